Context: an optimization exercise on an open-source flow, tuned for small area. The choices shown serve that exercise and are no tape-out recipe.
RTL that was checked went through simulation tests only; none was proved equivalent to the original.
Runs are listed by start time; runs that overlapped did not see each other's results, and the first one shown may already differ from the original design.
The series may have gaps, and a smaller design here may also do less where the tests do not look.
For run 9, only the layout was checked, not whether the RTL still works. No driver is modelled on the clock port, so clocking that relies on it looks cheaper here than on a real chip.

==> flow/run.sh <==
#!/bin/bash
# synth_recipe.tcl (not shown) runs the flow's synth.tcl, then flattens the netlist and writes it again
# the make line also repeats each setting of config.mk as NAME=value (left out here)
make -C /OpenROAD-flow-scripts/flow DESIGN_CONFIG=/design/flow/config.mk WORK_HOME=/design/flow/orfs CLKGATE_MAP_FILE= SYNTH_SCRIPT=/design/flow/synth_recipe.tcl finish
==> flow/config.mk <==
export PLATFORM = sky130hd
export DESIGN_NAME = ow_emu
export DESIGN_NICKNAME = ow_emu
export VERILOG_FILES = /design/flow/design.v
export SDC_FILE = /design/flow/constraint.sdc
export NUM_CORES = 4
export LEC_CHECK = 0
export CAP_MARGIN = 20
export CORE_MARGIN = 2
export CORE_UTILIZATION = 40
export PLACE_DENSITY = 0.6
export SLEW_MARGIN = 20
==> flow/constraint.sdc <==
create_clock -name core_clock -period 10.0 [get_ports {clk}]
set_input_delay 2.0000 -clock core_clock [delete_from_list [all_inputs] [get_ports {clk}]]
set_output_delay 2.0000 -clock core_clock [all_outputs]
set_load 0.01 [all_outputs]
==> flow/design.v <==
module ow_slave (
    input  wire        clk,
    input  wire        rst,
    input  wire        start,       
    input  wire        stop,        
    input  wire [2:0]  fam,         
    input  wire        ow_in,       
    output reg         ow_pull,     
    output wire        active,      
    input  wire [3:0]  rc,          
    input  wire [7:0]  rom_tap,     
    output wire [2:0]  mem_sel,     
    input  wire [7:0]  mem_tap      
);
    localparam [3:0] S_OFF       = 4'd0,
                     S_WAIT_RST  = 4'd1,
                     S_PDH       = 4'd2,
                     S_PDL       = 4'd3,
                     S_RECV_CMD  = 4'd4,
                     S_SEARCH    = 4'd5,
                     S_SEND_ROM  = 4'd6,
                     S_RECV_ADDR = 4'd7,
                     S_SEND_MEM  = 4'd8;
    reg [3:0]  state;
    reg        rom_st;        
    reg        od;
    reg        sf;            
    reg        f96;           
    reg        f32;           
    reg        line_q;
    reg        low_act;
    reg [10:0] cnt;           
    reg [6:0]  pb;            
    reg [2:0]  jb;            
    reg [1:0]  phase;         
    reg [7:0]  buf_q;
    assign active = (state != S_OFF);
    wire listening = (state != S_OFF) && (state != S_PDH) && (state != S_PDL);
    wire in_pd     = (state == S_PDH) || (state == S_PDL);
    wire recv_cmd  = (state == S_RECV_CMD);
    wire mem_mode  = (state == S_RECV_ADDR) || (state == S_SEND_MEM);
    wire send_mem  = (state == S_SEND_MEM);
    wire sending   = (state == S_SEND_ROM) || send_mem ||
                     ((state == S_SEARCH) && (phase != 2'd2));
    wire fall = line_q & ~ow_in;
    wire rise = low_act & ow_in;
    wire is_std_rst   = (cnt[10:7] == 4'b1111);                  
    wire is_short_rst = od && (cnt >= 11'd192) && (cnt <= 11'd320);
    wire slot_bit     = od ? (cnt < 11'd8) : (cnt < 11'd60);
    wire ev_slot      = listening && rise && !is_std_rst && !is_short_rst;
    wire ev_reset     = listening && rise && (is_std_rst || is_short_rst);
    wire cur_bit = buf_q[jb];
    wire tx_bit  = ((state == S_SEARCH) && (phase == 2'd1)) ? ~cur_bit : cur_bit;
    wire [6:0] pn  = pb + 7'd1;
    wire [6:0] tgt = recv_cmd ? 7'd0 : pb;
    wire m_cur = (rc[2:0] == tgt[2:0]) && (!mem_mode || (rc[3] == tgt[3]));
    wire m_nxt = (rc[2:0] == pn[2:0])  && (!mem_mode || (rc[3] == pn[3]));
    assign mem_sel = m_cur ? pb[6:4] : pn[6:4];
    wire [7:0] src = mem_mode ? mem_tap : rom_tap;
    wire cons_cur = send_mem && (low_act || fall);    
    wire sending_st = (state == S_SEARCH) || (state == S_SEND_ROM) || send_mem;
    integer j;
    always @(posedge clk) begin
        for (j = 0; j < 8; j = j + 1) begin
            if (sending_st && ((j < jb) || ((j == jb) && cons_cur))) begin
                if (m_nxt) buf_q[j] <= src[j];
            end else begin
                if (m_cur) buf_q[j] <= src[j];
            end
        end
    end
    wire [7:0] cmd_byte = {slot_bit, pb};
    wire hold_end = od ? (cnt == 11'd16) : (cnt == 11'd120);
    wire pd_end   = (state == S_PDH) ? (cnt == 11'd119) : (cnt == 11'd479);
    always @(posedge clk) begin
        line_q <= ow_in;
        if (in_pd) begin
            cnt <= pd_end ? 11'd0 : cnt + 11'd1;
        end else if (fall) begin
            cnt <= 11'd1;
        end else if (low_act && !ow_in && !is_std_rst) begin
            cnt <= cnt + 11'd1;
        end
        if (listening) begin
            if (fall)
                low_act <= 1'b1;
            else if (rise)
                low_act <= 1'b0;
        end else begin
            low_act <= 1'b0;
        end
        if (listening && ow_pull) begin
            if (hold_end)
                ow_pull <= 1'b0;
        end else if (listening && fall && sending && !tx_bit) begin
            ow_pull <= 1'b1;
        end
        if (rst) begin
            state   <= S_OFF;
            od      <= 1'b0;
            ow_pull <= 1'b0;
        end else if (stop) begin
            state   <= S_OFF;
            od      <= 1'b0;
            ow_pull <= 1'b0;
            low_act <= 1'b0;
        end else if (start) begin
            state   <= S_WAIT_RST;
            rom_st  <= 1'b0;
            od      <= 1'b0;
            sf      <= (fam == 3'd2) || (fam == 3'd3) || (fam == 3'd4);
            f96     <= (fam == 3'd4);
            f32     <= (fam == 3'd2);
            low_act <= 1'b0;
            ow_pull <= 1'b0;
        end else if (ev_reset) begin
            od      <= 1'b0;
            rom_st  <= 1'b0;
            state   <= S_PDH;
            cnt     <= 11'd0;
            ow_pull <= 1'b0;
        end else begin
            case (state)
                S_PDH: begin
                    if (pd_end) begin
                        state   <= S_PDL;
                        ow_pull <= 1'b1;
                    end
                end
                S_PDL: begin
                    if (pd_end) begin
                        state   <= S_RECV_CMD;
                        ow_pull <= 1'b0;
                        jb      <= 3'd0;
                    end
                end
                S_RECV_CMD: begin
                    if (ev_slot) begin
                        pb <= {slot_bit, pb[6:1]};
                        jb <= jb + 3'd1;
                        if (jb == 3'd7) begin
                            pb    <= 7'd0;
                            phase <= 2'd0;
                            if (sf) begin
                                if (cmd_byte == 8'hF0) begin
                                    state <= rom_st ? S_RECV_ADDR : S_SEARCH;
                                    rom_st <= 1'b1;
                                end else if (cmd_byte == 8'h33 && !rom_st) begin
                                    rom_st <= 1'b1;
                                    state  <= S_SEND_ROM;
                                end else if (cmd_byte == 8'hCC && !rom_st) begin
                                    rom_st <= 1'b1;
                                    state  <= S_RECV_CMD;
                                end else if (cmd_byte == 8'h3C && f96 && !rom_st) begin
                                    rom_st <= 1'b1;
                                    od     <= 1'b1;
                                    state  <= S_RECV_CMD;
                                end else begin
                                    state <= S_WAIT_RST;
                                end
                            end else begin
                                if (cmd_byte == 8'hF0)
                                    state <= S_SEARCH;
                                else if (cmd_byte == 8'h33)
                                    state <= S_SEND_ROM;
                                else
                                    state <= S_WAIT_RST;
                            end
                        end
                    end
                end
                S_SEARCH, S_SEND_ROM: begin
                    if (ev_slot) begin
                        if ((state == S_SEARCH) && (phase != 2'd2)) begin
                            phase <= phase + 2'd1;
                        end else begin
                            phase <= 2'd0;
                            jb    <= jb + 3'd1;
                            if (jb == 3'd7) begin
                                pb <= pn;
                                if (pb[2:0] == 3'd7)
                                    state <= sf ? S_RECV_CMD : S_WAIT_RST;
                            end
                        end
                    end
                end
                S_RECV_ADDR: begin
                    if (ev_slot) begin
                        jb <= jb + 3'd1;
                        if (jb == 3'd7)
                            phase <= 2'd1;
                        if ((phase == 2'd0) && (jb != 3'd7))
                            pb <= {slot_bit, pb[6:1]};
                        else if (slot_bit)
                            rom_st <= 1'b0;
                        if ((phase != 2'd0) && (jb == 3'd7)) begin
                            if (rom_st && !slot_bit && !(f32 && (pb[6:5] != 2'd0)))
                                state <= S_SEND_MEM;
                            else
                                state <= S_WAIT_RST;
                        end
                    end
                end
                S_SEND_MEM: begin
                    if (ev_slot) begin
                        jb <= jb + 3'd1;
                        if (jb == 3'd7) begin
                            pb <= pn;
                            if ((pb[4:0] == 5'd31) && (f32 || (pb[6:5] == 2'd3)))
                                state <= S_WAIT_RST;
                        end
                    end
                end
                default: ;
            endcase
        end
    end
endmodule
module ow_emu (
    input  wire        clk,
    input  wire        rst,
    input  wire [2:0]  fam,
    input  wire        cmd_valid,
    output wire        cmd_ready,
    input  wire [7:0]  opsel,
    input  wire [15:0] a16,
    input  wire [7:0]  d8,
    output reg         rsp_valid,
    output reg  [3:0]  status,
    output reg         ok,
    output reg  [7:0]  rdata,
    input  wire        ow_in,
    output wire        ow_pull
);
    localparam [3:0] ST_OK = 4'd0, ST_ERR_ROLE = 4'd2, ST_ERR_ILLEGAL = 4'd3,
                     ST_ERR_RANGE = 4'd4, ST_ERR_UNSUP = 4'd5;
    localparam [7:0] OP_NOP = 8'h00, OP_CRC_CLR = 8'h01, OP_CRC_BIT = 8'h02,
                     OP_CRC_BYTE = 8'h03, OP_CRC_GET = 8'h05,
                     OP_ROM_WR = 8'h08, OP_ROM_RD = 8'h09, OP_ROM_VALID = 8'h0A,
                     OP_ROM_APPLY = 8'h0B, OP_MEM_WR = 8'h0C, OP_MEM_RD = 8'h0D,
                     OP_AREGS_WR = 8'h0E, OP_AREGS_RD = 8'h0F,
                     OP_EMU_START = 8'h20, OP_EMU_STOP = 8'h21;
    function [7:0] crc8_bit(input [7:0] c, input d);
        begin
            crc8_bit = (c >> 1) ^ ((c[0] ^ d) ? 8'h8C : 8'h00);
        end
    endfunction
    function [7:0] crc8_byte(input [7:0] c, input [7:0] b);
        integer i;
        reg [7:0] t;
        begin
            t = c;
            for (i = 0; i < 8; i = i + 1)
                t = crc8_bit(t, b[i]);
            crc8_byte = t;
        end
    endfunction
    reg [3:0] rc;
    reg [1:0] ac;
    always @(posedge clk) begin
        rc <= rc + 4'd1;
        ac <= (ac == 2'd2) ? 2'd0 : ac + 2'd1;
    end
    reg [7:0] crc;
    reg       cs;             
    wire       slave;
    wire [2:0] sl_msel;
    wire [7:0] sl_mtap;
    reg       legal;
    reg       need_off;       
    reg       in_range;
    reg       is_rom, is_mem, is_areg, is_seq;
    always @(*) begin
        legal    = 1'b1;
        need_off = 1'b0;
        in_range = 1'b1;
        is_rom   = 1'b0;
        is_mem   = 1'b0;
        is_areg  = 1'b0;
        is_seq   = 1'b0;
        case (opsel)
            OP_NOP, OP_CRC_CLR, OP_CRC_BIT, OP_CRC_BYTE, OP_CRC_GET: ;
            OP_ROM_VALID: is_seq = 1'b1;
            OP_ROM_WR: begin need_off = 1'b1; is_rom = 1'b1; in_range = (a16[15:3] == 13'd0); end
            OP_ROM_RD: begin is_rom = 1'b1; in_range = (a16[15:3] == 13'd0); end
            OP_ROM_APPLY: begin need_off = 1'b1; is_seq = 1'b1; end
            OP_MEM_WR, OP_MEM_RD: begin
                need_off = ~opsel[0];
                is_mem   = 1'b1;
                in_range = (a16[15:7] == 9'd0) &&
                           ((fam == 3'd3) || (fam == 3'd4) ||
                            ((fam == 3'd2) && (a16[6:5] == 2'd0)));
            end
            OP_AREGS_WR, OP_AREGS_RD: begin
                need_off = ~opsel[0];
                is_areg  = 1'b1;
                in_range = (a16[15:2] == 14'd0) && (a16[1:0] != 2'd3);
            end
            OP_EMU_START: need_off = 1'b1;
            OP_EMU_STOP: ;
            default: legal = 1'b0;
        endcase
    end
    wire role_bad = (need_off && slave) || (opsel == OP_EMU_STOP && !slave);
    wire unsup    = (opsel == OP_EMU_START) && (fam > 3'd5);
    wire refuse   = !legal || role_bad || unsup || !in_range;
    wire at_rom  = (rc[2:0] == a16[2:0]);
    wire at_mem  = (rc == a16[3:0]);
    wire at_areg = (ac == a16[1:0]);
    wire seq_end = cs && (rc[2:0] == 3'd7);
    wire here    = is_rom ? at_rom : is_mem ? at_mem : is_areg ? at_areg :
                   is_seq ? seq_end : 1'b1;
    assign cmd_ready = !cmd_valid || refuse || here;
    wire go  = cmd_valid && cmd_ready && !rst;
    wire run = go && !refuse;
    wire seq       = cmd_valid && is_seq && !refuse && !rst;
    wire seq_start = seq && !cs && (rc[2:0] == 3'd0);
    wire apply     = opsel[0];    
    reg  [63:0] rom_r;
    reg  [23:0] areg_r;
    wire [7:0]  rom_tap  = rom_r[63:56];
    wire [7:0]  areg_tap = areg_r[23:16];
    wire rom_wr  = (run && opsel == OP_ROM_WR) || (seq && apply && (seq_start || seq_end));
    wire [7:0] rom_wd = seq_end ? crc : d8;
    wire areg_wr = run && opsel == OP_AREGS_WR;
    wire mem_wr  = run && opsel == OP_MEM_WR;
    always @(posedge clk) begin
        rom_r  <= {rom_r[55:0], rom_wr ? rom_wd : rom_tap};
        areg_r <= {areg_r[15:0], areg_wr ? d8 : areg_tap};
    end
    wire [7:0] mem_tap [0:7];
    genvar s;
    generate
        for (s = 0; s < 8; s = s + 1) begin : g_mem
            reg [127:0] r;
            wire wr = mem_wr && (a16[6:4] == s);
            assign mem_tap[s] = r[127:120];
            always @(posedge clk)
                r <= {r[119:0], wr ? d8 : r[127:120]};
        end
    endgenerate
    wire [7:0] port_mtap = mem_tap[a16[6:4]];
    assign sl_mtap = mem_tap[sl_msel];
    wire [7:0] cb_c = seq_start ? 8'h00 : crc;
    wire [7:0] cb_b = (is_seq && !(seq_start && apply)) ? rom_tap : d8;
    wire [7:0] crc_b = crc8_byte(cb_c, cb_b);
    wire [7:0] crc_1 = crc8_bit(crc, d8[0]);
    always @(posedge clk) begin
        if (rst) begin
            crc <= 8'h00;
            cs  <= 1'b0;
        end else begin
            if (seq_start)
                cs <= 1'b1;
            else if (seq_end)
                cs <= 1'b0;
            if (seq && !seq_end)
                crc <= crc_b;
            else if (run) begin
                case (opsel)
                    OP_CRC_CLR:  crc <= 8'h00;
                    OP_CRC_BIT:  crc <= crc_1;
                    OP_CRC_BYTE: crc <= crc_b;
                    default: ;
                endcase
            end
        end
    end
    always @(posedge clk) begin
        rsp_valid <= go;
        status    <= !legal ? ST_ERR_ILLEGAL : role_bad ? ST_ERR_ROLE :
                     unsup ? ST_ERR_UNSUP : !in_range ? ST_ERR_RANGE : ST_OK;
        ok        <= !refuse && ((opsel != OP_ROM_VALID) || (crc == rom_tap));
        rdata     <= 8'h00;
        if (!refuse) begin
            case (opsel)
                OP_CRC_BIT:   rdata <= crc_1;
                OP_CRC_BYTE:  rdata <= crc_b;
                OP_CRC_GET, OP_ROM_VALID, OP_ROM_APPLY: rdata <= crc;
                OP_ROM_RD:    rdata <= rom_tap;
                OP_MEM_RD:    rdata <= port_mtap;
                OP_AREGS_RD:  rdata <= areg_tap;
                default: ;
            endcase
        end
    end
    ow_slave u_slave (
        .clk      (clk),
        .rst      (rst),
        .start    (run && opsel == OP_EMU_START),
        .stop     (run && opsel == OP_EMU_STOP),
        .fam      (fam),
        .ow_in    (ow_in),
        .ow_pull  (ow_pull),
        .active   (slave),
        .rc       (rc),
        .rom_tap  (rom_tap),
        .mem_sel  (sl_msel),
        .mem_tap  (sl_mtap)
    );
endmodule
==> results of run 1 <==
## kinds of logic after synthesis
| family | share of synthesized area |
|---|---|
| buf+inv | 0.01524 |
| compound gates | 0.06646 |
| fa+ha+maj | 0.007352 |
| xor+xnor | 0.01351 |
| simple gates | 0.06505 |
| flops | 0.7897 |
| other cells | 0.0001238 |
| mux | 0.04254 |
## metrics by stage
step	setup WS, ns	instance area [sq um]	std cells
5_1_grt	2.586	35420	3311
3_5_place_dp	2.923	31820	3123
6_report	2.853	35420	3311
3_3_place_gp	3.035	31820	3123
4_1_cts	2.920	35410	3311
2_1_floorplan	4.357	30290	2167
## worst max-delay path: stages
cell,delay (ns)
clkdlybuf4s50_1,0.85
nor2b_1,0.59
o32a_1,0.23
o31ai_1,0.09
a211oi_2,0.36
and2_1,0.38
nand3_1,0.14
clkdlybuf4s50_1,0.51
## worst paths after layout
path                                          to  slack [ns]
worst min register to register    g_mem[6].r[56]        0.31
worst max register to register  u_slave.buf_q[5]        5.93
worst min-delay path              g_mem[6].r[56]        0.31
worst max-delay path                   cmd_ready        2.85
## per-layer routing
metal / track usage / up-vias / part of all wire
met5: 0 / - / 0
met4: 0.06038 / 0 / 0.031
met3: 0.02560 / 119 / 0.046
met2: 0.2273 / 423 / 0.44
met1: 0.2109 / 7582 / 0.48
li1: - / 7588 / -
## cell type report
| class | count | area [sq um] | area share |
|---|---|---|---|
| Clock inverter | 44 | 608.1 | 0.01717 |
| Timing Repair Buffer | 69 | 650.6 | 0.01837 |
| Multi-Input combinational cell | 869 | 5914 | 0.1670 |
| Clock buffer | 144 | 2984 | 0.08426 |
| Inverter | 33 | 123.9 | 0.003497 |
| Sequential cell | 1183 | 23920 | 0.6755 |
| Tap cell | 969 | 1212 | 0.03423 |
## registers in the layout, indices dropped and copies added (netlist names), 2 cells and up
signal         flops
rc                 4
status             3
crc                8
u_slave.pb         7
u_slave.phase      2
rom_r             64
u_slave.buf_q      8
u_slave.state      4
u_slave.cnt       11
g_mem.r         1024
areg_r            24
ac                 2
rdata              8
u_slave.jb         3
## cell usage after synthesis, types with 10 or more instances
library cell | count | area share
ha_1 | 17 | 0.0070
o21ai_0 | 64 | 0.011
nand2_1 | 108 | 0.013
a221oi_1 | 11 | 0.0032
mux2_2 | 74 | 0.028
a31oi_1 | 25 | 0.0052
nor3_1 | 23 | 0.0038
a22oi_1 | 18 | 0.0045
inv_1 | 33 | 0.0041
nor4_1 | 18 | 0.0037
clkbuf_1 | 66 | 0.0082
or3_1 | 10 | 0.0021
a21oi_1 | 71 | 0.012
xnor2_1 | 31 | 0.0090
nand2b_1 | 16 | 0.0033
nor2b_1 | 17 | 0.0035
nor2_1 | 93 | 0.012
and3_1 | 13 | 0.0027
nand4_1 | 15 | 0.0031
mux2i_1 | 32 | 0.011
xor2_1 | 12 | 0.0035
edfxtp_1 | 24 | 0.024
dfxtp_1 | 1159 | 0.77
nand3_1 | 40 | 0.0066
o22ai_1 | 13 | 0.0027
==> impl_metrics.tcl, run 1 <==
set metrics [dict create \
    hold_viol 0 \
    start_util 0.4055 \
    slew_headroom 0.3164 \
    wl_per_cell_microns 17.62 \
    antenna_found_initial 1 \
    setup_violations 0 \
    rsz0062_at_grt "no" \
    postCtsSetupBuffers 0 \
    area_growth_pct 16.91 \
    drive_gt1_frac 0.1230 \
    slew_viol_final 0 \
    drtIter0Drc 995 \
    synth_seq_cells 1183 \
    via_per_inst 4.745 \
    die_w_microns 279.2 \
    ys_types 86 \
    clkTransAtPathRegs_ns 0.06 \
    io_pins 55 \
    globalplace.congestion 0.8968 \
    synth_edf_count 24 \
    arrival_ns 5.15 \
    fmax_ghz 0.1399 \
    clockRootBuffer "clkbuf_16" \
    tightestPinTransition_ns 1.023 \
    cts_max_path_buffers 3 \
    timing.final.crit_share 0.7147 \
    drtPass1Iterations 6 \
    grt_pass1_wl_microns 89710 \
    cts_tree "built" \
    path_class "input port to output pin" \
    grt_overflow_total 0 \
    startpoint_type "input port" \
    layout.nets 2315 \
    postLayoutCoreUtil 0.4741 \
    layout_common_cells "dfxtp_1, nand2_1, clkbuf_16, nor2_1, mux2_2" \
    htreeDepth 3 \
    worstPathRequired_ns 8.00 \
    worstReg2RegStart "u_slave.state[2]" \
    antenna_cells 0 \
    status "finished clean" \
    drc 0 \
    hold_path.class "flop to flop" \
    min-delay-start "g_mem[6].r[48]" \
    fin_crit_ns 7.147 \
    syn_area_per_cell_sq_um 13.98 \
    startpoint "opsel[1]" \
    ys_seq_area_frac 0.7897 \
    synth_area_sq_mm 0.03029 \
    grt_pass1_vias 15290 \
    cts-buffers-inserted 103 \
    cts_sinks 1183 \
    fin_worst_skew_ns 0.02858 \
    die_h_microns 279.2 \
    synth_nets 2223 \
    port_buffers 53 \
    vias 15710 \
    grt_max_degree 33 \
    min_path_cells 0 \
    end_kind "output pin" \
    hold_slack_ns 0.3116 \
    drt-total-wl_microns 58350 \
    fill_cells 6404 \
    die_area_sq_mm 0.07795 \
    path_max_fanout 16 \
    cts_resized 0 \
    track_usage 0.1493 \
    async_flop_share 0 \
    syn_inst 2167 \
    hpwl_microns 37940 \
    core_sq_mm 0.07470 \
    cts.hold.buffers_added 0 \
    fp-row-count 100 \
    synth_warnings 2 \
    fin_setup_tns_ns 0 \
    synth-main-ff-cell "dfxtp_1" \
    clk-insertion-delay-late_ns 0.67 \
    final_common_cell "dfxtp_1" \
    postRouteAntennaNets 0 \
    cap_violations 0 \
    ff2ff_path_depth 11 \
]
Power of run 1 is not shown: the default activity estimate is doubtful for this run.
==> run 2, diff against run 1 <==
--- a/flow/design.v
+++ b/flow/design.v
@@ -255,10 +255,10 @@
             crc8_byte = t;
         end
     endfunction
-    reg [3:0] rc;
+    reg [6:0] rc;
     reg [1:0] ac;
     always @(posedge clk) begin
-        rc <= rc + 4'd1;
+        rc <= rc + 7'd1;
         ac <= (ac == 2'd2) ? 2'd0 : ac + 2'd1;
     end
     reg [7:0] crc;
@@ -305,7 +305,7 @@
     wire unsup    = (opsel == OP_EMU_START) && (fam > 3'd5);
     wire refuse   = !legal || role_bad || unsup || !in_range;
     wire at_rom  = (rc[2:0] == a16[2:0]);
-    wire at_mem  = (rc == a16[3:0]);
+    wire at_mem  = (rc[4:0] == a16[4:0]);
     wire at_areg = (ac == a16[1:0]);
     wire seq_end = cs && (rc[2:0] == 3'd7);
     wire here    = is_rom ? at_rom : is_mem ? at_mem : is_areg ? at_areg :
@@ -318,29 +318,40 @@
     wire apply     = opsel[0];    
     reg  [63:0] rom_r;
     reg  [23:0] areg_r;
-    wire [7:0]  rom_tap  = rom_r[63:56];
-    wire [7:0]  areg_tap = areg_r[23:16];
+    wire [7:0]  rom_tap  = rom_r[7:0];
+    wire [7:0]  areg_tap = areg_r[7:0];
     wire rom_wr  = (run && opsel == OP_ROM_WR) || (seq && apply && (seq_start || seq_end));
     wire [7:0] rom_wd = seq_end ? crc : d8;
     wire areg_wr = run && opsel == OP_AREGS_WR;
     wire mem_wr  = run && opsel == OP_MEM_WR;
     always @(posedge clk) begin
-        rom_r  <= {rom_r[55:0], rom_wr ? rom_wd : rom_tap};
-        areg_r <= {areg_r[15:0], areg_wr ? d8 : areg_tap};
+        rom_r  <= {rom_r[55:8], rom_wr ? rom_wd : rom_tap, rom_r[63:56]};
+        areg_r <= {areg_r[15:8], areg_wr ? d8 : areg_tap, areg_r[23:16]};
     end
-    wire [7:0] mem_tap [0:7];
+    reg  [1023:0] mem_r;
+    wire [1:0]    pk = rc[6:5] - a16[6:5];       
+    wire [2:0]    sk = rc[6:4] - sl_msel;        
+    wire [7:0]    mem_tap [0:7];
     genvar s;
     generate
-        for (s = 0; s < 8; s = s + 1) begin : g_mem
-            reg [127:0] r;
-            wire wr = mem_wr && (a16[6:4] == s);
-            assign mem_tap[s] = r[127:120];
-            always @(posedge clk)
-                r <= {r[119:0], wr ? d8 : r[127:120]};
+        for (s = 0; s < 8; s = s + 1) begin : g_tap
+            assign mem_tap[s] = mem_r[128*s +: 8];
+        end
+        for (s = 0; s < 128; s = s + 1) begin : g_mem
+            if (s == 0) begin : g_wrap
+                always @(posedge clk)
+                    mem_r[7:0] <= mem_r[1023:1016];
+            end else if (s % 32 == 1) begin : g_wr
+                always @(posedge clk)
+                    mem_r[8*s +: 8] <= (mem_wr && (pk == s / 32)) ? d8 : mem_r[8*s-8 +: 8];
+            end else begin : g_shift
+                always @(posedge clk)
+                    mem_r[8*s +: 8] <= mem_r[8*s-8 +: 8];
+            end
         end
     endgenerate
-    wire [7:0] port_mtap = mem_tap[a16[6:4]];
-    assign sl_mtap = mem_tap[sl_msel];
+    wire [7:0] port_mtap = mem_tap[{pk, 1'b0}];
+    assign sl_mtap = mem_tap[sk];
     wire [7:0] cb_c = seq_start ? 8'h00 : crc;
     wire [7:0] cb_b = (is_seq && !(seq_start && apply)) ? rom_tap : d8;
     wire [7:0] crc_b = crc8_byte(cb_c, cb_b);
@@ -393,7 +404,7 @@
         .ow_in    (ow_in),
         .ow_pull  (ow_pull),
         .active   (slave),
-        .rc       (rc),
+        .rc       (rc[3:0]),
         .rom_tap  (rom_tap),
         .mem_sel  (sl_msel),
         .mem_tap  (sl_mtap)
--- a/flow/config.mk
+++ b/flow/config.mk
@@ -5,8 +5,11 @@
 export SDC_FILE = /design/flow/constraint.sdc
 export NUM_CORES = 4
 export LEC_CHECK = 0
+export ABC_AREA = 1
 export CAP_MARGIN = 20
 export CORE_MARGIN = 2
-export CORE_UTILIZATION = 40
-export PLACE_DENSITY = 0.6
+export CORE_UTILIZATION = 55
+export CTS_CLUSTER_DIAMETER = 80
+export CTS_CLUSTER_SIZE = 30
+export PLACE_DENSITY = 0.7
 export SLEW_MARGIN = 20
==> impl_metrics.tcl, run 2 <==
set metrics [dict create \
    path_max_fanout 8 \
    hpwl_microns 39240 \
    yosysTopAreaCell "dfxtp_1" \
    grt_pass1_wl_microns 86760 \
    synth_nets 2399 \
    die_area_sq_mm 0.05593 \
    tightestPinTransition_ns 1.039 \
    grt_max_degree 32 \
    drtIter0Drc 1180 \
    io_pins 55 \
    port_buffers 53 \
    core_sq_mm 0.05360 \
    synth-main-ff-cell "dfxtp_1" \
    slew_viol_final 0 \
    fin_worst_skew_ns 0.02438 \
    arrival_ns 4.58 \
    fmax_ghz 0.1519 \
    ys_types 59 \
    final_common_cell "dfxtp_1" \
    antenna_found_initial 1 \
    drive_gt1_frac 0.04840 \
    synth_area_leaders "dfxtp_1, nand2_1, edfxtp_1" \
    worstReg2RegStart "u_slave.state[2]" \
    fp-row-count 85 \
    ff2ff_path_depth 21 \
    drt-total-wl_microns 55900 \
    setup_violations 0 \
    via_per_inst 4.928 \
    cts_sinks 1186 \
    slew_headroom 0.3023 \
    start_util 0.5547 \
    synth_warnings 2 \
    clkTransAtPathRegs_ns 0.11 \
    end_kind "output pin" \
    synth_area_sq_mm 0.02973 \
    status "finished clean" \
    postRouteAntennaNets 0 \
    die_h_microns 236.5 \
    cts.hold.buffers_added 0 \
    grt_pass1_vias 15340 \
    clk-insertion-delay-late_ns 0.63 \
    synth_seq_cells 1186 \
    fin_crit_ns 6.581 \
    largest_reg_flops 1024 \
    die_w_microns 236.5 \
    hold_path.class "flop to flop" \
    layout.nets 2486 \
    worstSetupEndpoint "cmd_ready" \
    wl_per_cell_microns 17.84 \
    async_flop_share 0 \
    syn_inst 2340 \
    layout_common_cells "dfxtp_1, nand2_1, inv_1, nor2_1, o21ai_0" \
    syn_area_per_cell_sq_um 12.71 \
    drtPass1Iterations 5 \
    track_usage 0.2012 \
    top_regs "mem_r x1024, rom_r x64, areg_r x24" \
    largest-register "mem_r" \
    drc 0 \
    fin_setup_tns_ns 0 \
    reg2reg_to "u_slave.buf_q[1]" \
    cts_resized 0 \
    hold_viol 0 \
    dp_cells 3073 \
    worstPathRequired_ns 8.00 \
    min-delay-start "areg_r[20]" \
    startpoint "opsel[0]" \
    synth_most_common_cell "dfxtp_1" \
    synthTopCellsByCount "dfxtp_1, nand2_1, inv_1, nor2_1, o21ai_0" \
    rsz0062_at_grt "no" \
    cap_violations 0 \
    globalplace.congestion 0.9117 \
    reg2reg_slack_ns 4.12 \
    startpoint_type "input port" \
    antenna_cells 0 \
    htreeDepth 2 \
    cts-buffers-inserted 48 \
    synth_edf_count 24 \
    cts_tree "built" \
    vias 15440 \
    grt_overflow_total 0 \
    postCtsSetupBuffers 0 \
    clockRootBuffer "clkbuf_16" \
    path_class "input port to output pin" \
    timing.final.crit_share 0.6581 \
    fin_cells 3134 \
    area_growth_pct 9.065 \
    ys_seq_area_frac 0.8066 \
    cts_max_path_buffers 3 \
    synth_top_area_frac 0.7824 \
]
run 2: changes by cell type after synthesis, sizes merged, moves of 15 or more:
cell / before / now
a31oi: 25 / 4
nand3: 40 / 87
nor2: 93 / 140
o22ai: 13 / 28
nand2b: 16 / 0
a21oi: 71 / 46
nor2b: 17 / 0
mux2: 74 / 0
clkbuf: 66 / 13
mux2i: 32 / 1
o21ai: 64 / 114
inv: 33 / 194
nand2: 108 / 343
xnor2: 32 / 11
run 2: kinds of logic (layout without fill, tap and decap cells):
logic type | count (synthesis) | in the layout | synth area share
flops | 1186 | 1186 | 0.8066
simple gates | 624 | 624 | 0.09283
compound gates | 262 | 262 | 0.05370
buf+inv | 213 | 311 | 0.02798
xor+xnor | 33 | 33 | 0.009721
fa+ha+maj | 20 | 20 | 0.008669
other cells | 1 | 1 | 0.0001261
mux | 1 | 1 | 0.0003367
run 2: final cells by class:
type / instances / area (sq um)
multi-input combinational: 941 / 4917
clock buffer: 51 / 1212
inverter: 195 / 737.0
sequential: 1186 / 23980
clock inverter: 10 / 161.4
tap: 696 / 870.8
timing repair buffer: 55 / 545.5
fill: 4298 / 21170
run 2: per-layer routing:
layer  share of wire  vias up  routed length [microns]  GRT usage
met5               0        -                        0          0
met4           0.025        0                     1414    0.05715
met3           0.039       91                     2200    0.03264
met2            0.44      337                    24850     0.3141
met1            0.49     7394                    27430     0.2916
li1                -     7621                        -          -
run 2: worst min-delay path by stage:
| stage | end | depth (start not counted) | slack, ns |
|---|---|---|---|
| after global routing | mem_r[6] | 0 | 0.33 |
| final | areg_r[4] | 0 | 0.33 |
| after detailed placement | mem_r[539] | 0 | 0.31 |
| after CTS | mem_r[6] | 0 | 0.33 |
| after floorplan | areg_r[0] | 0 | 0.31 |
| after global placement | rom_r[2] | 0 | 0.31 |
run 2: critical path, stage by stage:
cell and delay [ns]:
clkdlybuf4s50_1 0.74, nand2_2 0.18, nor2_2 0.18, nand2_4 0.11, nand2_4 0.10, nand2_1 0.05
nand2_1 0.07, nand2_1 0.06, a21oi_2 0.20, nand2_4 0.10, nor2_8 0.13, o211ai_1 0.13
clkdlybuf4s50_1 0.51
run 2: stage by stage:
stage               hold WS [ns]  cell area [sq um]  utilization  setup slack, ns
global route              0.3304              32430       0.6050            3.228
finish                    0.3270              32430       0.6050            3.419
CTS                       0.3297              32430       0.6050            3.365
global placement          0.3096              31050       0.5793            3.394
floorplan                 0.3096              29730            -            4.746
detailed placement        0.3121              31050       0.5793            3.363
Power of run 2 is not shown: the default activity estimate is doubtful for this run.
==> run 3, diff against run 2 <==
--- a/flow/config.mk
+++ b/flow/config.mk
@@ -9,7 +9,7 @@
 export CAP_MARGIN = 20
 export CORE_MARGIN = 2
 export CORE_UTILIZATION = 55
-export CTS_CLUSTER_DIAMETER = 80
-export CTS_CLUSTER_SIZE = 30
+export CTS_CLUSTER_DIAMETER = 60
+export CTS_CLUSTER_SIZE = 36
 export PLACE_DENSITY = 0.7
 export SLEW_MARGIN = 20
==> impl_metrics.tcl, run 3 <==
set metrics [dict create \
    synth_area_sq_mm 0.02973 \
    async_flop_share 0 \
    largest-register "mem_r" \
    hold_viol 0 \
    hold_slack_ns 0.3006 \
    final_common_cell "dfxtp_1" \
    grt_max_degree 37 \
    die_w_microns 236.5 \
    vias 15600 \
    rsz0062_at_grt "no" \
    cts.hold.buffers_added 0 \
    status "finished clean" \
    min_path_cells 0 \
    syn_inst 2340 \
    end_kind "output pin" \
    drive_gt1_frac 0.05887 \
    syn_area_per_cell_sq_um 12.71 \
    cts_max_path_buffers 3 \
    htreeDepth 2 \
    port_buffers 53 \
    fmax_ghz 0.1515 \
    timing.final.crit_share 0.6599 \
    path_depth 13 \
    ys_seq_area_frac 0.8066 \
    grt_overflow_total 0 \
    cts-buffers-inserted 52 \
    crit_slowest_cell "clkdlybuf4s50_1" \
    path_class "input port to output pin" \
    start_util 0.5547 \
    fp-row-count 85 \
    drc 0 \
    max_stage_delay_ns 0.75 \
    place_ws_ns 3.363 \
    synthTopCellsByCount "dfxtp_1, nand2_1, inv_1, nor2_1, o21ai_0" \
    use_met2 0.3178 \
    grt_pass1_vias 15400 \
    hold_path.class "flop to flop" \
    grt_pass1_wl_microns 87040 \
    synth_edf_count 24 \
    wl_per_cell_microns 17.81 \
    hpwl_microns 39240 \
    synth_seq_cells 1186 \
    drtIter0Drc 1131 \
    synth_top_area_frac 0.7824 \
    critPathTopFamily "buffers and inverters" \
    synth_most_common_cell "dfxtp_1" \
    globalplace.congestion 0.9117 \
    clk-insertion-delay-late_ns 0.68 \
    fin_crit_ns 6.599 \
    antenna_found_initial 2 \
    area_growth_pct 11.21 \
    slew_headroom 0.3155 \
    fin_worst_skew_ns 0.06299 \
    cts_tree "built" \
    cts_resized 0 \
    tightestPinTransition_ns 1.019 \
    drtPass1Iterations 6 \
    synth_warnings 2 \
    track_usage 0.2025 \
    drt-total-wl_microns 56250 \
    postCtsSetupBuffers 0 \
    via_per_inst 4.939 \
    ys_types 59 \
    postRouteAntennaNets 0 \
    finalWorstSetupSlack_ns 3.401 \
    path_cells "clkdlybuf4s50_1, nand2_2, nor2_2, nand2_4, nand2_4, nand2_1, nand2_1, nand2_1, a21oi_2, nand2_4, nor2_8, o211ai_1, clkdlybuf4s50_1" \
    path_max_fanout 8 \
    clockRootBuffer "clkbuf_16" \
    startpoint_type "input port" \
    cap_violations 0 \
    fin_setup_tns_ns 0 \
    largest_reg_flops 1024 \
    setup_violations 0 \
    slew_viol_final 0 \
    io_pins 55 \
    cts_sinks 1186 \
    yosysTopAreaCell "dfxtp_1" \
    synth_area_leaders "dfxtp_1, nand2_1, edfxtp_1" \
    top_regs "mem_r x1024, rom_r x64, areg_r x24" \
    core_sq_mm 0.05360 \
    worst-path-buf-inv 2 \
    layout.nets 2490 \
    ff2ff_path_depth 21 \
    antenna_cells 0 \
    met3_usage 0.02914 \
    synth_nets 2399 \
    worstPathRequired_ns 8.00 \
    synth-main-ff-cell "dfxtp_1" \
    die_h_microns 236.5 \
    layout_common_cells "dfxtp_1, nand2_1, inv_1, nor2_1, o21ai_0" \
    clkTransAtPathRegs_ns 0.11 \
    grt_use_met1 0.2901 \
    grt_busiest_layer "met2" \
    arrival_ns 4.60 \
    die_area_sq_mm 0.05593 \
]
==> run 3: worst paths after layout <==
path / from / to / slack [ns]
max: opsel[0] / cmd_ready / 3.40
min reg2reg: mem_r[785] / mem_r[793] / 0.30
max reg2reg: u_slave.state[2] / u_slave.buf_q[1] / 4.03
min: mem_r[785] / mem_r[793] / 0.30
==> run 3: per-layer routing <==
| metal | part of all wire | wire length, microns |
|---|---|---|
| met5 | 0 | 0 |
| met4 | 0.027 | 1544 |
| met1 | 0.48 | 26830 |
| met2 | 0.45 | 25060 |
| met3 | 0.050 | 2815 |
==> run 3: logic make-up after synthesis <==
logic type / synth area share
flip-flops: 0.8066
AND/OR/NAND/NOR: 0.09283
XOR/XNOR: 0.009721
buffers and inverters: 0.02798
AO/OA/AOI/OAI: 0.05370
multiplexers: 0.0003367
adder cells (fa/ha/maj): 0.008669
other: 0.0001261
==> run 3: layout make-up <==
type	count	area [sq um]
sequential	1186	23980
fill	4232	20530
multi-input combinational	941	4917
clock buffer	55	1333
tap	696	870.8
inverter	195	737.0
clock inverter	31	680.7
timing repair buffer	55	545.5
==> run 3: stage by stage <==
stage,cells,cell area (sq um),utilization
after floorplan,2340,29730,-
after global placement,3073,31050,0.5793
after detailed placement,3073,31050,0.5793
after CTS,3159,33070,0.6169
after global routing,3159,33070,0.6169
final,3159,33070,0.6169
Power of run 3 is not shown: the default activity estimate is doubtful for this run.
==> run 4, diff against run 3 <==
==> flow/flow/run.sh (new file) <==
#!/bin/bash
# Layout flow: the standard flow (standard synthesis and ORFS steps, unchanged
# scripts), with two settings passed to ORFS through its own variables:
#  - CTS without dummy loads (the clock tree's balancing cells add area only);
#  - port buffers made of the smallest buffer cell.
# make's output goes to standard.log; each ORFS step keeps its own log in orfs/logs/.
set -euo pipefail
cd "$(dirname "$0")/.."
export CTS_ARGS="-sink_clustering_enable -repair_clock_nets -sink_clustering_size ${CTS_SIZE:-30} -sink_clustering_max_diameter ${CTS_DIAM:-80} -dont_use_dummy_load"
export BUFFER_PORTS_ARGS="-buffer_cell sky130_fd_sc_hd__buf_1"
bash standard.sh > standard.log 2>&1
test -f out/final.def
==> flow/standard.sh (new file) <==
#!/bin/bash
# synth_recipe.tcl (not shown) runs the flow's synth.tcl, then flattens the netlist and writes it again
# the make line also repeats each setting of config.mk as NAME=value (left out here)
make -C /OpenROAD-flow-scripts/flow DESIGN_CONFIG=/design/flow/config.mk WORK_HOME=/design/flow/orfs CLKGATE_MAP_FILE= SYNTH_SCRIPT=/design/flow/synth_recipe.tcl "${@:-finish}"
--- a/flow/config.mk
+++ b/flow/config.mk
@@ -9,7 +9,7 @@
 export CAP_MARGIN = 20
 export CORE_MARGIN = 2
 export CORE_UTILIZATION = 55
-export CTS_CLUSTER_DIAMETER = 60
-export CTS_CLUSTER_SIZE = 36
+export CTS_CLUSTER_DIAMETER = 80
+export CTS_CLUSTER_SIZE = 30
 export PLACE_DENSITY = 0.7
 export SLEW_MARGIN = 20
removed: flow/run.sh
==> impl_metrics.tcl, run 4 <==
set metrics [dict create \
    drc 0 \
    startpoint_type "input port" \
    finalInstanceArea_sq_mm 0.03192 \
    synth_top_area_frac 0.7824 \
    postRouteAntennaNets 0 \
    hold_path.class "flop to flop" \
    placed_area_sq_mm 0.03072 \
    synth_edf_count 24 \
    arrival_ns 3.93 \
    cts_max_path_buffers 3 \
    antenna_found_initial 2 \
    timing.final.crit_share 0.5932 \
    die_area_sq_mm 0.05593 \
    drt-total-wl_microns 54250 \
    ys_types 59 \
    async_flop_share 0 \
    hold_slack_ns 0.2965 \
    drtIter0Drc 1271 \
    slew_headroom 0.3618 \
    fin_worst_skew_ns 0.04568 \
    path_class "input port to output pin" \
    antenna_cells 0 \
    end_kind "output pin" \
    syn_inst 2340 \
    clkTransAtPathRegs_ns 0.10 \
    syn_area_per_cell_sq_um 12.71 \
    setup_violations 0 \
    rsz0062_at_grt "no" \
    synth_area_leaders "dfxtp_1, nand2_1, edfxtp_1" \
    hpwl_microns 37770 \
    hold_viol 0 \
    reg2reg_slack_ns 4.44 \
    postCtsSetupBuffers 0 \
    worstPathRequired_ns 8.00 \
    grt_max_degree 31 \
    drtPass1Iterations 6 \
    track_usage 0.1956 \
    reg2reg_to "u_slave.buf_q[7]" \
    layout_common_cells "dfxtp_1, nand2_1, inv_1, nor2_1, o21ai_0" \
    synth_seq_cells 1186 \
    final_common_cell "dfxtp_1" \
    cts_resized 0 \
    cts.hold.buffers_added 0 \
    hold_end "mem_r[1013]" \
    synth_area_sq_mm 0.02973 \
    die_w_microns 236.5 \
    grt_pass1_vias 15030 \
    drive_gt1_frac 0.04454 \
    min_path_cells 0 \
    ys_seq_area_frac 0.8066 \
    path_max_fanout 8 \
    synth_warnings 2 \
    clockRootBuffer "clkbuf_16" \
    layout.nets 2486 \
    vias 15370 \
    area_growth_pct 7.369 \
    grt_pass1_wl_microns 83860 \
    port_buffers 53 \
    die_h_microns 236.5 \
    fmax_ghz 0.1686 \
    core_sq_mm 0.05360 \
    ff2ff_path_depth 21 \
    finalWorstSetupSlack_ns 4.068 \
    grt_overflow_total 0 \
    fin_crit_ns 5.932 \
    tightestPinTransition_ns 0.9573 \
    min-delay-start "mem_r[1005]" \
    cts-buffers-inserted 48 \
    largest-register "mem_r" \
    globalplace.congestion 0.8747 \
    fin_setup_tns_ns 0 \
    top_regs "mem_r x1024, rom_r x64, areg_r x24" \
    io_pins 55 \
    start_util 0.5547 \
    synth-main-ff-cell "dfxtp_1" \
    slew_viol_final 0 \
    status "finished clean" \
    clk-insertion-delay-late_ns 0.61 \
    worstReg2RegStart "u_slave.state[2]" \
    largest_reg_flops 1024 \
    place_ws_ns 4.088 \
    fp-row-count 85 \
    synth_most_common_cell "dfxtp_1" \
    wl_per_cell_microns 17.38 \
    via_per_inst 4.924 \
    synthTopCellsByCount "dfxtp_1, nand2_1, inv_1, nor2_1, o21ai_0" \
    cts_tree "built" \
    htreeDepth 2 \
    synth_nets 2399 \
    cts_sinks 1186 \
    cap_violations 0 \
    yosysTopAreaCell "dfxtp_1" \
]
-- run 4: cell counts after synthesis --
No cell type changed its count.
-- run 4: metal layers --
metal,track usage,part of all wire
met5,0,0
met1,0.2856,0.49
met3,0.02798,0.043
met4,0.07806,0.038
met2,0.2957,0.43
-- run 4: area by class of cell --
class,count,area [sq um]
Timing Repair Buffer,55,214.0
Sequential cell,1186,23980
Multi-Input combinational cell,941,4917
Clock buffer,48,1201
Inverter,195,737.0
Fill cell,4291,21680
Tap cell,696,870.8
-- run 4: worst max-delay path by stage --
stage / cells past startpoint / slack (ns) / from / to
after CTS: 13 / 4.08 / opsel[0] / cmd_ready
after detailed placement: 13 / 4.09 / opsel[0] / cmd_ready
after global placement: 13 / 4.10 / opsel[0] / cmd_ready
after floorplan: 12 / 4.75 / opsel[0] / cmd_ready
final: 13 / 4.07 / opsel[0] / cmd_ready
after global routing: 24 / 3.90 / u_slave.state[2] / u_slave.buf_q[4]
-- run 4: kinds of logic (layout without fill, tap and decap cells) --
kind of cell	count (synthesis)	count (layout)	synth area share
AO/OA/AOI/OAI	262	262	0.05370
XOR/XNOR	33	33	0.009721
adder cells (fa/ha/maj)	20	20	0.008669
buffers and inverters	213	298	0.02798
flip-flops	1186	1186	0.8066
multiplexers	1	1	0.0003367
other	1	1	0.0001261
AND/OR/NAND/NOR	624	624	0.09283
-- run 4: critical path: stages --
cell      delay [ns]
buf_1           0.40
nand2_2         0.19
nor2_2          0.19
nand2_4         0.12
nand2_4         0.10
nand2_1         0.05
nand2_1         0.06
nand2_1         0.05
a21oi_2         0.19
nand2_4         0.10
nor2_8          0.15
o211ai_1        0.16
buf_1           0.16
-- run 4: through the flow --
stage / util / cells
4_1_cts: 0.5956 / 3121
3_5_place_dp: 0.5732 / 3073
2_1_floorplan: - / 2340
3_3_place_gp: 0.5732 / 3073
6_report: 0.5956 / 3121
5_1_grt: 0.5956 / 3121
Power of run 4 is not shown: the default activity estimate is doubtful for this run.
==> run 5, diff against run 4 <==
--- a/flow/design.v
+++ b/flow/design.v
@@ -24,9 +24,9 @@
     reg [3:0]  state;
     reg        rom_st;        
     reg        od;
-    reg        sf;            
-    reg        f96;           
-    reg        f32;           
+    wire       sf  = (fam == 3'd2) || (fam == 3'd3) || (fam == 3'd4);    
+    wire       f96 = (fam == 3'd4);                                      
+    wire       f32 = (fam == 3'd2);                                      
     reg        line_q;
     reg        low_act;
     reg [10:0] cnt;           
@@ -108,9 +108,6 @@
             state   <= S_WAIT_RST;
             rom_st  <= 1'b0;
             od      <= 1'b0;
-            sf      <= (fam == 3'd2) || (fam == 3'd3) || (fam == 3'd4);
-            f96     <= (fam == 3'd4);
-            f32     <= (fam == 3'd2);
             low_act <= 1'b0;
             ow_pull <= 1'b0;
         end else if (ev_reset) begin
@@ -226,9 +223,9 @@
     input  wire [15:0] a16,
     input  wire [7:0]  d8,
     output reg         rsp_valid,
-    output reg  [3:0]  status,
-    output reg         ok,
-    output reg  [7:0]  rdata,
+    output wire [3:0]  status,
+    output wire        ok,
+    output wire [7:0]  rdata,
     input  wire        ow_in,
     output wire        ow_pull
 );
@@ -350,7 +347,6 @@
             end
         end
     endgenerate
-    wire [7:0] port_mtap = mem_tap[{pk, 1'b0}];
     assign sl_mtap = mem_tap[sk];
     wire [7:0] cb_c = seq_start ? 8'h00 : crc;
     wire [7:0] cb_b = (is_seq && !(seq_start && apply)) ? rom_tap : d8;
@@ -377,24 +373,37 @@
             end
         end
     end
+    localparam [2:0] RS_ZERO = 3'd0, RS_CRC = 3'd1, RS_ROM = 3'd2, RS_AREG = 3'd3, RS_MEM = 3'd4;
+    reg [2:0] st_q;
+    reg [2:0] rs;
+    reg [1:0] rk;
+    reg       rvalid;      
     always @(posedge clk) begin
         rsp_valid <= go;
-        status    <= !legal ? ST_ERR_ILLEGAL : role_bad ? ST_ERR_ROLE :
-                     unsup ? ST_ERR_UNSUP : !in_range ? ST_ERR_RANGE : ST_OK;
-        ok        <= !refuse && ((opsel != OP_ROM_VALID) || (crc == rom_tap));
-        rdata     <= 8'h00;
+        st_q      <= !legal ? ST_ERR_ILLEGAL[2:0] : role_bad ? ST_ERR_ROLE[2:0] :
+                     unsup ? ST_ERR_UNSUP[2:0] : !in_range ? ST_ERR_RANGE[2:0] : ST_OK[2:0];
+        rvalid    <= (opsel == OP_ROM_VALID);
+        rk        <= pk;
+        rs        <= RS_ZERO;
         if (!refuse) begin
             case (opsel)
-                OP_CRC_BIT:   rdata <= crc_1;
-                OP_CRC_BYTE:  rdata <= crc_b;
-                OP_CRC_GET, OP_ROM_VALID, OP_ROM_APPLY: rdata <= crc;
-                OP_ROM_RD:    rdata <= rom_tap;
-                OP_MEM_RD:    rdata <= port_mtap;
-                OP_AREGS_RD:  rdata <= areg_tap;
+                OP_CRC_BIT, OP_CRC_BYTE, OP_CRC_GET, OP_ROM_VALID, OP_ROM_APPLY: rs <= RS_CRC;
+                OP_ROM_RD:   rs <= RS_ROM;
+                OP_MEM_RD:   rs <= RS_MEM;
+                OP_AREGS_RD: rs <= RS_AREG;
                 default: ;
             endcase
         end
     end
+    wire [7:0] rom_1  = rom_r[15:8];
+    wire [7:0] areg_1 = areg_r[15:8];
+    wire [7:0] mem_1  = mem_r[256*rk + 8 +: 8];
+    assign status = {1'b0, st_q};
+    assign ok     = (st_q == 3'd0) && (!rvalid || (crc == rom_1));
+    assign rdata  = (rs == RS_CRC)  ? crc :
+                    (rs == RS_ROM)  ? rom_1 :
+                    (rs == RS_AREG) ? areg_1 :
+                    (rs == RS_MEM)  ? mem_1 : 8'h00;
     ow_slave u_slave (
         .clk      (clk),
         .rst      (rst),
==> impl_metrics.tcl, run 5 <==
set metrics [dict create \
    status "finished clean" \
    clkTransAtPathRegs_ns 0.10 \
    clockRootBuffer "clkbuf_16" \
    path_class "input port to output pin" \
    cts-buffers-inserted 49 \
    startpoint_type "input port" \
    reg2reg_slack_ns 5.00 \
    cts_max_path_buffers 3 \
    antenna_found_initial 0 \
    final_common_cell "dfxtp_1" \
    drt-total-wl_microns 50710 \
    crit_slowest_cell "buf_1" \
    antenna_cells 0 \
    synth-main-ff-cell "dfxtp_1" \
    cts_sinks 1180 \
    path_max_fanout 8 \
    wl_per_cell_microns 16.41 \
    io_pins 55 \
    layout.nets 2463 \
    end_kind "output pin" \
    globalplace.congestion 0.8340 \
    slew_viol_final 0 \
    yosysTopAreaCell "dfxtp_1" \
    slew_headroom 0.4262 \
    layout_common_cells "dfxtp_1, nand2_1, inv_1, nor2_1, o21ai_0" \
    htreeDepth 2 \
    core_sq_mm 0.05276 \
    ys_seq_area_frac 0.8086 \
    syn_inst 2322 \
    synth_nets 2381 \
    cts.hold.buffers_added 0 \
    vias 15170 \
    ff2ff_path_depth 19 \
    largest-register "mem_r" \
    min_path_cells 0 \
    start_util 0.5586 \
    drc 0 \
    via_per_inst 4.908 \
    track_usage 0.1839 \
    postRouteAntennaNets 0 \
    worst-path-buf-inv 4 \
    synth_area_sq_mm 0.02947 \
    drtIter0Drc 1092 \
    worstReg2RegStart "u_slave.state[0]" \
    clk-insertion-delay-late_ns 0.63 \
    syn_area_per_cell_sq_um 12.69 \
    worstPathRequired_ns 8.00 \
    async_flop_share 0 \
    rsz0062_at_grt "no" \
    fmax_ghz 0.1696 \
    max_stage_delay_ns 0.39 \
    min-delay-start "mem_r[723]" \
    synthTopCellsByCount "dfxtp_1, nand2_1, inv_1, nor2_1, o21ai_0" \
    hold_end "mem_r[731]" \
    reg2reg_to "u_slave.buf_q[3]" \
    synth_seq_cells 1180 \
    setup_violations 0 \
    synth_top_area_frac 0.7872 \
    timing.final.crit_share 0.5896 \
    hpwl_microns 35660 \
    top_regs "mem_r x1024, rom_r x64, areg_r x24" \
    hold_path.class "flop to flop" \
    fin_worst_skew_ns 0.06245 \
    port_buffers 53 \
    fin_setup_tns_ns 0 \
    area_growth_pct 7.433 \
    drtPass1Iterations 5 \
    grt_max_degree 31 \
    synth_most_common_cell "dfxtp_1" \
    critPathTopFamily "simple AND/OR/NAND/NOR gates" \
    die_w_microns 235.5 \
    synth_area_leaders "dfxtp_1, nand2_1, o21ai_0" \
    fp-row-count 84 \
    arrival_ns 3.90 \
    synth_edf_count 21 \
    hold_viol 0 \
    grt_pass1_vias 14510 \
    tightestPinTransition_ns 0.8542 \
    postCtsSetupBuffers 0 \
    largest_reg_flops 1024 \
    cts_resized 0 \
    cts_tree "built" \
    grt_pass1_wl_microns 79410 \
    path_cells "buf_1, nand2_1, inv_1, nand3_1, nand2_1, nor2_1, nand2_1, nor2_1, nor2_4, inv_1, nor2_1, nand4_1, buf_1" \
    synth_warnings 2 \
    drive_gt1_frac 0.03705 \
    fill_cells 4129 \
    die_area_sq_mm 0.05546 \
    ys_types 54 \
    cap_violations 0 \
    fin_crit_ns 5.896 \
    startpoint "opsel[0]" \
    path_depth 13 \
    grt_overflow_total 0 \
    die_h_microns 235.5 \
]
[run 5: changes by cell type after synthesis, sizes merged, moves of 5 or more]
cell / previous run / this run
a21oi: 46 / 68
inv: 194 / 174
o22ai: 28 / 7
a22oi: 5 / 0
nand3: 87 / 106
nand2: 343 / 294
clkbuf: 13 / 20
nand4: 19 / 25
o21ai: 114 / 133
a22o: 11 / 6
[run 5: how the worst max path moves through the flow]
stage                      endpoint  slack [ns]
after floorplan           cmd_ready        4.81
after global placement    cmd_ready        4.15
after detailed placement  cmd_ready        4.08
after CTS                 cmd_ready        4.08
after global routing      cmd_ready        3.86
final                     cmd_ready        4.10
[run 5: final cells by class]
cell class                 count  area, sq um  share of cell area
sequential                  1180        23830              0.7527
multi-input combinational    941         4862              0.1536
tap                          688        860.8             0.02719
clock buffer                  49         1226             0.03872
inverter                     176        660.6             0.02086
timing repair buffer          56        221.5            0.006994
[run 5: stage by stage]
| stage | worst slack, ns | util | std cells | hold slack, ns | area, sq um |
|---|---|---|---|---|---|
| floorplan | 4.809 | - | 2322 | 0.3096 | 29470 |
| global placement | 4.154 | 0.5769 | 3041 | 0.3096 | 30440 |
| detailed placement | 4.084 | 0.5769 | 3041 | 0.3121 | 30440 |
| finish | 4.104 | 0.6001 | 3090 | 0.2706 | 31660 |
| global route | 3.857 | 0.6001 | 3090 | 0.2743 | 31660 |
| CTS | 4.084 | 0.6001 | 3090 | 0.2782 | 31660 |
[run 5: metal layers]
metal,vias to the layer above,track usage,part of all wire
met5,-,0,0
met4,0,0.05694,0.024
met3,82,0.02251,0.044
met2,327,0.2801,0.43
met1,7159,0.2755,0.50
li1,7599,-,-
[run 5: cells by family (layout without fill, tap and decap cells)]
logic type	count (synthesis)	count (layout)	share of synthesized area
flops	1180	1180	0.8086
buf+inv	201	281	0.02653
simple gates	602	602	0.08881
xor+xnor	35	35	0.01040
other cells	1	1	0.0001272
fa+ha+maj	20	20	0.008745
compound gates	282	282	0.05642
mux	1	1	0.0003396
[run 5: worst reg2reg max path: stages, from the launching register on]
cell and delay (ns):
dfxtp_1 0.38, nor2_1 0.15, inv_2 0.08, nor3_1 0.27, clkinv_1 0.39, nand2_2 0.39, nand3_1 0.15, nand4_2 0.25
o21ai_0 0.14, ha_1 0.20, fa_1 0.59, inv_1 0.06, nor2_1 0.56, nand2_1 0.13, inv_1 0.35, a22o_1 0.19
a21oi_1 0.09, nand4_1 0.18, o211ai_1 0.13, o21ai_0 0.15
Power of run 5 is not shown: the default activity estimate is doubtful for this run.
==> run 6, diff against run 5 <==
--- a/flow/flow/run.sh
+++ b/flow/flow/run.sh
@@ -6,7 +6,7 @@
 # make's output goes to standard.log; each ORFS step keeps its own log in orfs/logs/.
 set -euo pipefail
 cd "$(dirname "$0")/.."
-export CTS_ARGS="-sink_clustering_enable -repair_clock_nets -sink_clustering_size ${CTS_SIZE:-30} -sink_clustering_max_diameter ${CTS_DIAM:-80} -dont_use_dummy_load"
+export CTS_ARGS="-sink_clustering_enable -repair_clock_nets -sink_clustering_size ${CTS_SIZE:-34} -sink_clustering_max_diameter ${CTS_DIAM:-80} -dont_use_dummy_load"
 export BUFFER_PORTS_ARGS="-buffer_cell sky130_fd_sc_hd__buf_1"
 bash standard.sh > standard.log 2>&1
 test -f out/final.def
==> impl_metrics.tcl, run 6 <==
set metrics [dict create \
    startpoint "opsel[0]" \
    synth_area_sq_mm 0.02947 \
    wl_per_cell_microns 16.39 \
    layout.nets 2458 \
    fin_worst_skew_ns 0.07159 \
    path_max_fanout 8 \
    globalplace.congestion 0.8340 \
    htreeDepth 2 \
    largest_reg_flops 1024 \
    arrival_ns 3.89 \
    cts-buffers-inserted 44 \
    grt_pass1_vias 14430 \
    core_sq_mm 0.05276 \
    worstPathRequired_ns 8.00 \
    status "finished clean" \
    synth_most_common_cell "dfxtp_1" \
    synth_edf_count 21 \
    cts_tree "built" \
    worstReg2RegStart "u_slave.state[0]" \
    min-delay-start "mem_r[145]" \
    cts_resized 0 \
    synth_nets 2381 \
    clkTransAtPathRegs_ns 0.11 \
    antenna_cells 0 \
    grt_max_degree 35 \
    port_buffers 53 \
    via_per_inst 4.924 \
    path_class "input port to output pin" \
    final_common_cell "dfxtp_1" \
    slew_headroom 0.4320 \
    layout_common_cells "dfxtp_1, nand2_1, inv_1, nor2_1, o21ai_0" \
    path_cells "buf_1, nand2_1, inv_1, nand3_1, nand2_1, nor2_1, nand2_1, nor2_1, nor2_4, inv_1, nor2_1, nand4_1, buf_1" \
    cts_sinks 1180 \
    yosysTopAreaCell "dfxtp_1" \
    multi_input_area_sq_mm 0.004862 \
    postRouteAntennaNets 0 \
    synth_top_area_frac 0.7872 \
    fmax_ghz 0.1698 \
    drive_gt1_frac 0.03504 \
    clockRootBuffer "clkbuf_16" \
    grt_overflow_total 0 \
    timing.final.crit_share 0.5888 \
    hold_viol 0 \
    io_pins 55 \
    async_flop_share 0 \
    seqCellArea_sq_mm 0.02383 \
    setup_violations 0 \
    tightestPinTransition_ns 0.8456 \
    top_regs "mem_r x1024, rom_r x64, areg_r x24" \
    drtPass1Iterations 5 \
    finalWorstSetupSlack_ns 4.112 \
    grt_pass1_wl_microns 78880 \
    ys_seq_area_frac 0.8086 \
    synth-main-ff-cell "dfxtp_1" \
    track_usage 0.1822 \
    rsz0062_at_grt "no" \
    critPathTopFamily "simple AND/OR/NAND/NOR gates" \
    crit_slowest_cell "buf_1" \
    cap_violations 0 \
    synth_warnings 2 \
    fin_setup_tns_ns 0 \
    syn_inst 2322 \
    startpoint_type "input port" \
    finalInstanceArea_sq_mm 0.03154 \
    cts.hold.buffers_added 0 \
    cts_max_path_buffers 3 \
    die_area_sq_mm 0.05546 \
    end_kind "output pin" \
    antenna_found_initial 0 \
    fill_cells 4150 \
    clk-insertion-delay-late_ns 0.63 \
    syn_area_per_cell_sq_um 12.69 \
    fin_crit_ns 5.888 \
    start_util 0.5586 \
    postLayoutCoreUtil 0.5978 \
    synthTopCellsByCount "dfxtp_1, nand2_1, inv_1, nor2_1, o21ai_0" \
    die_w_microns 235.5 \
    placed_area_sq_mm 0.03044 \
    fp-row-count 84 \
    worst-path-buf-inv 4 \
    hpwl_microns 35660 \
    drt-total-wl_microns 50560 \
    synth_seq_cells 1180 \
    max_stage_delay_ns 0.39 \
    die_h_microns 235.5 \
    largest-register "mem_r" \
    place_ws_ns 4.084 \
    drtIter0Drc 1078 \
    synth_area_leaders "dfxtp_1, nand2_1, o21ai_0" \
    hold_path.class "flop to flop" \
    area_growth_pct 7.009 \
    slew_viol_final 0 \
    drc 0 \
    postCtsSetupBuffers 0 \
    ys_types 54 \
    vias 15190 \
]
[run 6: cell counts after synthesis]
Identical to the previous run, type by type.
[run 6: worst paths after layout]
kind	end	slack [ns]	depth (start not counted)
setup reg to reg	u_slave.buf_q[3]	4.96	19
setup / recovery	cmd_ready	4.11	13
hold / removal	mem_r[153]	0.27	0
hold reg to reg	mem_r[153]	0.27	0
[run 6: cell families (layout without fill, tap and decap cells)]
logic type	Yosys count	after routing	synth area share
other cells	1	1	0.0001272
buf+inv	201	276	0.02653
xor+xnor	35	35	0.01040
mux	1	1	0.0003396
flops	1180	1180	0.8086
compound gates	282	282	0.05642
simple gates	602	602	0.08881
fa+ha+maj	20	20	0.008745
[run 6: layer usage]
metal,routed length [microns],track usage,vias to the layer above
met1,25310,0.2746,7181
met4,1128,0.05057,0
li1,-,-,7581
met3,2522,0.02451,78
met2,21600,0.2765,351
met5,0,0,-
[run 6: layout make-up]
class                   count  area share
repair buffers             56    0.007022
multi-input cells         941      0.1542
clock buffers              44     0.03491
flip-flops and latches   1180      0.7557
inverters                 176     0.02095
well taps                 688     0.02729
[run 6: stage by stage]
stage	cells	hold slack, ns
5_1_grt	3085	0.2673
6_report	3085	0.2724
2_1_floorplan	2322	0.3096
3_3_place_gp	3041	0.3096
3_5_place_dp	3041	0.3121
4_1_cts	3085	0.2742
Power of run 6 is not shown: the default activity estimate is doubtful for this run.
==> run 7, diff against run 6 <==
--- a/flow/design.v
+++ b/flow/design.v
@@ -70,17 +70,15 @@
         end
     end
     wire [7:0] cmd_byte = {slot_bit, pb};
-    wire hold_end = od ? (cnt == 11'd16) : (cnt == 11'd120);
-    wire pd_end   = (state == S_PDH) ? (cnt == 11'd119) : (cnt == 11'd479);
+    wire c120     = (cnt == 11'd120);
+    wire hold_end = od ? (cnt == 11'd16) : c120;
+    wire pd_end   = (state == S_PDH) ? c120 : (cnt == 11'd600);
     always @(posedge clk) begin
         line_q <= ow_in;
-        if (in_pd) begin
-            cnt <= pd_end ? 11'd0 : cnt + 11'd1;
-        end else if (fall) begin
+        if ((fall && !in_pd) || ev_reset)
             cnt <= 11'd1;
-        end else if (low_act && !ow_in && !is_std_rst) begin
+        else if (in_pd || (low_act && !ow_in && !is_std_rst))
             cnt <= cnt + 11'd1;
-        end
         if (listening) begin
             if (fall)
                 low_act <= 1'b1;
@@ -114,7 +112,6 @@
             od      <= 1'b0;
             rom_st  <= 1'b0;
             state   <= S_PDH;
-            cnt     <= 11'd0;
             ow_pull <= 1'b0;
         end else begin
             case (state)
@@ -303,15 +300,16 @@
     wire refuse   = !legal || role_bad || unsup || !in_range;
     wire at_rom  = (rc[2:0] == a16[2:0]);
     wire at_mem  = (rc[4:0] == a16[4:0]);
-    wire at_areg = (ac == a16[1:0]);
+    wire at_areg = (ac == a16[1:0]) || (a16[1:0] == 2'd3);
     wire seq_end = cs && (rc[2:0] == 3'd7);
     wire here    = is_rom ? at_rom : is_mem ? at_mem : is_areg ? at_areg :
-                   is_seq ? seq_end : 1'b1;
-    assign cmd_ready = !cmd_valid || refuse || here;
+                   is_seq ? (seq_end || (need_off && slave)) : 1'b1;
+    assign cmd_ready = !cmd_valid || here;
     wire go  = cmd_valid && cmd_ready && !rst;
     wire run = go && !refuse;
     wire seq       = cmd_valid && is_seq && !refuse && !rst;
-    wire seq_start = seq && !cs && (rc[2:0] == 3'd0);
+    wire seq_clr   = seq && !cs && (rc[2:0] == 3'd7);
+    wire seq_start = seq && cs && (rc[2:0] == 3'd0);
     wire apply     = opsel[0];    
     reg  [63:0] rom_r;
     reg  [23:0] areg_r;
@@ -348,20 +346,21 @@
         end
     endgenerate
     assign sl_mtap = mem_tap[sk];
-    wire [7:0] cb_c = seq_start ? 8'h00 : crc;
     wire [7:0] cb_b = (is_seq && !(seq_start && apply)) ? rom_tap : d8;
-    wire [7:0] crc_b = crc8_byte(cb_c, cb_b);
+    wire [7:0] crc_b = crc8_byte(crc, cb_b);
     wire [7:0] crc_1 = crc8_bit(crc, d8[0]);
     always @(posedge clk) begin
         if (rst) begin
             crc <= 8'h00;
             cs  <= 1'b0;
         end else begin
-            if (seq_start)
+            if (seq_clr)
                 cs <= 1'b1;
             else if (seq_end)
                 cs <= 1'b0;
-            if (seq && !seq_end)
+            if (seq_clr)
+                crc <= 8'h00;
+            else if (seq && cs && !seq_end)
                 crc <= crc_b;
             else if (run) begin
                 case (opsel)
@@ -373,24 +372,23 @@
             end
         end
     end
-    localparam [2:0] RS_ZERO = 3'd0, RS_CRC = 3'd1, RS_ROM = 3'd2, RS_AREG = 3'd3, RS_MEM = 3'd4;
-    reg [2:0] st_q;
-    reg [2:0] rs;
+    reg [3:0] rcode;
     reg [1:0] rk;
-    reg       rvalid;      
     always @(posedge clk) begin
         rsp_valid <= go;
-        st_q      <= !legal ? ST_ERR_ILLEGAL[2:0] : role_bad ? ST_ERR_ROLE[2:0] :
-                     unsup ? ST_ERR_UNSUP[2:0] : !in_range ? ST_ERR_RANGE[2:0] : ST_OK[2:0];
-        rvalid    <= (opsel == OP_ROM_VALID);
         rk        <= pk;
-        rs        <= RS_ZERO;
-        if (!refuse) begin
+        rcode     <= 4'd0;
+        if (!legal)         rcode <= 4'd8 + ST_ERR_ILLEGAL;
+        else if (role_bad)  rcode <= 4'd8 + ST_ERR_ROLE;
+        else if (unsup)     rcode <= 4'd8 + ST_ERR_UNSUP;
+        else if (!in_range) rcode <= 4'd8 + ST_ERR_RANGE;
+        else begin
             case (opsel)
-                OP_CRC_BIT, OP_CRC_BYTE, OP_CRC_GET, OP_ROM_VALID, OP_ROM_APPLY: rs <= RS_CRC;
-                OP_ROM_RD:   rs <= RS_ROM;
-                OP_MEM_RD:   rs <= RS_MEM;
-                OP_AREGS_RD: rs <= RS_AREG;
+                OP_CRC_BIT, OP_CRC_BYTE, OP_CRC_GET, OP_ROM_APPLY: rcode <= 4'd1;
+                OP_ROM_VALID: rcode <= 4'd2;
+                OP_ROM_RD:    rcode <= 4'd3;
+                OP_AREGS_RD:  rcode <= 4'd4;
+                OP_MEM_RD:    rcode <= 4'd5;
                 default: ;
             endcase
         end
@@ -398,12 +396,13 @@
     wire [7:0] rom_1  = rom_r[15:8];
     wire [7:0] areg_1 = areg_r[15:8];
     wire [7:0] mem_1  = mem_r[256*rk + 8 +: 8];
-    assign status = {1'b0, st_q};
-    assign ok     = (st_q == 3'd0) && (!rvalid || (crc == rom_1));
-    assign rdata  = (rs == RS_CRC)  ? crc :
-                    (rs == RS_ROM)  ? rom_1 :
-                    (rs == RS_AREG) ? areg_1 :
-                    (rs == RS_MEM)  ? mem_1 : 8'h00;
+    assign status = {1'b0, rcode[2:0] & {3{rcode[3]}}};
+    assign ok     = !rcode[3] && ((rcode[2:0] != 3'd2) || (crc == rom_1));
+    assign rdata  = rcode[3] ? 8'h00 :
+                    (rcode[2:0] == 3'd1 || rcode[2:0] == 3'd2) ? crc :
+                    (rcode[2:0] == 3'd3) ? rom_1 :
+                    (rcode[2:0] == 3'd4) ? areg_1 :
+                    (rcode[2:0] == 3'd5) ? mem_1 : 8'h00;
     ow_slave u_slave (
         .clk      (clk),
         .rst      (rst),
--- a/flow/flow/run.sh
+++ b/flow/flow/run.sh
@@ -6,7 +6,7 @@
 # make's output goes to standard.log; each ORFS step keeps its own log in orfs/logs/.
 set -euo pipefail
 cd "$(dirname "$0")/.."
-export CTS_ARGS="-sink_clustering_enable -repair_clock_nets -sink_clustering_size ${CTS_SIZE:-34} -sink_clustering_max_diameter ${CTS_DIAM:-80} -dont_use_dummy_load"
+export CTS_ARGS="-sink_clustering_enable -repair_clock_nets -sink_clustering_size ${CTS_SIZE:-36} -sink_clustering_max_diameter ${CTS_DIAM:-80} -dont_use_dummy_load"
 export BUFFER_PORTS_ARGS="-buffer_cell sky130_fd_sc_hd__buf_1"
 bash standard.sh > standard.log 2>&1
 test -f out/final.def
==> impl_metrics.tcl, run 7 <==
set metrics [dict create \
    status "finished clean" \
    die_h_microns 234.4 \
    worst-path-buf-inv 3 \
    start_util 0.5556 \
    yosysTopAreaCell "dfxtp_1" \
    layout.nets 2379 \
    clockRootBuffer "clkbuf_16" \
    path_max_fanout 10 \
    place_ws_ns 4.199 \
    setup_violations 0 \
    fp-row-count 84 \
    via_per_inst 4.967 \
    fin_setup_tns_ns 0 \
    ys_types 58 \
    synth_edf_count 21 \
    drc 0 \
    ys_seq_area_frac 0.8142 \
    layout_common_cells "dfxtp_1, nand2_1, inv_1, o21ai_0, nor2_1" \
    synthTopCellsByCount "dfxtp_1, nand2_1, inv_1, o21ai_0, nor2_1" \
    path_cells "buf_1, nor2_2, nand2_4, nor2_1, inv_1, nor2_2, nand3_1, o2111ai_1, nand3_1, buf_1" \
    use_met2 0.2922 \
    largest_reg_flops 1024 \
    met3_usage 0.03526 \
    rsz0062_at_grt "no" \
    cts_resized 0 \
    globalplace.congestion 0.9187 \
    path_class "input port to output pin" \
    hold_viol 0 \
    syn_inst 2243 \
    antenna_found_initial 1 \
    fill_cells 4120 \
    async_flop_share 0 \
    grt_pass1_wl_microns 79340 \
    reg2reg_to "u_slave.buf_q[5]" \
    synth_top_area_frac 0.7926 \
    htreeDepth 2 \
    fin_crit_ns 5.808 \
    worstPathRequired_ns 8.00 \
    top_regs "mem_r x1024, rom_r x64, areg_r x24" \
    synth_nets 2302 \
    vias 14930 \
    hold_path.class "flop to flop" \
    postCtsSetupBuffers 0 \
    startpoint_type "input port" \
    arrival_ns 3.81 \
    fmax_ghz 0.1722 \
    port_buffers 53 \
    slew_viol_final 0 \
    min_path_cells 0 \
    clkTransAtPathRegs_ns 0.12 \
    cts_sinks 1177 \
    grt_overflow_total 0 \
    drtPass1Iterations 6 \
    postLayoutCoreUtil 0.5951 \
    final_common_cell "dfxtp_1" \
    track_usage 0.1909 \
    cap_violations 0 \
    cts_max_path_buffers 3 \
    max_stage_delay_ns 0.38 \
    die_area_sq_mm 0.05495 \
    cts_tree "built" \
    synth_warnings 2 \
    antenna_cells 0 \
    synth_seq_cells 1177 \
    critPathTopFamily "simple AND/OR/NAND/NOR gates" \
    worstReg2RegStart "u_slave.state[2]" \
    grt_busiest_layer "met2" \
    finalWorstSetupSlack_ns 4.192 \
    area_growth_pct 7.105 \
    path_depth 10 \
    reg2reg_slack_ns 5.12 \
    wl_per_cell_microns 17.29 \
    grt_use_met1 0.2723 \
    synth_area_leaders "dfxtp_1, nand2_1, edfxtp_1" \
    cts-buffers-inserted 44 \
    grt_pass1_vias 14160 \
    ff2ff_path_depth 22 \
    core_sq_mm 0.05255 \
    postRouteAntennaNets 0 \
    largest-register "mem_r" \
    fin_worst_skew_ns 0.1405 \
    cts.hold.buffers_added 0 \
    synth_most_common_cell "dfxtp_1" \
    synth-main-ff-cell "dfxtp_1" \
    io_pins 55 \
    grt_max_degree 37 \
    tightestPinTransition_ns 1.041 \
    syn_area_per_cell_sq_um 13.02 \
    hpwl_microns 36210 \
    end_kind "output pin" \
    clk-insertion-delay-late_ns 0.65 \
    crit_slowest_cell "nor2_2" \
    slew_headroom 0.3050 \
    synth_area_sq_mm 0.02920 \
    die_w_microns 234.4 \
    timing.final.crit_share 0.5808 \
    drtIter0Drc 1173 \
    drive_gt1_frac 0.03883 \
    min-delay-start "rom_r[19]" \
    drt-total-wl_microns 51980 \
    hold_end "rom_r[27]" \
]
run 7: cell types whose count changed in the layout (fill, tap and decap cells not counted), sizes merged, moves of 5 or more:
cell    previous run  this run
xnor2             10         5
nand3            106        85
o21a               8         0
o21ai            133       119
nor3              21        29
inv              174       162
nor2             144       116
a221oi            11        18
o211ai            14        20
nand2            294       270
mux2i              1         8
run 7: worst max path at each step:
stage,from,endpoint
2_1_floorplan,opsel[5],cmd_ready
4_1_cts,opsel[5],cmd_ready
3_5_place_dp,opsel[5],cmd_ready
6_report,opsel[5],cmd_ready
5_1_grt,opsel[5],cmd_ready
3_3_place_gp,opsel[5],cmd_ready
run 7: layout make-up:
class | count | area, sq um | share of cell area
sequential | 1177 | 23770 | 0.7602
multi-input combinational | 878 | 4716 | 0.1508
clock buffer | 44 | 1101 | 0.03521
tap | 688 | 860.8 | 0.02753
inverter | 166 | 623.1 | 0.01992
timing repair buffer | 53 | 198.9 | 0.006362
run 7: cells by family after synthesis:
group	after synthesis	share of synthesized area
AOI/OAI and AO/OA	278	0.05751
xor gates and xnor gates	34	0.01020
adders and majority gates	20	0.008828
buffers and inverters	188	0.02460
DFF	1177	0.8142
muxes	8	0.002743
other	1	0.0001284
and+or+nand+nor	537	0.08180
run 7: routing by layer:
metal,vias up,share of wire
met5,-,0.00025
met1,7015,0.48
met4,2,0.033
met2,440,0.43
met3,112,0.057
li1,7363,-
run 7: through the flow:
stage,hold slack [ns],area (sq um),instances
6_report,0.1983,31270,3006
5_1_grt,0.1958,31270,3006
4_1_cts,0.1915,31270,3006
3_5_place_dp,0.3121,30170,2962
3_3_place_gp,0.3095,30170,2962
2_1_floorplan,0.3096,29200,2243
Power of run 7 is not shown: the default activity estimate is doubtful for this run.
==> run 8, diff against run 7 <==
==> flow/config.mk (replaced) <==
export PLATFORM = sky130hd
export DESIGN_NAME = ow_emu
export DESIGN_NICKNAME = ow_emu
export VERILOG_FILES = /design/flow/design.v
export SDC_FILE = /design/flow/constraint.sdc
export NUM_CORES = 4
export LEC_CHECK = 0
export ABC_AREA = 0
export CAP_MARGIN = 20
export CORE_MARGIN = 2
export CORE_UTILIZATION = 55
export PLACE_DENSITY = 0.7
export SLEW_MARGIN = 20
==> impl_metrics.tcl, run 8 <==
set metrics [dict create \
    cts.hold.buffers_added 0 \
    synthAdderAreaFrac 0.008898 \
    slew_viol_final 0 \
    path_max_fanout 14 \
    synth-main-ff-cell "dfxtp_1" \
    rsz0062_at_grt "no" \
    wl_met3_microns 2171 \
    synth_seq_cells 1177 \
    crit_slowest_cell "a21oi_1" \
    drt-total-wl_microns 45940 \
    largest-register "mem_r" \
    synth_mux_area_frac 0.04134 \
    cts-buffers-inserted 43 \
    grt_pass1_vias 12870 \
    syn_area_per_cell_sq_um 14.99 \
    fp-row-count 84 \
    grt_pass1_wl_microns 70460 \
    startpoint_type "input port" \
    synth_nets 1991 \
    port_buffers 53 \
    path_cells "buf_1, or2_2, or2_4, nand2_1, a32oi_1, o21ai_0, a21oi_1, nand2_1, buf_1" \
    core_sq_mm 0.05234 \
    ys_seq_area_frac 0.8207 \
    slew_headroom 0.2630 \
    placed_area_sq_mm 0.02986 \
    largest_reg_flops 1024 \
    clkTransAtPathRegs_ns 0.11 \
    synthTopCellsByCount "dfxtp_1, nand2_1, nor2_1, o21ai_0, clkbuf_1" \
    area_growth_pct 6.829 \
    path_class "input port to output pin" \
    syn_inst 1932 \
    hold_viol 0 \
    vias 13180 \
    final_common_cell "dfxtp_1" \
    wirelength_met1_microns 23030 \
    worst-path-buf-inv 2 \
    drtPass1Iterations 8 \
    synth_area_sq_mm 0.02897 \
    clockRootBuffer "clkbuf_16" \
    cts_max_path_buffers 3 \
    status "finished clean" \
    wl_met2_microns 19440 \
    wl_per_cell_microns 17.21 \
    worstPathRequired_ns 8.00 \
    die_area_sq_mm 0.05452 \
    synth_comb_area_leader "simple AND/OR/NAND/NOR gates" \
    postRouteAntennaNets 0 \
    postCtsSetupBuffers 0 \
    arrival_ns 3.86 \
    path_depth 9 \
    synth_area_leaders "dfxtp_1, edfxtp_1, mux2i_1" \
    antenna_found_initial 4 \
    top_regs "mem_r x1024, rom_r x64, areg_r x24" \
    synth-compound-area-share 0.04699 \
    async_flop_share 0 \
    die_h_microns 233.5 \
    cts_tree "built" \
    cts_resized 0 \
    cap_violations 0 \
    via_per_inst 4.937 \
    synth_warnings 2 \
    ff2ff_path_depth 15 \
    layout.nets 2041 \
    max_stage_delay_ns 0.45 \
    tightestPinTransition_ns 1.100 \
    synth_edf_count 21 \
    globalplace.congestion 0.8606 \
    hpwl_microns 30280 \
    grt_max_degree 37 \
    ys_types 78 \
    synth_top_area_frac 0.7989 \
    min_path_cells 0 \
    setup_violations 0 \
    clk-insertion-delay-late_ns 0.62 \
    start_util 0.5535 \
    hold_path.class "flop to flop" \
    end_kind "output pin" \
    fin_worst_skew_ns 0.08204 \
    highest_layer "met5" \
    cts_sinks 1177 \
    track_usage 0.1695 \
    synth-simple-area-share 0.04807 \
    critPathTopFamily "compound AO/OA/AOI/OAI gates" \
    fmax_ghz 0.1705 \
    timing.final.crit_share 0.5864 \
    synth_most_common_cell "dfxtp_1" \
    drc 0 \
    io_pins 55 \
    grt_overflow_total 0 \
    htreeDepth 2 \
    fin_setup_tns_ns 0 \
    drtIter0Drc 1002 \
    yosysTopAreaCell "dfxtp_1" \
    finalInstanceArea_sq_mm 0.03095 \
    die_w_microns 233.5 \
    synthXorXnorAreaFrac 0.02263 \
    drive_gt1_frac 0.06162 \
    fin_crit_ns 5.864 \
    layout_common_cells "dfxtp_1, nand2_1, nor2_1, o21ai_0, buf_1" \
]
[run 8: cell types whose count changed after synthesis, moves of 31 or more]
cell	change
inv_1	-125
mux2_2	+36
xnor2_1	+31
mux2i_1	+34
o21ai_0	-62
nor2_1	-32
nand2_1	-181
nand3_1	-62
[run 8: layout make-up]
| cell class | count | area, sq um |
|---|---|---|
| inverters | 31 | 116.4 |
| flip-flops and latches | 1177 | 23770 |
| multi-input cells | 671 | 4878 |
| well taps | 688 | 860.8 |
| clock buffers | 43 | 1076 |
| fillers | 4069 | 21390 |
| diodes | 2 | 5.005 |
| repair buffers | 58 | 236.5 |
[run 8: worst reg2reg max path, stage by stage (launching register included)]
cell and delay [ns]:
dfxtp_1 0.67, or4b_2 0.81, nand2_1 0.15, xor2_1 0.19
nand3_1 0.30, mux2_2 0.38, ha_1 0.20, fa_2 0.34
xnor2_1 0.14, xnor2_1 0.16, xnor2_2 0.69, buf_4 0.44
mux2i_1 0.30, o22ai_1 0.15, o22ai_1 0.23, a21oi_1 0.11
[run 8: worst paths after layout]
check                                      start                to  slack [ns]
worst max register to register  u_slave.state[2]  u_slave.buf_q[4]        4.56
worst max-delay path                    opsel[2]         cmd_ready        4.14
worst min-delay path                  mem_r[958]        mem_r[966]        0.27
worst min register to register        mem_r[958]        mem_r[966]        0.27
[run 8: kinds of logic after synthesis]
group / Yosys count
DFF: 1177
and+or+nand+nor: 274
AOI/OAI and AO/OA: 210
muxes: 97
buffers and inverters: 84
xor gates and xnor gates: 69
adders and majority gates: 20
other: 1
[run 8: layer usage]
| layer | global-route usage | up-vias |
|---|---|---|
| met4 | 0.05835 | 2 |
| met1 | 0.2481 | 6332 |
| met2 | 0.2560 | 298 |
| met5 | 0 | - |
| met3 | 0.02844 | 71 |
| li1 | - | 6480 |
[run 8: through the flow]
step / util / worst slack (ns) / hold slack, ns / std cells
after floorplan: - / 4.666 / 0.3096 / 1932
after global placement: 0.5705 / 4.252 / 0.3096 / 2625
after detailed placement: 0.5706 / 4.159 / 0.3121 / 2625
after CTS: 0.5912 / 4.182 / 0.2780 / 2668
after global routing: 0.5912 / 3.998 / 0.2723 / 2668
final: 0.5912 / 4.136 / 0.2700 / 2670
Power of run 8 is not shown: the default activity estimate is doubtful for this run.
==> run 9, diff against run 8 <==
--- a/flow/design.v
+++ b/flow/design.v
@@ -28,7 +28,6 @@
     wire       f96 = (fam == 3'd4);                                      
     wire       f32 = (fam == 3'd2);                                      
     reg        line_q;
-    reg        low_act;
     reg [10:0] cnt;           
     reg [6:0]  pb;            
     reg [2:0]  jb;            
@@ -43,6 +42,7 @@
     wire sending   = (state == S_SEND_ROM) || send_mem ||
                      ((state == S_SEARCH) && (phase != 2'd2));
     wire fall = line_q & ~ow_in;
+    wire low_act = (cnt != 11'd0);
     wire rise = low_act & ow_in;
     wire is_std_rst   = (cnt[10:7] == 4'b1111);                  
     wire is_short_rst = od && (cnt >= 11'd192) && (cnt <= 11'd320);
@@ -75,18 +75,12 @@
     wire pd_end   = (state == S_PDH) ? c120 : (cnt == 11'd600);
     always @(posedge clk) begin
         line_q <= ow_in;
-        if ((fall && !in_pd) || ev_reset)
+        if ((fall && listening) || ev_reset)
             cnt <= 11'd1;
-        else if (in_pd || (low_act && !ow_in && !is_std_rst))
+        else if (start || (listening && rise) || ((state == S_PDL) && pd_end))
+            cnt <= 11'd0;
+        else if (in_pd || (listening && low_act && !ow_in && !is_std_rst))
             cnt <= cnt + 11'd1;
-        if (listening) begin
-            if (fall)
-                low_act <= 1'b1;
-            else if (rise)
-                low_act <= 1'b0;
-        end else begin
-            low_act <= 1'b0;
-        end
         if (listening && ow_pull) begin
             if (hold_end)
                 ow_pull <= 1'b0;
@@ -101,12 +95,10 @@
             state   <= S_OFF;
             od      <= 1'b0;
             ow_pull <= 1'b0;
-            low_act <= 1'b0;
         end else if (start) begin
             state   <= S_WAIT_RST;
             rom_st  <= 1'b0;
             od      <= 1'b0;
-            low_act <= 1'b0;
             ow_pull <= 1'b0;
         end else if (ev_reset) begin
             od      <= 1'b0;
==> impl_metrics.tcl, run 9 <==
set metrics [dict create \
    layout_common_cells "dfxtp_1, nand2_1, nor2_1, buf_1, clkbuf_16" \
    hold_path.class "flop to flop" \
    path_class "input port to output pin" \
    fmax_ghz 0.1644 \
    area_growth_pct 6.445 \
    grt_pass1_wl_microns 74050 \
    fin_setup_tns_ns 0 \
    worstPathRequired_ns 8.00 \
    via_per_inst 4.942 \
    end_kind "output pin" \
    io_pins 55 \
    die_h_microns 235.1 \
    synth_most_common_cell "dfxtp_1" \
    globalplace.congestion 0.8509 \
    status "finished clean" \
    startpoint "opsel[1]" \
    syn_inst 1916 \
    worstReg2RegStart "u_slave.state[1]" \
    final_common_cell "dfxtp_1" \
    htreeDepth 2 \
    yosysTopAreaCell "dfxtp_1" \
    synthTopCellsByCount "dfxtp_1, nand2_1, nor2_1, clkbuf_1, inv_1" \
    setup_violations 0 \
    drc 0 \
    postCtsSetupBuffers 0 \
    die_area_sq_mm 0.05527 \
    fp-row-count 84 \
    hpwl_microns 32070 \
    grt_max_degree 37 \
    arrival_ns 4.08 \
    grt_use_met1 0.2455 \
    postRouteAntennaNets 0 \
    antenna_found_initial 1 \
    largest_reg_flops 1024 \
    slew_headroom 0.2488 \
    vias 13100 \
    cts-buffers-inserted 41 \
    synth_edf_count 21 \
    fill_cells 4046 \
    timing.final.crit_share 0.6084 \
    synth_area_leaders "dfxtp_1, edfxtp_1, mux4_2" \
    drive_gt1_frac 0.08002 \
    synth_nets 1975 \
    clkTransAtPathRegs_ns 0.11 \
    layout.nets 2023 \
    core_sq_mm 0.05266 \
    clockRootBuffer "clkbuf_16" \
    drtIter0Drc 716 \
    hold_viol 0 \
    grt_overflow_total 0 \
    syn_area_per_cell_sq_um 15.33 \
    track_usage 0.1729 \
    cap_violations 0 \
    startpoint_type "input port" \
    grt_busiest_layer "met2" \
    cts_resized 0 \
    slew_viol_final 0 \
    min-delay-start "mem_r[687]" \
    port_buffers 53 \
    clk-insertion-delay-late_ns 0.61 \
    synth-main-ff-cell "dfxtp_1" \
    seqCellArea_sq_mm 0.02375 \
    cts.hold.buffers_added 0 \
    reg2reg_slack_ns 4.42 \
    ys_types 95 \
    drtPass1Iterations 5 \
    ys_seq_area_frac 0.8087 \
    synth_area_sq_mm 0.02937 \
    async_flop_share 0 \
    cts_sinks 1176 \
    wl_per_cell_microns 18.09 \
    start_util 0.5578 \
    use_met2 0.2764 \
    fin_crit_ns 6.084 \
    drt-total-wl_microns 47950 \
    tightestPinTransition_ns 1.118 \
    grt_pass1_vias 13100 \
    die_w_microns 235.1 \
    largest-register "mem_r" \
    top_regs "mem_r x1024, rom_r x64, areg_r x24" \
    synth_seq_cells 1176 \
    cts_tree "built" \
    met3_usage 0.02404 \
    multi_input_area_sq_mm 0.005268 \
    fin_worst_skew_ns 0.08841 \
    synth_warnings 2 \
    synth_top_area_frac 0.7872 \
    cts_max_path_buffers 3 \
    path_max_fanout 15 \
    rsz0062_at_grt "no" \
]
==> run 9: path summary, 6_finish.rpt <==
check                                   endpoint  depth (start not counted)
worst max register to register  u_slave.buf_q[3]                         11
worst min-delay path                  mem_r[695]                          0
worst max-delay path                   cmd_ready                          9
worst min register to register        mem_r[695]                          0
==> run 9: layout make-up <==
type	count	area share
Antenna cell	1	0.00008004
Clock buffer	41	0.03281
Inverter	36	0.004322
Multi-Input combinational cell	653	0.1685
Sequential cell	1176	0.7597
Tap cell	688	0.02753
Timing Repair Buffer	56	0.007083
==> run 9: cells by family (layout without fill, tap and decap cells) <==
kind of cell	Yosys count	count (layout)	synth area share
fa+ha+maj	20	20	0.008775
compound gates	181	181	0.04311
other cells	1	2	0.0001277
flops	1176	1176	0.8087
simple gates	282	282	0.05201
xor+xnor	60	60	0.02219
buf+inv	87	133	0.01218
mux	109	109	0.05295
==> run 9: routing by layer <==
metal,routed length [microns],up-vias,share of wire
li1,-,6439,-
met1,23420,6373,0.49
met2,21600,211,0.45
met3,1656,77,0.035
met4,1258,2,0.026
met5,11,-,0.00023
==> run 9: worst max-delay path, cell delays in order <==
cell and delay [ns]:
buf_1 0.54, nand2b_1 0.24, a21oi_1 0.41, o21ai_1 0.10, a221oi_1 0.31, o21ai_1 0.19
inv_1 0.09, nand2_1 0.05, buf_1 0.13
==> run 9: through the flow <==
stage | area [sq um] | utilization | hold slack, ns | worst slack [ns] | cells
after floorplan | 29370 | - | 0.3096 | 4.757 | 1916
after global placement | 30230 | 0.5742 | 0.3098 | 3.920 | 2609
after detailed placement | 30230 | 0.5742 | 0.3121 | 3.937 | 2609
after CTS | 31260 | 0.5936 | 0.2721 | 3.924 | 2650
after global routing | 31260 | 0.5937 | 0.2648 | 3.709 | 2650
final | 31270 | 0.5938 | 0.2686 | 3.916 | 2651
Power of run 9 is not shown: the default activity estimate is doubtful for this run.
==> run 10, diff against run 9 <==
--- a/flow/design.v
+++ b/flow/design.v
@@ -28,6 +28,7 @@
     wire       f96 = (fam == 3'd4);                                      
     wire       f32 = (fam == 3'd2);                                      
     reg        line_q;
+    reg        low_act;
     reg [10:0] cnt;           
     reg [6:0]  pb;            
     reg [2:0]  jb;            
@@ -42,7 +43,6 @@
     wire sending   = (state == S_SEND_ROM) || send_mem ||
                      ((state == S_SEARCH) && (phase != 2'd2));
     wire fall = line_q & ~ow_in;
-    wire low_act = (cnt != 11'd0);
     wire rise = low_act & ow_in;
     wire is_std_rst   = (cnt[10:7] == 4'b1111);                  
     wire is_short_rst = od && (cnt >= 11'd192) && (cnt <= 11'd320);
@@ -75,12 +75,18 @@
     wire pd_end   = (state == S_PDH) ? c120 : (cnt == 11'd600);
     always @(posedge clk) begin
         line_q <= ow_in;
-        if ((fall && listening) || ev_reset)
+        if ((fall && !in_pd) || ev_reset)
             cnt <= 11'd1;
-        else if (start || (listening && rise) || ((state == S_PDL) && pd_end))
-            cnt <= 11'd0;
-        else if (in_pd || (listening && low_act && !ow_in && !is_std_rst))
+        else if (in_pd || (low_act && !ow_in && !is_std_rst))
             cnt <= cnt + 11'd1;
+        if (listening) begin
+            if (fall)
+                low_act <= 1'b1;
+            else if (rise)
+                low_act <= 1'b0;
+        end else begin
+            low_act <= 1'b0;
+        end
         if (listening && ow_pull) begin
             if (hold_end)
                 ow_pull <= 1'b0;
@@ -95,10 +101,12 @@
             state   <= S_OFF;
             od      <= 1'b0;
             ow_pull <= 1'b0;
+            low_act <= 1'b0;
         end else if (start) begin
             state   <= S_WAIT_RST;
             rom_st  <= 1'b0;
             od      <= 1'b0;
+            low_act <= 1'b0;
             ow_pull <= 1'b0;
         end else if (ev_reset) begin
             od      <= 1'b0;
--- a/flow/flow/run.sh
+++ b/flow/flow/run.sh
@@ -6,7 +6,7 @@
 # make's output goes to standard.log; each ORFS step keeps its own log in orfs/logs/.
 set -euo pipefail
 cd "$(dirname "$0")/.."
-export CTS_ARGS="-sink_clustering_enable -repair_clock_nets -sink_clustering_size ${CTS_SIZE:-36} -sink_clustering_max_diameter ${CTS_DIAM:-80} -dont_use_dummy_load"
+export CTS_ARGS="-sink_clustering_enable -repair_clock_nets -sink_clustering_size 18 -sink_clustering_max_diameter 60 -buf_list sky130_fd_sc_hd__clkbuf_8 -dont_use_dummy_load"
 export BUFFER_PORTS_ARGS="-buffer_cell sky130_fd_sc_hd__buf_1"
 bash standard.sh > standard.log 2>&1
 test -f out/final.def
==> impl_metrics.tcl, run 10 <==
set metrics [dict create \
    port_buffers 53 \
    grt_max_degree 28 \
    cts_tree "built" \
    synth_warnings 2 \
    vias 13420 \
    hpwl_microns 30280 \
    final_common_cell "dfxtp_1" \
    drtPass1Iterations 5 \
    antenna_found_initial 4 \
    ys_types 78 \
    die_h_microns 233.5 \
    fin_setup_tns_ns 0 \
    top_regs "mem_r x1024, rom_r x64, areg_r x24" \
    fin_crit_ns 5.857 \
    rsz0062_at_grt "no" \
    synth_mux_area_frac 0.04134 \
    reg2reg_slack_ns 4.60 \
    ys_seq_area_frac 0.8207 \
    fin_worst_skew_ns 0.05704 \
    hold_viol 0 \
    layout_common_cells "dfxtp_1, clkbuf_8, nand2_1, nor2_1, o21ai_0" \
    drc 0 \
    yosysTopAreaCell "dfxtp_1" \
    area_growth_pct 6.868 \
    hold_slack_ns 0.2983 \
    timing.final.crit_share 0.5857 \
    die_area_sq_mm 0.05452 \
    postCtsSetupBuffers 0 \
    worstPathRequired_ns 8.00 \
    postRouteAntennaNets 0 \
    synth_top_area_frac 0.7989 \
    clkTransAtPathRegs_ns 0.10 \
    cts_sinks 1177 \
    io_pins 55 \
    synth-main-ff-cell "dfxtp_1" \
    cts_resized 0 \
    path_class "input port to output pin" \
    via_per_inst 4.958 \
    synth_edf_count 21 \
    cts_max_path_buffers 3 \
    wl_per_cell_microns 17.00 \
    syn_inst 1932 \
    htreeDepth 3 \
    async_flop_share 0 \
    synth_area_sq_mm 0.02897 \
    startpoint_type "input port" \
    synthTopCellsByCount "dfxtp_1, nand2_1, nor2_1, o21ai_0, clkbuf_1" \
    synth-simple-area-share 0.04807 \
    synthXorXnorAreaFrac 0.02263 \
    grt_overflow_total 0 \
    fmax_ghz 0.1707 \
    postLayoutCoreUtil 0.5915 \
    drt-total-wl_microns 46010 \
    end_kind "output pin" \
    syn_area_per_cell_sq_um 14.99 \
    synth_nets 1991 \
    synth_seq_cells 1177 \
    track_usage 0.1720 \
    clockRootBuffer "clkbuf_8" \
    layout.nets 2077 \
    slew_headroom 0.2485 \
    hold_path.class "flop to flop" \
    clk-insertion-delay-late_ns 0.68 \
    grt_pass1_wl_microns 71080 \
    slew_viol_final 0 \
    grt_pass1_vias 13120 \
    cts.hold.buffers_added 0 \
    drtIter0Drc 951 \
    status "finished clean" \
    cap_violations 0 \
    synth_most_common_cell "dfxtp_1" \
    path_max_fanout 14 \
    fp-row-count 84 \
    largest-register "mem_r" \
    setup_violations 0 \
    synthAdderAreaFrac 0.008898 \
    synth_comb_area_leader "simple AND/OR/NAND/NOR gates" \
    globalplace.congestion 0.8606 \
    synth-compound-area-share 0.04699 \
    synth_area_leaders "dfxtp_1, edfxtp_1, mux2i_1" \
    drive_gt1_frac 0.07837 \
    arrival_ns 3.86 \
    cts-buffers-inserted 79 \
    die_w_microns 233.5 \
    core_sq_mm 0.05234 \
    start_util 0.5535 \
    tightestPinTransition_ns 1.122 \
    largest_reg_flops 1024 \
]
==> run 10: final timing paths <==
check,depth (start not counted),startpoint,to
setup / recovery,9,opsel[2],cmd_ready
hold / removal,0,mem_r[742],mem_r[750]
setup reg to reg,14,u_slave.state[2],u_slave.buf_q[4]
hold reg to reg,0,mem_r[742],mem_r[750]
==> run 10: final cells by class <==
class,count,area [sq um]
timing repair buffer,58,236.5
inverter,31,116.4
antenna,2,5.005
tap,688,860.8
multi-input combinational,671,4878
clock buffer,79,1087
sequential,1177,23770
fill,4061,21380
==> run 10: cells by family after synthesis <==
kind of cell             Yosys count
AO/OA/AOI/OAI                    210
other                              1
multiplexers                      97
AND/OR/NAND/NOR                  274
adder cells (fa/ha/maj)           20
XOR/XNOR                          69
flip-flops                      1177
buffers and inverters             84
==> run 10: through the flow <==
| step | instances | cell area, sq um | worst slack (ns) |
|---|---|---|---|
| after floorplan | 1932 | 28970 | 4.666 |
| after global placement | 2625 | 29860 | 4.252 |
| after detailed placement | 2625 | 29860 | 4.159 |
| after CTS | 2704 | 30950 | 4.182 |
| after global routing | 2704 | 30950 | 3.998 |
| final | 2706 | 30960 | 4.143 |
==> run 10: worst max-delay path, stage by stage <==
cell and delay (ns):
buf_1 0.40, or2_2 0.26, or2_4 0.16, nand2_1 0.06, a32oi_1 0.18, o21ai_0 0.09
a21oi_1 0.44, nand2_1 0.11, buf_1 0.14
==> run 10: routing by layer <==
metal	share of wire	wire length, microns	up-vias	global-route usage
met5	0.00028	13	-	0
met4	0.028	1272	2	0.07219
met1	0.50	22960	6483	0.2467
met2	0.42	19490	300	0.2545
li1	-	-	6544	-
met3	0.049	2271	88	0.03528
Power of run 10 is not shown: the default activity estimate is doubtful for this run.
==> run 11, diff against run 10 <==
--- a/flow/flow/run.sh
+++ b/flow/flow/run.sh
@@ -6,7 +6,7 @@
 # make's output goes to standard.log; each ORFS step keeps its own log in orfs/logs/.
 set -euo pipefail
 cd "$(dirname "$0")/.."
-export CTS_ARGS="-sink_clustering_enable -repair_clock_nets -sink_clustering_size 18 -sink_clustering_max_diameter 60 -buf_list sky130_fd_sc_hd__clkbuf_8 -dont_use_dummy_load"
+export CTS_ARGS="-sink_clustering_enable -repair_clock_nets -sink_clustering_size 10 -sink_clustering_max_diameter 40 -buf_list sky130_fd_sc_hd__clkbuf_4 -dont_use_dummy_load"
 export BUFFER_PORTS_ARGS="-buffer_cell sky130_fd_sc_hd__buf_1"
 bash standard.sh > standard.log 2>&1
 test -f out/final.def
==> impl_metrics.tcl, run 11 <==
set metrics [dict create \
    cts_resized 0 \
    postCtsSetupBuffers 0 \
    synth_edf_count 21 \
    fin_setup_tns_ns 0 \
    finalInstanceArea_sq_mm 0.03099 \
    dp_cells 2625 \
    drtIter0Drc 886 \
    async_flop_share 0 \
    via_per_inst 4.978 \
    hold_path.class "flop to flop" \
    drc 0 \
    cts_max_path_buffers 3 \
    hold_viol 0 \
    port_buffers 53 \
    path_class "input port to output pin" \
    cts_sinks 1177 \
    largest_reg_flops 1024 \
    multi_input_area_sq_mm 0.004878 \
    vias 13850 \
    status "finished clean" \
    synth_seq_cells 1177 \
    synth_area_sq_mm 0.02897 \
    die_area_sq_mm 0.05452 \
    synth_nets 1991 \
    area_growth_pct 6.967 \
    layout.nets 2143 \
    fmax_ghz 0.1714 \
    synth_top_area_frac 0.7989 \
    cap_violations 0 \
    fill_cells 4102 \
    syn_inst 1932 \
    clockRootBuffer "clkbuf_4" \
    globalplace.congestion 0.8606 \
    grt_pass1_wl_microns 72380 \
    rsz0062_at_grt "no" \
    end_kind "output pin" \
    die_w_microns 233.5 \
    tightestPinTransition_ns 1.128 \
    drt-total-wl_microns 46560 \
    grt_pass1_vias 13740 \
    placed_area_sq_mm 0.02986 \
    hpwl_microns 30280 \
    track_usage 0.1771 \
    layout_common_cells "dfxtp_1, clkbuf_4, nand2_1, nor2_1, o21ai_0" \
    final_common_cell "dfxtp_1" \
    yosysTopAreaCell "dfxtp_1" \
    setup_violations 0 \
    clkTransAtPathRegs_ns 0.10 \
    startpoint_type "input port" \
    arrival_ns 3.83 \
    synth-main-ff-cell "dfxtp_1" \
    clk-insertion-delay-late_ns 0.98 \
    io_pins 55 \
    timing.final.crit_share 0.5833 \
    fp-row-count 84 \
    top_regs "mem_r x1024, rom_r x64, areg_r x24" \
    cts_tree "built" \
    wl_per_cell_microns 16.73 \
    largest-register "mem_r" \
    syn_area_per_cell_sq_um 14.99 \
    drive_gt1_frac 0.1076 \
    fin_worst_skew_ns 0.07241 \
    synth_most_common_cell "dfxtp_1" \
    path_max_fanout 14 \
    start_util 0.5535 \
    core_sq_mm 0.05234 \
    synth_area_leaders "dfxtp_1, edfxtp_1, mux2i_1" \
    grt_max_degree 28 \
    cts-buffers-inserted 145 \
    fin_cells 2783 \
    fin_crit_ns 5.833 \
    worstPathRequired_ns 8.00 \
    ys_types 78 \
    drtPass1Iterations 5 \
    htreeDepth 4 \
    cts.hold.buffers_added 0 \
    hold_slack_ns 0.2613 \
    seqCellArea_sq_mm 0.02377 \
    ys_seq_area_frac 0.8207 \
    synth_warnings 2 \
    slew_viol_final 0 \
    slew_headroom 0.2443 \
    die_h_microns 233.5 \
    antenna_found_initial 6 \
    grt_overflow_total 0 \
    synthTopCellsByCount "dfxtp_1, nand2_1, nor2_1, o21ai_0, clkbuf_1" \
    postRouteAntennaNets 0 \
]
## run 11: cells by family (layout without fill, tap and decap cells)
family | after synthesis | after routing | share of synthesized area
xor+xnor | 69 | 69 | 0.02263
simple gates | 274 | 274 | 0.04807
other cells | 1 | 14 | 0.0001295
buf+inv | 84 | 234 | 0.01127
fa+ha+maj | 20 | 20 | 0.008898
compound gates | 210 | 210 | 0.04699
flops | 1177 | 1177 | 0.8207
mux | 97 | 97 | 0.04134
## run 11: worst paths after layout
path              depth (start not counted)          endpoint             start  slack [ns]
setup / recovery                          9         cmd_ready          opsel[2]        4.17
hold / removal                            0        mem_r[608]        mem_r[600]        0.26
setup reg to reg                         14  u_slave.buf_q[4]  u_slave.state[2]        4.59
hold reg to reg                           0        mem_r[608]        mem_r[600]        0.26
## run 11: metrics by stage
step	util	setup slack (ns)
global placement	0.5705	4.252
detailed placement	0.5706	4.159
global route	0.5918	3.998
floorplan	-	4.666
finish	0.5920	4.167
CTS	0.5914	4.182
## run 11: metal layers
layer,global-route usage,part of all wire
met2,0.2545,0.43
met1,0.2466,0.49
met5,0,0.00028
met4,0.08564,0.028
met3,0.05066,0.059
## run 11: worst max-delay path, stage by stage
cell	delay (ns)
buf_1	0.39
or2_2	0.26
or2_4	0.16
nand2_1	0.06
a32oi_1	0.17
o21ai_0	0.09
a21oi_1	0.44
nand2_1	0.10
buf_1	0.14
## run 11: layout make-up
class	count	area share
diodes	13	0.001050
multi-input cells	671	0.1574
flip-flops and latches	1177	0.7672
inverters	31	0.003755
well taps	688	0.02778
repair buffers	58	0.007632
clock buffers	145	0.03513
Power of run 11 is not shown: the default activity estimate is doubtful for this run.
==> run 12, diff against run 11 <==
--- a/flow/flow/run.sh
+++ b/flow/flow/run.sh
@@ -6,7 +6,7 @@
 # make's output goes to standard.log; each ORFS step keeps its own log in orfs/logs/.
 set -euo pipefail
 cd "$(dirname "$0")/.."
-export CTS_ARGS="-sink_clustering_enable -repair_clock_nets -sink_clustering_size 10 -sink_clustering_max_diameter 40 -buf_list sky130_fd_sc_hd__clkbuf_4 -dont_use_dummy_load"
+export CTS_ARGS="-sink_clustering_enable -repair_clock_nets -sink_clustering_size 20 -sink_clustering_max_diameter 60 -buf_list sky130_fd_sc_hd__clkbuf_8 -dont_use_dummy_load"
 export BUFFER_PORTS_ARGS="-buffer_cell sky130_fd_sc_hd__buf_1"
 bash standard.sh > standard.log 2>&1
 test -f out/final.def
==> impl_metrics.tcl, run 12 <==
set metrics [dict create \
    grt_pass1_wl_microns 71280 \
    synth_warnings 2 \
    hpwl_microns 30280 \
    largest-register "mem_r" \
    timing.final.crit_share 0.5857 \
    async_flop_share 0 \
    die_w_microns 233.5 \
    clk-insertion-delay-late_ns 0.68 \
    clkTransAtPathRegs_ns 0.10 \
    slew_viol_final 0 \
    path_cells "buf_1, or2_2, or2_4, nand2_1, a32oi_1, o21ai_0, a21oi_1, nand2_1, buf_1" \
    htreeDepth 3 \
    max_stage_delay_ns 0.45 \
    postRouteAntennaNets 0 \
    setup_violations 0 \
    critPathTopFamily "compound AO/OA/AOI/OAI gates" \
    cts_tree "built" \
    drtIter0Drc 926 \
    top_regs "mem_r x1024, rom_r x64, areg_r x24" \
    cts_sinks 1177 \
    postCtsSetupBuffers 0 \
    place_ws_ns 4.159 \
    synthTopCellsByCount "dfxtp_1, nand2_1, nor2_1, o21ai_0, clkbuf_1" \
    rsz0062_at_grt "no" \
    synth_seq_cells 1177 \
    fin_setup_tns_ns 0 \
    cts.hold.buffers_added 0 \
    synth-main-ff-cell "dfxtp_1" \
    worstPathRequired_ns 8.00 \
    clockRootBuffer "clkbuf_8" \
    path_class "input port to output pin" \
    drive_gt1_frac 0.07608 \
    drtPass1Iterations 5 \
    seqCellArea_sq_mm 0.02377 \
    globalplace.congestion 0.8606 \
    fin_crit_ns 5.857 \
    hold_path.class "flop to flop" \
    finalInstanceArea_sq_mm 0.03089 \
    port_buffers 53 \
    crit_slowest_cell "a21oi_1" \
    multi_input_area_sq_mm 0.004878 \
    synth_area_sq_mm 0.02897 \
    grt_overflow_total 0 \
    synth_most_common_cell "dfxtp_1" \
    cts-buffers-inserted 74 \
    drt-total-wl_microns 46160 \
    status "finished clean" \
    synth_top_area_frac 0.7989 \
    vias 13390 \
    placed_area_sq_mm 0.02986 \
    area_growth_pct 6.647 \
    cap_violations 0 \
    worst-path-buf-inv 2 \
    syn_inst 1932 \
    tightestPinTransition_ns 1.123 \
    cts_max_path_buffers 3 \
    path_max_fanout 14 \
    arrival_ns 3.86 \
    finalWorstSetupSlack_ns 4.143 \
    synth_area_leaders "dfxtp_1, edfxtp_1, mux2i_1" \
    startpoint_type "input port" \
    synthXorXnorAreaFrac 0.02263 \
    synth_comb_area_leader "simple AND/OR/NAND/NOR gates" \
    end_kind "output pin" \
    io_pins 55 \
    layout.nets 2072 \
    antenna_found_initial 4 \
    fill_cells 4056 \
    slew_headroom 0.2477 \
    hold_viol 0 \
    synth-compound-area-share 0.04699 \
    fin_worst_skew_ns 0.08689 \
    syn_area_per_cell_sq_um 14.99 \
    drc 0 \
    synth_edf_count 21 \
    die_area_sq_mm 0.05452 \
    core_sq_mm 0.05234 \
    fmax_ghz 0.1707 \
    layout_common_cells "dfxtp_1, clkbuf_8, nand2_1, nor2_1, o21ai_0" \
    final_common_cell "dfxtp_1" \
    start_util 0.5535 \
    grt_pass1_vias 13130 \
    wl_per_cell_microns 17.08 \
    synth-simple-area-share 0.04807 \
    grt_max_degree 28 \
    synthAdderAreaFrac 0.008898 \
    synth_mux_area_frac 0.04134 \
    largest_reg_flops 1024 \
    via_per_inst 4.954 \
    fp-row-count 84 \
    track_usage 0.1726 \
    synth_nets 1991 \
    ys_types 78 \
    cts_resized 0 \
    ys_seq_area_frac 0.8207 \
    die_h_microns 233.5 \
    yosysTopAreaCell "dfxtp_1" \
]
-- run 12: cell counts after synthesis --
Identical to the previous run, type by type.
-- run 12: worst paths after layout --
check	start	to	slack [ns]	cells after the start
setup / recovery	opsel[2]	cmd_ready	4.14	9
hold / removal	mem_r[614]	mem_r[622]	0.26	0
setup reg to reg	u_slave.state[2]	u_slave.buf_q[4]	4.64	14
hold reg to reg	mem_r[614]	mem_r[622]	0.26	0
-- run 12: kinds of logic after synthesis --
| kind of cell | count (synthesis) |
|---|---|
| flops | 1177 |
| simple gates | 274 |
| xor+xnor | 69 |
| buf+inv | 84 |
| other cells | 1 |
| mux | 97 |
| fa+ha+maj | 20 |
| compound gates | 210 |
-- run 12: per-layer routing --
layer,wire length (microns),up-vias,GRT usage
met5,13,-,0
met4,1602,2,0.07417
met3,2219,102,0.03357
met2,19420,301,0.2548
met1,22910,6456,0.2488
li1,-,6531,-
-- run 12: worst register-to-register path, delay by kind of cell, from the launching register on --
| kind | cells | cell delay (ns) |
|---|---|---|
| adders and majority gates | 2 | 0.54 |
| and+or+nand+nor | 4 | 1.57 |
| DFF | 1 | 0.65 |
| buffers and inverters | 1 | 0.44 |
| AOI/OAI and AO/OA | 2 | 0.43 |
| muxes | 1 | 0.38 |
| xor gates and xnor gates | 4 | 1.17 |
-- run 12: stage by stage --
stage / std cells / util / hold slack [ns]
floorplan: 1932 / - / 0.3096
global placement: 2625 / 0.5705 / 0.3096
detailed placement: 2625 / 0.5706 / 0.3121
CTS: 2699 / 0.5901 / 0.2640
global route: 2699 / 0.5901 / 0.2641
finish: 2703 / 0.5902 / 0.2621
-- run 12: layout make-up --
cell class                      count  area share
Clock buffer                       74     0.03297
Antenna cell                        4   0.0003240
Tap cell                          688     0.02786
Multi-Input combinational cell    671      0.1579
Sequential cell                  1177      0.7695
Inverter                           31    0.003767
Timing Repair Buffer               58    0.007655
Power of run 12 is not shown: the default activity estimate is doubtful for this run.
==> run 13, diff against run 12 <==
--- a/flow/flow/run.sh
+++ b/flow/flow/run.sh
@@ -6,7 +6,7 @@
 # make's output goes to standard.log; each ORFS step keeps its own log in orfs/logs/.
 set -euo pipefail
 cd "$(dirname "$0")/.."
-export CTS_ARGS="-sink_clustering_enable -repair_clock_nets -sink_clustering_size 20 -sink_clustering_max_diameter 60 -buf_list sky130_fd_sc_hd__clkbuf_8 -dont_use_dummy_load"
+export CTS_ARGS="-sink_clustering_enable -repair_clock_nets -sink_clustering_size 11 -sink_clustering_max_diameter 40 -buf_list sky130_fd_sc_hd__clkbuf_4 -dont_use_dummy_load"
 export BUFFER_PORTS_ARGS="-buffer_cell sky130_fd_sc_hd__buf_1"
 bash standard.sh > standard.log 2>&1
 test -f out/final.def
==> impl_metrics.tcl, run 13 <==
set metrics [dict create \
    path_depth 9 \
    grt_pass1_vias 13680 \
    startpoint_type "input port" \
    synth_most_common_cell "dfxtp_1" \
    cts.hold.buffers_added 0 \
    vias 13720 \
    io_pins 55 \
    grt_overflow_total 0 \
    critPathTopFamily "compound AO/OA/AOI/OAI gates" \
    synth_nets 1991 \
    clockRootBuffer "clkbuf_4" \
    synthTopCellsByCount "dfxtp_1, nand2_1, nor2_1, o21ai_0, clkbuf_1" \
    antenna_found_initial 6 \
    layout.nets 2132 \
    via_per_inst 4.963 \
    die_h_microns 233.5 \
    yosysTopAreaCell "dfxtp_1" \
    cts_resized 0 \
    fmax_ghz 0.1708 \
    cts_max_path_buffers 3 \
    synth_area_sq_mm 0.02897 \
    layout_common_cells "dfxtp_1, clkbuf_4, nand2_1, nor2_1, o21ai_0" \
    largest_reg_flops 1024 \
    drive_gt1_frac 0.1028 \
    fin_crit_ns 5.855 \
    cts_sinks 1177 \
    reg2reg_to "u_slave.buf_q[1]" \
    track_usage 0.1770 \
    tightestPinTransition_ns 1.152 \
    syn_inst 1932 \
    syn_area_per_cell_sq_um 14.99 \
    grt_pass1_wl_microns 72490 \
    grt_max_degree 28 \
    top_regs "mem_r x1024, rom_r x64, areg_r x24" \
    fp-row-count 84 \
    clkTransAtPathRegs_ns 0.10 \
    synth_edf_count 21 \
    drt-total-wl_microns 46540 \
    slew_viol_final 0 \
    rsz0062_at_grt "no" \
    htreeDepth 4 \
    globalplace.congestion 0.8606 \
    worst-path-buf-inv 2 \
    ys_seq_area_frac 0.8207 \
    die_area_sq_mm 0.05452 \
    postRouteAntennaNets 0 \
    port_buffers 53 \
    worstSetupEndpoint "cmd_ready" \
    hold_viol 0 \
    core_sq_mm 0.05234 \
    synth_area_leaders "dfxtp_1, edfxtp_1, mux2i_1" \
    crit_slowest_cell "a21oi_1" \
    hold_path.class "flop to flop" \
    status "finished clean" \
    setup_violations 0 \
    cts_tree "built" \
    drtPass1Iterations 5 \
    path_class "input port to output pin" \
    fill_cells 4094 \
    path_max_fanout 14 \
    end_kind "output pin" \
    worstPathRequired_ns 8.00 \
    clk-insertion-delay-late_ns 0.94 \
    fin_worst_skew_ns 0.06927 \
    largest-register "mem_r" \
    async_flop_share 0 \
    drc 0 \
    cts-buffers-inserted 134 \
    hold_slack_ns 0.2504 \
    path_cells "buf_1, or2_2, or2_4, nand2_1, a32oi_1, o21ai_0, a21oi_1, nand2_1, buf_1" \
    max_stage_delay_ns 0.45 \
    postCtsSetupBuffers 0 \
    wl_per_cell_microns 16.83 \
    cap_violations 0 \
    synth-main-ff-cell "dfxtp_1" \
    synth_warnings 2 \
    ff2ff_path_depth 16 \
    synth_seq_cells 1177 \
    start_util 0.5535 \
    slew_headroom 0.2283 \
    hpwl_microns 30280 \
    die_w_microns 233.5 \
    area_growth_pct 6.622 \
    worstReg2RegStart "u_slave.state[2]" \
    fin_setup_tns_ns 0 \
    ys_types 78 \
    arrival_ns 3.85 \
    startpoint "opsel[2]" \
    synth_top_area_frac 0.7989 \
    final_common_cell "dfxtp_1" \
    drtIter0Drc 933 \
    reg2reg_slack_ns 4.59 \
    timing.final.crit_share 0.5855 \
]
-- run 13: logic make-up (layout without fill, tap and decap cells) --
logic type | count (synthesis) | count (layout) | share of synthesized area
multiplexers | 97 | 97 | 0.04134
adder cells (fa/ha/maj) | 20 | 20 | 0.008898
flip-flops | 1177 | 1177 | 0.8207
XOR/XNOR | 69 | 69 | 0.02263
AO/OA/AOI/OAI | 210 | 210 | 0.04699
other | 1 | 7 | 0.0001295
buffers and inverters | 84 | 223 | 0.01127
AND/OR/NAND/NOR | 274 | 274 | 0.04807
-- run 13: worst min-delay path by stage --
| stage | start | to | slack (ns) | cells after the start |
|---|---|---|---|---|
| floorplan | areg_r[16] | areg_r[0] | 0.31 | 0 |
| global placement | mem_r[949] | mem_r[957] | 0.31 | 0 |
| detailed placement | areg_r[23] | areg_r[7] | 0.31 | 0 |
| CTS | mem_r[700] | mem_r[708] | 0.27 | 0 |
| global route | mem_r[860] | mem_r[868] | 0.26 | 0 |
| finish | mem_r[700] | mem_r[708] | 0.25 | 0 |
-- run 13: through the flow --
step	cells	instance area [sq um]	setup slack, ns	utilization
6_report	2765	30890	4.145	0.5901
5_1_grt	2763	30880	3.998	0.5900
4_1_cts	2759	30870	4.182	0.5898
3_5_place_dp	2625	29860	4.159	0.5706
3_3_place_gp	2625	29860	4.252	0.5705
2_1_floorplan	1932	28970	4.666	-
-- run 13: worst reg2reg max path, stage by stage (launching register included) --
cell	delay, ns
dfxtp_1	0.66
or4b_2	0.81
nand2_1	0.15
xor2_1	0.19
nand3_1	0.31
mux2_2	0.38
ha_1	0.20
fa_2	0.34
xnor2_1	0.14
xnor2_1	0.16
xnor2_2	0.68
buf_4	0.44
mux2i_1	0.23
o21ai_0	0.09
a22o_1	0.22
o21ai_0	0.07
o21ai_0	0.09
-- run 13: final cells by class --
cell class                      instances  area [sq um]  area share
Clock buffer                          134          1006     0.03257
Multi-Input combinational cell        671          4878      0.1580
Timing Repair Buffer                   58         236.5    0.007656
Antenna cell                            6         15.01   0.0004861
Tap cell                              688         860.8     0.02787
Inverter                               31         116.4    0.003767
Sequential cell                      1177         23770      0.7697
-- run 13: layer usage --
layer,vias up,global-route usage,wire length (microns)
li1,6714,-,-
met1,6564,0.2475,22730
met2,337,0.2552,19800
met3,105,0.05090,2700
met4,2,0.08109,1306
met5,-,0,13
Power of run 13 is not shown: the default activity estimate is doubtful for this run.
==> run 14, diff against run 13 <==
--- a/flow/flow/run.sh
+++ b/flow/flow/run.sh
@@ -6,7 +6,7 @@
 # make's output goes to standard.log; each ORFS step keeps its own log in orfs/logs/.
 set -euo pipefail
 cd "$(dirname "$0")/.."
-export CTS_ARGS="-sink_clustering_enable -repair_clock_nets -sink_clustering_size 11 -sink_clustering_max_diameter 40 -buf_list sky130_fd_sc_hd__clkbuf_4 -dont_use_dummy_load"
+export CTS_ARGS="-sink_clustering_enable -repair_clock_nets -sink_clustering_size 12 -sink_clustering_max_diameter 38 -buf_list sky130_fd_sc_hd__clkbuf_4 -dont_use_dummy_load"
 export BUFFER_PORTS_ARGS="-buffer_cell sky130_fd_sc_hd__buf_1"
 bash standard.sh > standard.log 2>&1
 test -f out/final.def
==> impl_metrics.tcl, run 14 <==
set metrics [dict create \
    place_ws_ns 4.159 \
    core_sq_mm 0.05234 \
    fill_cells 4125 \
    wl_per_cell_microns 16.78 \
    grt_overflow_total 0 \
    tightestPinTransition_ns 1.086 \
    fp-row-count 84 \
    via_per_inst 4.966 \
    status "finished clean" \
    drtPass1Iterations 6 \
    hold_viol 0 \
    path_class "input port to output pin" \
    synth_area_sq_mm 0.02897 \
    seqCellArea_sq_mm 0.02377 \
    track_usage 0.1769 \
    yosysTopAreaCell "dfxtp_1" \
    final_common_cell "dfxtp_1" \
    timing.final.crit_share 0.5860 \
    layout.nets 2129 \
    cts_sinks 1177 \
    synth_area_leaders "dfxtp_1, edfxtp_1, mux2i_1" \
    finalWorstSetupSlack_ns 4.140 \
    largest_reg_flops 1024 \
    postCtsSetupBuffers 0 \
    drc 0 \
    cts_max_path_buffers 3 \
    cts.hold.buffers_added 0 \
    drtIter0Drc 920 \
    die_h_microns 233.5 \
    ys_seq_area_frac 0.8207 \
    fin_crit_ns 5.860 \
    synth_edf_count 21 \
    synth_warnings 2 \
    die_w_microns 233.5 \
    postLayoutCoreUtil 0.5897 \
    drive_gt1_frac 0.1015 \
    grt_pass1_vias 13580 \
    syn_inst 1932 \
    clockRootBuffer "clkbuf_4" \
    end_kind "output pin" \
    drt-total-wl_microns 46350 \
    io_pins 55 \
    grt_max_degree 28 \
    globalplace.congestion 0.8606 \
    fin_setup_tns_ns 0 \
    fmax_ghz 0.1706 \
    synth_seq_cells 1177 \
    area_growth_pct 6.544 \
    worstPathRequired_ns 8.00 \
    ys_types 78 \
    port_buffers 53 \
    synth_top_area_frac 0.7989 \
    die_area_sq_mm 0.05452 \
    largest-register "mem_r" \
    hold_path.class "flop to flop" \
    syn_area_per_cell_sq_um 14.99 \
    rsz0062_at_grt "no" \
    start_util 0.5535 \
    cts-buffers-inserted 131 \
    synth-main-ff-cell "dfxtp_1" \
    synth_most_common_cell "dfxtp_1" \
    startpoint_type "input port" \
    synthTopCellsByCount "dfxtp_1, nand2_1, nor2_1, o21ai_0, clkbuf_1" \
    top_regs "mem_r x1024, rom_r x64, areg_r x24" \
    vias 13720 \
    htreeDepth 4 \
    clkTransAtPathRegs_ns 0.11 \
    arrival_ns 3.86 \
    grt_pass1_wl_microns 72260 \
    slew_headroom 0.2729 \
    async_flop_share 0 \
    setup_violations 0 \
    cts_resized 0 \
    clk-insertion-delay-late_ns 0.96 \
    hpwl_microns 30280 \
    slew_viol_final 0 \
    path_max_fanout 14 \
    cap_violations 0 \
    postRouteAntennaNets 0 \
    cts_tree "built" \
    synth_nets 1991 \
    fin_worst_skew_ns 0.08189 \
    antenna_found_initial 7 \
    layout_common_cells "dfxtp_1, clkbuf_4, nand2_1, nor2_1, o21ai_0" \
    multi_input_area_sq_mm 0.004878 \
]
-- run 14: cell types whose count changed in the layout (fill, tap and decap cells not counted), sizes merged --
cell / change
clkbuf: -3
-- run 14: cells by family (layout without fill, tap and decap cells) --
group | count (synthesis) | count (layout) | share of synthesized area
AO/OA/AOI/OAI | 210 | 210 | 0.04699
other | 1 | 7 | 0.0001295
AND/OR/NAND/NOR | 274 | 274 | 0.04807
multiplexers | 97 | 97 | 0.04134
buffers and inverters | 84 | 220 | 0.01127
flip-flops | 1177 | 1177 | 0.8207
XOR/XNOR | 69 | 69 | 0.02263
adder cells (fa/ha/maj) | 20 | 20 | 0.008898
-- run 14: worst paths after layout --
kind	from	endpoint	slack, ns	cells after the start
worst min register to register	mem_r[982]	mem_r[990]	0.27	0
worst max-delay path	opsel[2]	cmd_ready	4.14	9
worst min-delay path	mem_r[982]	mem_r[990]	0.27	0
worst max register to register	u_slave.state[2]	u_slave.buf_q[1]	4.60	16
-- run 14: metal layers --
| layer | vias to the layer above | GRT usage | wire length [microns] |
|---|---|---|---|
| met1 | 6529 | 0.2463 | 22380 |
| met3 | 96 | 0.05347 | 2954 |
| met2 | 390 | 0.2557 | 19690 |
| li1 | 6700 | - | - |
| met5 | - | 0 | 16 |
| met4 | 2 | 0.07813 | 1306 |
-- run 14: critical path, cell delays in order --
cell     delay (ns)
buf_1          0.40
or2_2          0.26
or2_4          0.16
nand2_1        0.06
a32oi_1        0.18
o21ai_0        0.09
a21oi_1        0.45
nand2_1        0.11
buf_1          0.14
-- run 14: area by class of cell --
| cell class | instances | area share |
|---|---|---|
| sequential | 1177 | 0.7703 |
| multi-input combinational | 671 | 0.1581 |
| clock buffer | 131 | 0.03186 |
| tap | 688 | 0.02789 |
| timing repair buffer | 58 | 0.007662 |
| inverter | 31 | 0.003770 |
| antenna | 6 | 0.0004865 |
-- run 14: stage by stage --
stage | area, sq um | instances | hold slack (ns)
finish | 30860 | 2762 | 0.2724
global placement | 29860 | 2625 | 0.3096
CTS | 30850 | 2756 | 0.2591
floorplan | 28970 | 1932 | 0.3096
detailed placement | 29860 | 2625 | 0.3121
global route | 30860 | 2759 | 0.2658
Power of run 14 is not shown: the default activity estimate is doubtful for this run.

## what the ideal ports hide
How much do the figures lean on ideal ports? The routed layouts below were timed once more, with nothing changed but the port constraints. Step 1 (the two cells are an assumption about what drives the block):
set clk [get_ports {clk}]
set_driving_cell -lib_cell sky130_fd_sc_hd__clkbuf_16 $clk
set_driving_cell -lib_cell sky130_fd_sc_hd__buf_2 [delete_from_list [all_inputs] $clk]
Step 2, shift: input delay + t, output delay - t, t = (earliest + latest rising clock arrival at the registers) / 2. This alone moves slack from input paths to output paths. Slacks: ideal ports / drivers / drivers and shift; pairs: ideal ports / drivers.
run	t (ns)	setup slack, ns	worst setup path at the end	latest minus earliest clock arrival (ns)
run 1	0.711	2.853 / 2.827 / 2.827	input to output	0.032 / 0.032
run 2	0.680	3.419 / 3.395 / 3.395	input to output	0.024 / 0.025
run 3	0.699	3.401 / 3.378 / 3.378	input to output	0.079 / 0.079
run 4	0.646	4.068 / 4.040 / 4.040	input to output	0.046 / 0.046
run 5	0.639	4.104 / 4.080 / 4.080	input to output	0.098 / 0.097
run 6	0.640	4.112 / 4.089 / 4.089	input to output	0.096 / 0.096
run 7	0.641	4.192 / 4.171 / 4.171	input to output	0.141 / 0.141
run 8	0.630	4.136 / 4.113 / 4.074	input to register	0.082 / 0.082
run 9	0.620	3.916 / 3.891 / 3.891	input to output	0.089 / 0.088
run 10	0.697	4.143 / 4.120 / 4.058	input to register	0.068 / 0.068
run 11	0.997	4.167 / 4.144 / 4.080	input to register	0.096 / 0.096
run 12	0.688	4.143 / 4.120 / 4.117	input to register	0.090 / 0.090
run 13	0.968	4.145 / 4.122 / 4.057	input to register	0.081 / 0.081
run 14	0.964	4.140 / 4.117 / 4.080	input to register	0.093 / 0.093
After both steps setup and hold are still met in every run listed. The setup slack of run 13, which loses most, moves by -0.023 ns with the drivers and by -0.088 ns with both steps.
